This is an optimization exercise on Yosys and OpenROAD, whose aim is small area, a short achievable clock period and few clock cycles per item, not a production implementation.
In this exercise RTL edits were held to simulation tests only and were not proved equivalent to the original.
The runs stand in the order in which they began. Some may have run side by side, so a run need not build on the results above it, and the first need not be the original design.
Not every run is shown, and edits may drop behaviour that the tests do not exercise.
Power is estimated from default activity; no workload was simulated.

==> design.v <==
module qam_demap_pack (
    input  wire               clk,
    input  wire               rst,         
    input  wire               cfg_we,
    input  wire [3:0]         cfg_idx,
    input  wire signed [15:0] cfg_re,
    input  wire signed [15:0] cfg_im,
    input  wire [3:0]         cfg_code,
    input  wire               in_valid,
    output wire               in_ready,
    input  wire signed [15:0] in_re,
    input  wire signed [15:0] in_im,
    input  wire               in_last,
    output reg                out_valid,
    input  wire               out_ready,
    output reg  [7:0]         out_char,
    output reg                out_last,
    output wire               idle
);
    localparam [1:0] S_IDLE = 2'd0,
                     S_SCAN = 2'd1,
                     S_EMIT = 2'd2;
    reg signed [15:0] tab_re   [0:15];
    reg signed [15:0] tab_im   [0:15];
    reg        [3:0]  tab_code [0:15];
    function [15:0] level;
        input [1:0] a;
        case (a)
            2'd0: level = 16'hD000;    
            2'd1: level = 16'hF000;    
            2'd2: level = 16'h1000;    
            default: level = 16'h3000;  
        endcase
    endfunction
    function [1:0] gray;
        input [1:0] a;
        gray = a ^ (a >> 1);
    endfunction
    integer i;
    always @(posedge clk) begin
        if (rst) begin
            for (i = 0; i < 16; i = i + 1) begin
                tab_re[i]   <= level(i[3:2]);
                tab_im[i]   <= level(i[1:0]);
                tab_code[i] <= {gray(i[3:2]), gray(i[1:0])};
            end
        end else if (cfg_we) begin
            tab_re[cfg_idx]   <= cfg_re;
            tab_im[cfg_idx]   <= cfg_im;
            tab_code[cfg_idx] <= cfg_code;
        end
    end
    reg [1:0]         state;
    reg [3:0]         j;
    reg signed [15:0] z_re, z_im;
    reg               z_last;
    reg [33:0]        best_d;
    reg [3:0]         best_code;
    wire signed [16:0] dre = z_re - tab_re[j];
    wire signed [16:0] dim = z_im - tab_im[j];
    wire [33:0]        dist_j = dre * dre + dim * dim;
    wire               closer = (j == 4'd0) || (dist_j < best_d);
    reg               half_valid;
    reg [3:0]         half_code;
    wire out_free = !out_valid || out_ready;
    assign in_ready = (state == S_IDLE);
    assign idle     = (state == S_IDLE);
    always @(posedge clk) begin
        if (rst) begin
            state      <= S_IDLE;
            j          <= 4'd0;
            z_re       <= 16'sd0;
            z_im       <= 16'sd0;
            z_last     <= 1'b0;
            best_d     <= 34'd0;
            best_code  <= 4'd0;
            half_valid <= 1'b0;
            half_code  <= 4'd0;
            out_valid  <= 1'b0;
            out_char   <= 8'd0;
            out_last   <= 1'b0;
        end else begin
            if (out_valid && out_ready)
                out_valid <= 1'b0;
            case (state)
                S_IDLE: begin
                    if (in_valid) begin
                        z_re   <= in_re;
                        z_im   <= in_im;
                        z_last <= in_last;
                        j      <= 4'd0;
                        state  <= S_SCAN;
                    end
                end
                S_SCAN: begin
                    if (closer) begin
                        best_d    <= dist_j;
                        best_code <= tab_code[j];
                    end
                    j <= j + 4'd1;
                    if (j == 4'd15)
                        state <= S_EMIT;
                end
                S_EMIT: begin
                    if (!half_valid) begin
                        half_valid <= !z_last;
                        half_code  <= best_code;
                        state      <= S_IDLE;
                    end else if (out_free) begin
                        out_valid  <= 1'b1;
                        out_char   <= {half_code, best_code};
                        out_last   <= z_last;
                        half_valid <= 1'b0;
                        state      <= S_IDLE;
                    end
                end
                default: state <= S_IDLE;
            endcase
        end
    end
endmodule
==> run.sh <==
#!/bin/bash
# synth_recipe.tcl (not shown) runs the flow's synth.tcl, then flattens the netlist and writes it again
# the make line also repeats each setting of config.mk as NAME=value (left out here)
make -C /OpenROAD-flow-scripts/flow DESIGN_CONFIG=/design/flow/config.mk WORK_HOME=/design/flow/orfs CLKGATE_MAP_FILE= SYNTH_SCRIPT=/design/flow/synth_recipe.tcl finish
==> config.mk <==
export PLATFORM = sky130hd
export DESIGN_NAME = qam_demap_pack
export DESIGN_NICKNAME = qam_demap_pack
export VERILOG_FILES = /design/flow/design.v
export SDC_FILE = /design/flow/constraint.sdc
export NUM_CORES = 4
export LEC_CHECK = 0
export CAP_MARGIN = 20
export CORE_MARGIN = 2
export CORE_UTILIZATION = 40
export SLEW_MARGIN = 20
==> constraint.sdc <==
create_clock -name core_clock -period 13.0 [get_ports {clk}]
set_input_delay 2.6000 -clock core_clock [delete_from_list [all_inputs] [get_ports {clk}]]
set_output_delay 2.6000 -clock core_clock [all_outputs]
set_load 0.01 [all_outputs]
==> run summary, run 1 <==
post-synthesis cell area 51100 sq um; EDFF count, synth 576; root buf cell sky130_fd_sc_hd__clkbuf_16; vias 31991; kind of end point of the critical path flip-flop; DRT Pass-1 Iters 6; tightest slew margin relative to the limit 0.364; average detailed-routed wire length per instance 23.2 um; placeable core region 127000 sq um; number of distinct standard cells referenced by the synthesized netlist 80; leading register cell type out of synthesis sky130_fd_sc_hd__edfxtp_1; most frequently used cell type in the post-synthesis netlist sky130_fd_sc_hd__inv_1; overall routing resource usage 0.219; worst hold path class reg2reg; worst clock skew 0.0169 ns; share of the cycle needed by the critical path after routing 0.974; Largest stage delay, worst path 0.58 ns; run status finished clean; cell type of the slowest stage on the worst timing path sky130_fd_sc_hd__fa_1; yosys warns 1; CTS tree done; I/O pin count 90; die height 361 um; clock buffer count from CTS 73; post-route standard cell area excluding fillers 57600 sq um; critical setup path kind reg2reg; cell area after placement 54600 sq um; depth of the CTS H-tree 3; chip width 361 um; source-to-sink clock delay at the later pin of the worst-skew pair 0.63 ns; fraction of final layout cells with drive strength greater than 1 0.142; Syn Nets 5159; Critical Path Start Type flip-flop; sum of routed wire length over all layers 142 mm; weighted congestion at the end of routability-driven global placement 0.902; sequential-to-total area share from yosys stat 0.376; number of violations reported at the end of detailed-routing iteration 0 2701; Sinks on Clock Net 672; actual transition at the worst max-transition pin 0.951 ns; buffer depth of the longest clock path 3; std cell rows 131; hold-fix buffers at CTS 0; Die Area 131000 sq um; post-synthesis instance total 4270; most area-hungry cell type in the Yosys netlist sky130_fd_sc_hd__edfxtp_1; fin crit period 12.66 ns; clock-pin slew reported for the worst setup and hold paths after clock tree synthesis 0.06 ns; antenna viol nets, final 0; average instance area after synthesis 12.0 sq um; via count of the first global-routing pass 33796; number of placed instances with taps included 5962; DR vias/cell 5.20; initial core utilization 0.401; post-route non-filler standard cell count 6148; total global routing overflow 0; antenna violations before repair 13; share of async-settable or async-resettable flops after synthesis 0; Slew Viols, Final 0; synthesized flop and latch total 672; final routed DRC violation total 0; ranking of synthesized cells by area sky130_fd_sc_hd__edfxtp_1 (34%), sky130_fd_sc_hd__fa_1 (24%), sky130_fd_sc_hd__mux4_2 (7.9%); pre-CTS setup slack -0.0240 ns; endpoints failing hold 0; worst-path fanout max 15; # setup viols final 0; largest net degree at the start of global routing 56; Final Net Count 5319; cell types with the highest counts after synthesis sky130_fd_sc_hd__inv_1 (746), sky130_fd_sc_hd__fa_1 (607), sky130_fd_sc_hd__edfxtp_1 (576); Worst Path Required 13.52 ns; WP data arrival 13.18 ns; number of port buffers 89; post-layout worst setup margin 0.344 ns; global-route wire length before repair 212 mm; synthesis-to-finish area growth 12.8%; peak clock frequency supported by timing 79.0 MHz; max cap viols 0; placed wire-length estimate after detailed placement 97.9 mm; most frequent cell on the critical path sky130_fd_sc_hd__fa_1; share of the synthesized area in the top cell type 0.339
stage by stage:
stage / hold WS [ns] / util / setup TNS (ns)
finish: 0.460 / 0.453 / 0
global route: 0.485 / 0.453 / -0.241
CTS: 0.461 / 0.447 / 0
detailed placement: 0.451 / 0.429 / -0.0240
global placement: 0.445 / 0.429 / 0
floorplan: 0.436 / - / 0
final cells by class:
type,count,area [sq um]
fillers,11633,69600
multi-input cells,2616,28400
flip-flops and latches,672,19200
inverters,761,2880
repair buffers,305,2730
well taps,1662,2080
clock buffers,96,2000
clock inverters,32,307
diodes,3,7.51
repair inverters,1,5.00
path summary, 6_finish.rpt:
path,start,to,slack (ns),cells past startpoint
hold / removal,z_re[8]$_SDFFE_PP0P_,z_re[8]$_SDFFE_PP0P_,0.46,2
setup reg to reg,flip-flop,best_d[31]$_SDFFE_PP0P_,0.34,45
hold reg to reg,z_re[8]$_SDFFE_PP0P_,z_re[8]$_SDFFE_PP0P_,0.46,2
setup / recovery,flip-flop,best_d[31]$_SDFFE_PP0P_,0.34,45
kinds of logic (layout without fill, tap and decap cells):
| kind of cell | count (synthesis) | in the layout | share of synthesized area |
|---|---|---|---|
| DFF | 672 | 672 | 0.376 |
| buffers and inverters | 982 | 1195 | 0.0734 |
| muxes | 224 | 224 | 0.0880 |
| adders and majority gates | 811 | 811 | 0.288 |
| and+or+nand+nor | 1277 | 1277 | 0.130 |
| AOI/OAI and AO/OA | 223 | 223 | 0.0297 |
| xor gates and xnor gates | 81 | 81 | 0.0145 |
| other | 0 | 3 | 0 |
what timing repair did:
action	CTS	global route
endpoints found under the setup margin	1	38
resized for setup	2	70
gates cloned	0	2
setup buffers	0	53
pin swaps	0	15
registers in the layout, summed over array words and instances, names as in the netlist, named ones only:
name / flops
out_valid: 1
j: 4
out_char: 8
out_last: 1
state: 2
tab_im: 256
tab_re: 256
z_im: 16
best_d: 34
half_valid: 1
z_re: 16
tab_code: 64
z_last: 1
best_code: 4
half_code: 4
worst max-delay path, delay by kind of cell, from the launching register on:
family | cells | cell delay (ns)
AO/OA/AOI/OAI | 14 | 3.26
buffers and inverters | 10 | 1.36
adder cells (fa/ha/maj) | 11 | 4.93
AND/OR/NAND/NOR | 6 | 1.19
flip-flops | 1 | 0.41
multiplexers | 2 | 1.00
XOR/XNOR | 2 | 0.32
layout by cell type (no fill, tap or decap), types with 14 or more instances in the layout:
| cell | count |
|---|---|
| sky130_fd_sc_hd__clkbuf_1 | 18 |
| sky130_fd_sc_hd__mux2i_1 | 43 |
| sky130_fd_sc_hd__nand2b_1 | 47 |
| sky130_fd_sc_hd__buf_4 | 194 |
| sky130_fd_sc_hd__dfxtp_1 | 92 |
| sky130_fd_sc_hd__xor2_1 | 16 |
| sky130_fd_sc_hd__edfxtp_1 | 576 |
| sky130_fd_sc_hd__clkdlybuf4s50_1 | 88 |
| sky130_fd_sc_hd__o21ai_0 | 21 |
| sky130_fd_sc_hd__nand2_1 | 222 |
| sky130_fd_sc_hd__a21oi_1 | 71 |
| sky130_fd_sc_hd__ha_1 | 198 |
| sky130_fd_sc_hd__xnor2_1 | 59 |
| sky130_fd_sc_hd__inv_1 | 744 |
| sky130_fd_sc_hd__nor2b_1 | 14 |
| sky130_fd_sc_hd__nor2_2 | 17 |
| sky130_fd_sc_hd__and2_1 | 473 |
| sky130_fd_sc_hd__fa_1 | 606 |
| sky130_fd_sc_hd__clkbuf_16 | 77 |
| sky130_fd_sc_hd__or2_2 | 33 |
| sky130_fd_sc_hd__nor2_1 | 294 |
| sky130_fd_sc_hd__nand3_1 | 14 |
| sky130_fd_sc_hd__a21o_1 | 30 |
| sky130_fd_sc_hd__mux4_2 | 180 |
| sky130_fd_sc_hd__or3_1 | 89 |
| sky130_fd_sc_hd__nor3_1 | 17 |
| sky130_fd_sc_hd__clkinv_2 | 14 |
layer usage:
metal  GRT usage  vias up  routed length [um]
met4      0.0615        8                3830
met2       0.385      976               73500
li1            -    14132                   -
met3      0.0294      205                8460
met5           0        -                  52
met1       0.284    16670               56600
Testbench counts, summed over its fixed seeds: cycles 36,872, symbols 2,048.
Power of run 1 is not shown: default switching activity piles up to over one toggle a cycle in this logic, so the estimate is an artifact.
==> run 2, diff against run 1 <==
==> design.v (replaced) <==
module qam_demap_pack (
    input  wire               clk,
    input  wire               rst,         
    input  wire               cfg_we,
    input  wire [3:0]         cfg_idx,
    input  wire signed [15:0] cfg_re,
    input  wire signed [15:0] cfg_im,
    input  wire [3:0]         cfg_code,
    input  wire               in_valid,
    output wire               in_ready,
    input  wire signed [15:0] in_re,
    input  wire signed [15:0] in_im,
    input  wire               in_last,
    output reg                out_valid,
    input  wire               out_ready,
    output reg  [7:0]         out_char,
    output reg                out_last,
    output wire               idle
);
    localparam integer SH = 9;           
    reg [15:0] tab_re   [0:15];
    reg [15:0] tab_im   [0:15];
    reg [3:0]  tab_code [0:15];
    reg [15:0] wr;
    function [15:0] level;
        input [1:0] a;
        case (a)
            2'd0: level = 16'hD000;    
            2'd1: level = 16'hF000;    
            2'd2: level = 16'h1000;    
            default: level = 16'h3000;  
        endcase
    endfunction
    function [1:0] gray;
        input [1:0] a;
        gray = a ^ (a >> 1);
    endfunction
    always @(posedge clk) begin
        if (cfg_we) begin
            tab_re[cfg_idx]   <= cfg_re;
            tab_im[cfg_idx]   <= cfg_im;
            tab_code[cfg_idx] <= cfg_code;
        end
    end
    always @(posedge clk) begin
        if (rst)
            wr <= 16'd0;
        else if (cfg_we)
            wr[cfg_idx] <= 1'b1;
    end
    reg        zv;
    reg [15:0] z_re, z_im;
    reg        z_last;
    function [7:0] sq4;
        input [3:0] x;
        case (x)
            4'd0:  sq4 = 8'd0;    4'd1:  sq4 = 8'd1;
            4'd2:  sq4 = 8'd4;    4'd3:  sq4 = 8'd9;
            4'd4:  sq4 = 8'd16;   4'd5:  sq4 = 8'd25;
            4'd6:  sq4 = 8'd36;   4'd7:  sq4 = 8'd49;
            4'd8:  sq4 = 8'd64;   4'd9:  sq4 = 8'd81;
            4'd10: sq4 = 8'd100;  4'd11: sq4 = 8'd121;
            4'd12: sq4 = 8'd144;  4'd13: sq4 = 8'd169;
            4'd14: sq4 = 8'd196;  default: sq4 = 8'd225;
        endcase
    endfunction
    function [4:0] lbound;
        input [6:0] zc, tc;
        reg [7:0] d;
        begin
            d = {zc[6], zc} - {tc[6], tc};
            if (d[7])
                lbound = (d[7:4] == 4'hF) ? {1'b0, ~d[3:0]} : 5'd15;
            else if (d[7:4] != 4'h0)
                lbound = 5'd15;
            else if (d[3:0] == 4'h0)
                lbound = 5'b10000;
            else
                lbound = {1'b0, d[3:0] - 4'd1};
        end
    endfunction
    function [8:0] hsq;
        input [4:0] l;
        case (l)
            5'd0:  hsq = 9'd4;    5'd1:  hsq = 9'd9;
            5'd2:  hsq = 9'd16;   5'd3:  hsq = 9'd25;
            5'd4:  hsq = 9'd36;   5'd5:  hsq = 9'd49;
            5'd6:  hsq = 9'd64;   5'd7:  hsq = 9'd81;
            5'd8:  hsq = 9'd100;  5'd9:  hsq = 9'd121;
            5'd10: hsq = 9'd144;  5'd11: hsq = 9'd169;
            5'd12: hsq = 9'd196;  5'd13: hsq = 9'd225;
            5'd14: hsq = 9'd256;  5'd15: hsq = 9'd289;
            default: hsq = 9'd1;
        endcase
    endfunction
    wire [16*5-1:0]  lr_all, li_all;
    wire [16*9-1:0]  lo_all;         
    wire [16*4-1:0]  key_all;        
    wire [16*18-1:0] pay_all;        
    genvar g;
    generate
        for (g = 0; g < 16; g = g + 1) begin : pe
            localparam [3:0] G = g;
            wire [15:0] ere = wr[g] ? tab_re[g] : level(G[3:2]);
            wire [15:0] eim = wr[g] ? tab_im[g] : level(G[1:0]);
            wire [3:0]  cde = wr[g] ? tab_code[g] : {gray(G[3:2]), gray(G[1:0])};
            wire [4:0]  lr  = lbound(z_re[15:SH], ere[15:SH]);
            wire [4:0]  li  = lbound(z_im[15:SH], eim[15:SH]);
            assign lo_all[9*g +: 9]   = sq4(lr[3:0]) + sq4(li[3:0]);
            assign key_all[4*g +: 4]  = (lr[3:0] > li[3:0]) ? lr[3:0] : li[3:0];
            assign pay_all[18*g +: 18] = {G, cde, lr, li};
        end
    endgenerate
    wire [8*4-1:0] t1k;  wire [8*18-1:0] t1p;
    wire [4*4-1:0] t2k;  wire [4*18-1:0] t2p;
    wire [2*4-1:0] t3k;  wire [2*18-1:0] t3p;
    wire [2*9-1:0] f3;
    wire [1:0]     s3;
    generate
        for (g = 0; g < 8; g = g + 1) begin : l1
            wire b = key_all[4*(2*g+1) +: 4] < key_all[4*(2*g) +: 4];
            assign t1k[4*g +: 4]   = b ? key_all[4*(2*g+1) +: 4]  : key_all[4*(2*g) +: 4];
            assign t1p[18*g +: 18] = b ? pay_all[18*(2*g+1) +: 18] : pay_all[18*(2*g) +: 18];
        end
        for (g = 0; g < 4; g = g + 1) begin : l2
            wire b = t1k[4*(2*g+1) +: 4] < t1k[4*(2*g) +: 4];
            assign t2k[4*g +: 4]   = b ? t1k[4*(2*g+1) +: 4]  : t1k[4*(2*g) +: 4];
            assign t2p[18*g +: 18] = b ? t1p[18*(2*g+1) +: 18] : t1p[18*(2*g) +: 18];
        end
        for (g = 0; g < 2; g = g + 1) begin : l3
            wire b = t2k[4*(2*g+1) +: 4] < t2k[4*(2*g) +: 4];
            wire [17:0] p = b ? t2p[18*(2*g+1) +: 18] : t2p[18*(2*g) +: 18];
            assign t3k[4*g +: 4]   = b ? t2k[4*(2*g+1) +: 4]  : t2k[4*(2*g) +: 4];
            assign t3p[18*g +: 18] = p;
            assign f3[9*g +: 9] = hsq(p[9:5]) + hsq(p[4:0]);
            assign s3[g] = (p[8:5] >= 4'd14) || (p[3:0] >= 4'd14);
        end
    endgenerate
    wire        fin    = t3k[7:4] < t3k[3:0];
    wire [17:0] win    = fin ? t3p[35:18] : t3p[17:0];
    wire [3:0]  m      = win[17:14];
    wire [3:0]  m_code = win[13:10];
    wire [8:0]  hi_m   = fin ? f3[17:9] : f3[8:0];
    wire        m_sat  = fin ? s3[1] : s3[0];
    wire [15:0] sep;
    generate
        for (g = 0; g < 16; g = g + 1) begin : chk
            assign sep[g] = (m == g) || (lo_all[9*g +: 9] > hi_m);
        end
    endgenerate
    wire fast_ok = (&sep) && !m_sat;
    reg        rv, r_ok, r_last;
    reg [3:0]  r_code;
    reg [15:0] r_re, r_im;
    reg        hv;
    reg [3:0]  h_code;
    reg        fb_busy, fb_done;
    wire r_res  = r_ok || fb_done;
    wire r_take = rv && r_res && (!hv || !out_valid || out_ready);
    wire r_free = !rv || r_take;
    wire r_sure = rv && r_res && (!hv || !out_valid);
    assign in_ready = !zv || !rv || r_sure;
    assign idle     = !zv && !rv;
    wire accept = in_valid && in_ready;
    wire z_move = zv && r_free;
    reg [1:0]  fb_ph;            
    reg [3:0]  fj, fb_b, best_j;
    reg [16:0] a_re, a_im;
    reg [32:0] acc, best_d;
    wire [15:0] f_re = wr[fj] ? tab_re[fj] : level(fj[3:2]);
    wire [15:0] f_im = wr[fj] ? tab_im[fj] : level(fj[1:0]);
    wire [16:0] f_dr = {r_re[15], r_re} - {f_re[15], f_re};
    wire [16:0] f_di = {r_im[15], r_im} - {f_im[15], f_im};
    wire [32:0] acc_nx = {acc[31:0], 1'b0} + (a_re[fb_b] ? a_re[15:0] : 16'd0)
                                           + (a_im[fb_b] ? a_im[15:0] : 16'd0);
    wire [3:0]  fb_code = wr[best_j] ? tab_code[best_j]
                                     : {gray(best_j[3:2]), gray(best_j[1:0])};
    always @(posedge clk) begin
        if (rst) begin
            zv <= 1'b0;
            rv <= 1'b0;
            hv <= 1'b0;
            out_valid <= 1'b0;
            fb_busy <= 1'b0;
            fb_done <= 1'b0;
        end else begin
            if (accept) begin
                z_re <= in_re;
                z_im <= in_im;
                z_last <= in_last;
                zv <= 1'b1;
            end else if (z_move)
                zv <= 1'b0;
            if (r_free) begin
                rv <= zv;
                r_ok <= fast_ok;
                r_code <= m_code;
                r_last <= z_last;
                r_re <= z_re;
                r_im <= z_im;
            end
            if (out_valid && out_ready)
                out_valid <= 1'b0;
            if (r_take) begin
                if (!hv) begin
                    hv <= !r_last;
                    h_code <= fb_done ? fb_code : r_code;
                end else begin
                    out_valid <= 1'b1;
                    out_char <= {h_code, fb_done ? fb_code : r_code};
                    out_last <= r_last;
                    hv <= 1'b0;
                end
            end
            if (r_take)
                fb_done <= 1'b0;
            if (rv && !r_ok && !fb_busy && !fb_done) begin
                fb_busy <= 1'b1;
                fb_ph <= 2'd0;
                fj <= 4'd0;
            end else if (fb_busy) begin
                case (fb_ph)
                    2'd0: begin
                        a_re <= f_dr;
                        a_im <= f_di;
                        fb_ph <= 2'd1;
                    end
                    2'd1: begin
                        if (a_re[16]) a_re <= 17'd0 - a_re;
                        if (a_im[16]) a_im <= 17'd0 - a_im;
                        acc <= 33'd0;
                        fb_b <= 4'd15;
                        fb_ph <= 2'd2;
                    end
                    default: begin
                        acc <= acc_nx;
                        fb_b <= fb_b - 4'd1;
                        if (fb_b == 4'd0) begin
                            if (fj == 4'd0 || acc_nx < best_d) begin
                                best_d <= acc_nx;
                                best_j <= fj;
                            end
                            fj <= fj + 4'd1;
                            fb_ph <= 2'd0;
                            if (fj == 4'd15) begin
                                fb_busy <= 1'b0;
                                fb_done <= 1'b1;
                            end
                        end
                    end
                endcase
            end
        end
    end
endmodule
==> run summary, run 2 <==
I/O pin count 90 (unchanged); Largest stage delay, worst path 0.55 ns (was 0.58 ns); synthesis-to-finish area growth 17.3% (was 12.8%); endpoints failing hold 0 (unchanged); buffer depth of the longest clock path 3 (unchanged); worst-path fanout max 9 (was 15); synthesized flop and latch total 803 (was 672); Critical Path Start Type flip-flop (unchanged); most frequently used cell type in the post-synthesis netlist sky130_fd_sc_hd__edfxtp_1 (was sky130_fd_sc_hd__inv_1); placeable core region 169000 sq um (was 127000 sq um); number of distinct standard cells referenced by the synthesized netlist 133 (was 80); Final Net Count 8093 (was 5319); sequential-to-total area share from yosys stat 0.349 (was 0.376); WP data arrival 13.04 ns (was 13.18 ns); cell type of the slowest stage on the worst timing path sky130_fd_sc_hd__or4_4 (was sky130_fd_sc_hd__fa_1); number of cells on the worst reg-to-reg path 65 (was 45); average instance area after synthesis 10.0 sq um (was 12.0 sq um); worst hold path class reg2reg (unchanged); commonest non-fill, non-tap cells in the layout sky130_fd_sc_hd__edfxtp_1 (773), sky130_fd_sc_hd__ha_1 (649), sky130_fd_sc_hd__buf_4 (469), sky130_fd_sc_hd__nand2_1 (460), sky130_fd_sc_hd__nor2_1 (446) (was sky130_fd_sc_hd__inv_1 (744), sky130_fd_sc_hd__fa_1 (606), sky130_fd_sc_hd__edfxtp_1 (576), sky130_fd_sc_hd__and2_1 (473), sky130_fd_sc_hd__nor2_1 (294)); total global routing overflow 0 (unchanged); global-route wire length before repair 348 mm (was 212 mm); most common cell after layout, fill and taps aside sky130_fd_sc_hd__edfxtp_1 (was sky130_fd_sc_hd__inv_1); run status finished clean (unchanged); final cell utilization of the core 0.472 (was 0.453); post-synthesis instance total 6792 (was 4270); pre-CTS setup slack -0.355 ns (was -0.0240 ns); post-synthesis cell area 68200 sq um (was 51100 sq um); share of the synthesized area in the top cell type 0.340 (was 0.339); antenna viol nets, final 0 (unchanged); placed wire-length estimate after detailed placement 187 mm (was 97.9 mm); largest delay contributor family on the critical path compound AO/OA/AOI/OAI gates (was adder cells); share of async-settable or async-resettable flops after synthesis 0 (unchanged); weighted congestion at the end of routability-driven global placement 0.985 (was 0.902); kind of end point of the critical path flip-flop (unchanged); source-to-sink clock delay at the later pin of the worst-skew pair 0.68 ns (was 0.63 ns); critical setup path kind reg2reg (unchanged); clock buffer count from CTS 87 (was 73); CTS tree done (unchanged); yosys warns 1 (unchanged); most area-hungry cell type in the Yosys netlist sky130_fd_sc_hd__edfxtp_1 (unchanged); largest net degree at the start of global routing 47 (was 56); final routed DRC violation total 0 (unchanged); max cap viols 0 (unchanged); post-route non-filler standard cell count 9582 (was 6148); antenna violations before repair 31 (was 13); most frequent cell on the critical path sky130_fd_sc_hd__ha_1 (was sky130_fd_sc_hd__fa_1); Syn Nets 7603 (was 5159); initial core utilization 0.402 (was 0.401); leading register cell type out of synthesis sky130_fd_sc_hd__edfxtp_1 (unchanged); std cell rows 151 (was 131); die height 417 um (was 361 um); Worst Path Required 13.48 ns (was 13.52 ns); via count of the first global-routing pass 54006 (was 33796); share of the cycle needed by the critical path after routing 0.966 (was 0.974); chip width 417 um (was 361 um); ranking of synthesized cells by area sky130_fd_sc_hd__edfxtp_1 (34%), sky130_fd_sc_hd__ha_1 (12%), sky130_fd_sc_hd__mux4_2 (6.3%) (was sky130_fd_sc_hd__edfxtp_1 (34%), sky130_fd_sc_hd__fa_1 (24%), sky130_fd_sc_hd__mux4_2 (7.9%)); Slew Viols, Final 0 (unchanged); tightest slew margin relative to the limit 0.196 (was 0.364); number of cells on the worst hold path 0 (was 2); cell depth of the worst setup path 65 (was 45); hold-fix buffers at CTS 0 (unchanged); vias 57577 (was 31991); # setup viols final 0 (unchanged); actual transition at the worst max-transition pin 1.20 ns (was 0.951 ns); fraction of final layout cells with drive strength greater than 1 0.174 (was 0.142); number of placed instances with taps included 9354 (was 5962); number of port buffers 89 (unchanged); sum of routed wire length over all layers 240 mm (was 142 mm); peak clock frequency supported by timing 79.6 MHz (was 79.0 MHz); clock-pin slew reported for the worst setup and hold paths after clock tree synthesis 0.08 ns (was 0.06 ns); worst clock skew 0.0590 ns (was 0.0169 ns); root buf cell sky130_fd_sc_hd__clkbuf_16 (unchanged); cell types with the highest counts after synthesis sky130_fd_sc_hd__edfxtp_1 (773), sky130_fd_sc_hd__ha_1 (665), sky130_fd_sc_hd__a21oi_1 (481) (was sky130_fd_sc_hd__inv_1 (746), sky130_fd_sc_hd__fa_1 (607), sky130_fd_sc_hd__edfxtp_1 (576)); average detailed-routed wire length per instance 25.1 um (was 23.2 um); DRT Pass-1 Iters 6 (unchanged); number of buffers and inverters on the critical path 14 (was 10); overall routing resource usage 0.265 (was 0.219); EDFF count, synth 773 (was 576); post-layout worst setup margin 0.440 ns (was 0.344 ns); DR vias/cell 6.01 (was 5.20); Regs by FF count tab_im: 256 flops, tab_re: 256 flops, tab_code: 64 flops (unchanged); number of violations reported at the end of detailed-routing iteration 0 5747 (was 2701); total of fill cells in the finished design 15584 (was 11633); Worst Hold Margin 0.416 ns (was 0.460 ns); fin crit period 12.56 ns (was 12.66 ns); Die Area 174000 sq um (was 131000 sq um); Sinks on Clock Net 803 (was 672); depth of the CTS H-tree 3 (unchanged)
## run 2: cell count changes after synthesis, sizes merged, moves of 92 or more
cell / previous run / this run
xnor2: 62 / 219
fa: 607 / 68
nand2: 224 / 469
ha: 204 / 665
a21oi: 78 / 483
nand2b: 48 / 140
inv: 753 / 450
nor2b: 14 / 212
a21o: 31 / 160
o21ai: 34 / 312
edfxtp: 576 / 773
and2: 474 / 165
nor2: 314 / 477
## run 2: layer usage
metal  track usage  routed length [um]
met4         0.114               12400
met3        0.0332               16500
met1         0.362              103000
met2         0.423              108000
met5             0                 176
## run 2: per-stage QoR
stage | area, sq um | setup TNS [ns]
global route | 80000 | -0.178
CTS | 78400 | 0
detailed placement | 75300 | -0.355
finish | 80000 | 0
global placement | 75200 | -0.113
floorplan | 68800 | 0
## run 2: path summary, 6_finish.rpt
kind,from,to,slack [ns]
setup / recovery,z_re[9]$_DFFE_PP_,r_ok$_DFFE_PP_,0.44
hold / removal,z_re[7]$_DFFE_PP_,r_re[7]$_DFFE_PP_,0.42
hold reg to reg,z_re[7]$_DFFE_PP_,r_re[7]$_DFFE_PP_,0.42
setup reg to reg,z_re[9]$_DFFE_PP_,r_ok$_DFFE_PP_,0.44
## run 2: final cells by class
| class | count | area, sq um | area share |
|---|---|---|---|
| timing repair buffer | 598 | 5100 | 0.0638 |
| clock inverter | 52 | 781 | 0.00976 |
| sequential | 803 | 23800 | 0.298 |
| clock buffer | 110 | 2310 | 0.0289 |
| antenna | 9 | 22.5 | 0.000282 |
| multi-input combinational | 5340 | 43500 | 0.543 |
| inverter | 452 | 1710 | 0.0213 |
| tap | 2218 | 2780 | 0.0347 |
## run 2: repair_timing
action	4_1_cts	5_1_grt
cloned	0	2
pin swaps	4	69
setup buffers	5	49
setup endpoints to repair	1	1
gates resized for setup	13	264
## run 2: kinds of logic after synthesis
| family | after synthesis | share of synthesized area |
|---|---|---|
| adders and majority gates | 752 | 0.145 |
| xor gates and xnor gates | 319 | 0.0414 |
| AOI/OAI and AO/OA | 1856 | 0.184 |
| buffers and inverters | 649 | 0.0372 |
| and+or+nand+nor | 2077 | 0.158 |
| DFF | 803 | 0.349 |
| muxes | 336 | 0.0851 |
Testbench counts for the RTL of run 2, summed over its fixed seeds: cycles 2,072, symbols 2,048.
Power of run 2 is left out for the same reason.
==> run 3, diff against run 2 <==
==> design.v (replaced) <==
module qam_demap_pack (
    input  wire               clk,
    input  wire               rst,         
    input  wire               cfg_we,
    input  wire [3:0]         cfg_idx,
    input  wire signed [15:0] cfg_re,
    input  wire signed [15:0] cfg_im,
    input  wire [3:0]         cfg_code,
    input  wire               in_valid,
    output wire               in_ready,
    input  wire signed [15:0] in_re,
    input  wire signed [15:0] in_im,
    input  wire               in_last,
    output reg                out_valid,
    input  wire               out_ready,
    output reg  [7:0]         out_char,
    output reg                out_last,
    output wire               idle
);
    localparam integer SH = 9;           
    reg [15:0] tab_re   [0:15];
    reg [15:0] tab_im   [0:15];
    reg [3:0]  tab_code [0:15];
    reg [15:0] wr;
    function [15:0] level;
        input [1:0] a;
        case (a)
            2'd0: level = 16'hD000;    
            2'd1: level = 16'hF000;    
            2'd2: level = 16'h1000;    
            default: level = 16'h3000;  
        endcase
    endfunction
    function [1:0] gray;
        input [1:0] a;
        gray = a ^ (a >> 1);
    endfunction
    always @(posedge clk) begin
        if (cfg_we) begin
            tab_re[cfg_idx]   <= cfg_re;
            tab_im[cfg_idx]   <= cfg_im;
            tab_code[cfg_idx] <= cfg_code;
        end
    end
    always @(posedge clk) begin
        if (rst)
            wr <= 16'd0;
        else if (cfg_we)
            wr[cfg_idx] <= 1'b1;
    end
    reg        zv;                   
    reg [15:0] z_re, z_im;
    reg        z_last;
    reg        yv;                   
    reg [15:0] y_re, y_im;
    reg        y_last;
    reg [7:0]  lq [0:15];            
    reg [14:0] y_any;                
    reg        rv, r_ok, r_last;     
    reg [3:0]  r_code;
    reg [15:0] r_re, r_im;
    localparam [127:0] SQ_TAB = {8'd225, 8'd196, 8'd169, 8'd144, 8'd121, 8'd100, 8'd81, 8'd64,
                                 8'd49,  8'd36,  8'd25,  8'd16,  8'd9,   8'd4,   8'd1,  8'd0};
    localparam [127:0] HSQ_TAB = {8'd255, 8'd255, 8'd225, 8'd196, 8'd169, 8'd144, 8'd121, 8'd100,
                                  8'd81,  8'd64,  8'd49,  8'd36,  8'd25,  8'd16,  8'd9,   8'd4};
    function [3:0] lbound;
        input [6:0] zc, tc;
        reg [7:0] d;
        begin
            d = {zc[6], zc} - {tc[6], tc};
            if (d[7])
                lbound = (d[7:4] == 4'hF) ? ~d[3:0] : 4'd15;
            else if (d[7:4] != 4'h0)
                lbound = 4'd15;
            else if (d[3:0] == 4'h0)
                lbound = 4'd0;
            else
                lbound = d[3:0] - 4'd1;
        end
    endfunction
    genvar g, v;
    integer k, q;
    wire [16*8-1:0]  lq_nx;
    wire [16*15-1:0] le_nx;          
    generate
        for (g = 0; g < 16; g = g + 1) begin : lb
            localparam [3:0] G = g;
            wire [15:0] ere = wr[g] ? tab_re[g] : level(G[3:2]);
            wire [15:0] eim = wr[g] ? tab_im[g] : level(G[1:0]);
            wire [3:0]  lr  = lbound(z_re[15:SH], ere[15:SH]);
            wire [3:0]  li  = lbound(z_im[15:SH], eim[15:SH]);
            wire [3:0]  key = lr | li;
            assign lq_nx[8*g +: 8] = {lr, li};
            for (v = 0; v < 15; v = v + 1) begin : th
                assign le_nx[15*g + v] = (key <= v);
            end
        end
    endgenerate
    wire [14:0] any_nx;
    generate
        for (v = 0; v < 15; v = v + 1) begin : mn
            wire [15:0] col;
            for (g = 0; g < 16; g = g + 1) begin : c
                assign col[g] = le_nx[15*g + v];
            end
            assign any_nx[v] = |col;
        end
    endgenerate
    wire [16*16-1:0] lo_all;         
    wire [16*9-1:0]  hi_all;         
    wire [16*4-1:0]  code_all;
    wire [15:0]      hsat;           
    wire [15:0]      is_min;         
    generate
        for (g = 0; g < 16; g = g + 1) begin : pe
            localparam [3:0] G = g;
            wire [3:0]  lr  = lq[g][7:4];
            wire [3:0]  li  = lq[g][3:0];
            wire [3:0]  key = lr | li;
            wire [14:0] gt;          
            for (v = 0; v < 15; v = v + 1) begin : th
                assign gt[v] = (key > v);
            end
            assign is_min[g] = ~|(y_any & gt);
            assign code_all[4*g +: 4] = wr[g] ? tab_code[g] : {gray(G[3:2]), gray(G[1:0])};
            assign lo_all[16*g +: 16] = {SQ_TAB[8*lr +: 8], SQ_TAB[8*li +: 8]};
            assign hi_all[9*g +: 9]   = {1'b0, HSQ_TAB[8*lr +: 8]} + {1'b0, HSQ_TAB[8*li +: 8]};
            assign hsat[g] = (lr >= 4'd14) || (li >= 4'd14);
        end
    endgenerate
    reg        multi, pre;
    reg [8:0]  hi_m;
    reg [3:0]  m_code;
    reg        m_sat;
    always @* begin
        multi = 1'b0;
        hi_m = 9'd0;
        m_code = 4'd0;
        m_sat = 1'b0;
        for (k = 0; k < 16; k = k + 1) begin
            hi_m   = hi_m   | (hi_all[9*k +: 9]   & {9{is_min[k]}});
            m_code = m_code | (code_all[4*k +: 4] & {4{is_min[k]}});
            m_sat  = m_sat  | (hsat[k] & is_min[k]);
        end
        pre = is_min[0];
        for (k = 1; k < 16; k = k + 1) begin
            multi = multi | (is_min[k] & pre);
            pre = pre | is_min[k];
        end
    end
    wire [15:0] sep;
    generate
        for (g = 0; g < 16; g = g + 1) begin : chk
            wire [9:0] t = {2'b00, lo_all[16*g+8 +: 8]} + {2'b00, lo_all[16*g +: 8]} + {1'b0, ~hi_m};
            assign sep[g] = is_min[g] || t[9];
        end
    endgenerate
    wire fast_ok = (&sep) && !m_sat && !multi;
    reg        hv;                   
    reg [3:0]  h_code;
    reg        fb_busy, fb_done;
    wire r_res  = r_ok || fb_done;
    wire r_take = rv && r_res && (!hv || !out_valid || out_ready);
    wire r_free = !rv || r_take;
    wire y_move = yv && r_free;
    wire y_free = !yv || y_move;
    wire z_move = zv && y_free;
    wire r_sure = rv && r_res && (!hv || !out_valid);
    assign in_ready = !zv || !yv || !rv || r_sure;
    assign idle     = !zv && !yv && !rv;
    wire accept = in_valid && in_ready;
    reg [1:0]  fb_ph;            
    reg [3:0]  fj, fb_b, best_j;
    reg [16:0] a_re, a_im;
    reg [32:0] acc, best_d;
    wire [15:0] f_re = wr[fj] ? tab_re[fj] : level(fj[3:2]);
    wire [15:0] f_im = wr[fj] ? tab_im[fj] : level(fj[1:0]);
    wire [16:0] f_dr = {r_re[15], r_re} - {f_re[15], f_re};
    wire [16:0] f_di = {r_im[15], r_im} - {f_im[15], f_im};
    wire [32:0] acc_nx = {acc[31:0], 1'b0} + (a_re[fb_b] ? a_re[15:0] : 16'd0)
                                           + (a_im[fb_b] ? a_im[15:0] : 16'd0);
    wire [3:0]  fb_code = wr[best_j] ? tab_code[best_j]
                                     : {gray(best_j[3:2]), gray(best_j[1:0])};
    always @(posedge clk) begin
        if (rst) begin
            zv <= 1'b0;
            yv <= 1'b0;
            rv <= 1'b0;
            hv <= 1'b0;
            out_valid <= 1'b0;
            fb_busy <= 1'b0;
            fb_done <= 1'b0;
        end else begin
            if (accept) begin
                z_re <= in_re;
                z_im <= in_im;
                z_last <= in_last;
                zv <= 1'b1;
            end else if (z_move)
                zv <= 1'b0;
            if (y_free) begin
                yv <= zv;
                y_re <= z_re;
                y_im <= z_im;
                y_last <= z_last;
                y_any <= any_nx;
                for (q = 0; q < 16; q = q + 1)
                    lq[q] <= lq_nx[8*q +: 8];
            end
            if (r_free) begin
                rv <= yv;
                r_ok <= fast_ok;
                r_code <= m_code;
                r_last <= y_last;
                r_re <= y_re;
                r_im <= y_im;
            end
            if (out_valid && out_ready)
                out_valid <= 1'b0;
            if (r_take) begin
                if (!hv) begin
                    hv <= !r_last;
                    h_code <= fb_done ? fb_code : r_code;
                end else begin
                    out_valid <= 1'b1;
                    out_char <= {h_code, fb_done ? fb_code : r_code};
                    out_last <= r_last;
                    hv <= 1'b0;
                end
            end
            if (r_take)
                fb_done <= 1'b0;
            if (rv && !r_ok && !fb_busy && !fb_done) begin
                fb_busy <= 1'b1;
                fb_ph <= 2'd0;
                fj <= 4'd0;
            end else if (fb_busy) begin
                case (fb_ph)
                    2'd0: begin
                        a_re <= f_dr;
                        a_im <= f_di;
                        fb_ph <= 2'd1;
                    end
                    2'd1: begin
                        if (a_re[16]) a_re <= 17'd0 - a_re;
                        if (a_im[16]) a_im <= 17'd0 - a_im;
                        acc <= 33'd0;
                        fb_b <= 4'd15;
                        fb_ph <= 2'd2;
                    end
                    2'd2: begin
                        acc <= acc_nx;
                        fb_b <= fb_b - 4'd1;
                        if (fb_b == 4'd0)
                            fb_ph <= 2'd3;
                    end
                    default: begin
                        if (fj == 4'd0 || acc < best_d) begin
                            best_d <= acc;
                            best_j <= fj;
                        end
                        fj <= fj + 4'd1;
                        fb_ph <= 2'd0;
                        if (fj == 4'd15) begin
                            fb_busy <= 1'b0;
                            fb_done <= 1'b1;
                        end
                    end
                endcase
            end
        end
    end
endmodule
==> run summary, run 3 <==
run status finished clean (unchanged); worst-path fanout max 16 (was 9); fin crit period 8.39 ns (was 12.56 ns); fraction of final layout cells with drive strength greater than 1 0.0921 (was 0.174); cell area after placement 82100 sq um (was 75300 sq um); actual transition at the worst max-transition pin 1.26 ns (was 1.20 ns); Setup crit start lq[10][5]$_DFFE_PP_ (was z_re[9]$_DFFE_PP_); share of the cycle needed by the critical path after routing 0.645 (was 0.966); hold-fix buffers at CTS 0 (unchanged); total negative slack for setup checks 0 ns (unchanged); root buf cell sky130_fd_sc_hd__clkbuf_16 (unchanged); weighted congestion at the end of routability-driven global placement 1.05 (was 0.985); average detailed-routed wire length per instance 28.7 um (was 25.1 um); std cell rows 161 (was 151); yosys warns 2 (was 1); Resized Gates After CTS 0 (was 13); most common cell after layout, fill and taps aside sky130_fd_sc_hd__edfxtp_1 (unchanged); placeable core region 193000 sq um (was 169000 sq um); ranking of synthesized cells by area sky130_fd_sc_hd__edfxtp_1 (37%), sky130_fd_sc_hd__ha_1 (12%), sky130_fd_sc_hd__mux4_2 (5.5%) (was sky130_fd_sc_hd__edfxtp_1 (34%), sky130_fd_sc_hd__ha_1 (12%), sky130_fd_sc_hd__mux4_2 (6.3%)); placed wire-length estimate after detailed placement 226 mm (was 187 mm); Critical Path Start Type flip-flop (unchanged); worst reg2reg startpoint lq[10][5]$_DFFE_PP_ (was z_re[9]$_DFFE_PP_); clock-pin slew reported for the worst setup and hold paths after clock tree synthesis 0.07 ns (was 0.08 ns); Largest stage delay, worst path 0.90 ns (was 0.55 ns); critical setup path kind reg2reg (unchanged); number of setup buffers added after CTS 0 (was 5); # setup viols final 0 (unchanged); most frequently used cell type in the post-synthesis netlist sky130_fd_sc_hd__edfxtp_1 (unchanged); EDFF count, synth 950 (was 773); share of the synthesized area in the top cell type 0.367 (was 0.340); largest net degree at the start of global routing 68 (was 47); basic-gate share of the synthesized area counting and, or, nand and nor cells 0.156 (was 0.158); WP data arrival 8.89 ns (was 13.04 ns); largest delay contributor family on the critical path compound AO/OA/AOI/OAI gates (unchanged); die height 445 um (was 417 um); max cap viols 0 (unchanged); Syn Nets 8562 (was 7603); post-synthesis cell area 77800 sq um (was 68200 sq um); Regs by FF count tab_im: 256 flops, tab_re: 256 flops, lq: 128 flops (was tab_im: 256 flops, tab_re: 256 flops, tab_code: 64 flops); endpoints failing hold 0 (unchanged); worst clock skew 0.0885 ns (was 0.0590 ns); DRT Pass-1 Iters 8 (was 6); antenna violations before repair 20 (was 31); source-to-sink clock delay at the later pin of the worst-skew pair 0.80 ns (was 0.68 ns); worst hold path class reg2reg (unchanged); post-route standard cell area excluding fillers 85800 sq um (was 80000 sq um); chip width 445 um (was 417 um); Sinks on Clock Net 981 (was 803); vias 63748 (was 57577); Final Net Count 8612 (was 8093); P per Cell Area 102 nW/um^2; DR vias/cell 6.21 (was 6.01); final cell utilization of the core 0.445 (was 0.472); tightest slew margin relative to the limit 0.159 (was 0.196); fraction of synthesized area in multiplexers 0.0704 (was 0.0851); Worst Path Required 13.50 ns (was 13.48 ns); peak clock frequency supported by timing 119 MHz (was 79.6 MHz); xor/xnor cell area share of the yosys netlist 0.0320 (was 0.0414); worst vdd ir 0.000120 V; via count of the first global-routing pass 60395 (was 54006); depth of the CTS H-tree 3 (unchanged); CTS tree done (unchanged); commonest non-fill, non-tap cells in the layout sky130_fd_sc_hd__edfxtp_1 (950), sky130_fd_sc_hd__ha_1 (729), sky130_fd_sc_hd__nand2_1 (555), sky130_fd_sc_hd__nor2_1 (552), sky130_fd_sc_hd__inv_1 (511) (was sky130_fd_sc_hd__edfxtp_1 (773), sky130_fd_sc_hd__ha_1 (649), sky130_fd_sc_hd__buf_4 (469), sky130_fd_sc_hd__nand2_1 (460), sky130_fd_sc_hd__nor2_1 (446)); I/O pin count 90 (unchanged); most frequent cell on the critical path sky130_fd_sc_hd__ha_1 (unchanged); total power draw 8.77 mW; leading register cell type out of synthesis sky130_fd_sc_hd__edfxtp_1 (unchanged); total global routing overflow 0 (unchanged); number of violations reported at the end of detailed-routing iteration 0 7063 (was 5747); final routed DRC violation total 0 (unchanged); Leakage 31.7 nW; buffer depth of the longest clock path 3 (unchanged); sum of routed wire length over all layers 295 mm (was 240 mm); antenna viol nets, final 0 (unchanged); arithmetic-cell share of the synthesized area counting full adders, half adders and majority gates 0.159 (was 0.145); clock buffer count from CTS 108 (was 87); number of distinct standard cells referenced by the synthesized netlist 115 (was 133); global-route wire length before repair 422 mm (was 348 mm); Die Area 198000 sq um (was 174000 sq um); cell type of the slowest stage on the worst timing path sky130_fd_sc_hd__a2111oi_1 (was sky130_fd_sc_hd__or4_4); startpoint of the tightest hold check path y_im[12]$_DFFE_PP_ (was z_re[7]$_DFFE_PP_); Compound-Gate Fraction of Synth Area 0.169 (was 0.184); share of async-settable or async-resettable flops after synthesis 0 (unchanged); number of port buffers 89 (unchanged); unrepaired setup endpoints after global routing false; Worst Hold Margin 0.402 ns (was 0.416 ns); initial core utilization 0.403 (was 0.402); synthesized flop and latch total 981 (was 803); kind of end point of the critical path flip-flop (unchanged); total of fill cells in the finished design 18216 (was 15584); synthesis-to-finish area growth 10.3% (was 17.3%); number of buffers and inverters on the critical path 3 (was 14); overall routing resource usage 0.290 (was 0.265); post-synthesis instance total 7593 (was 6792); sequential-to-total area share from yosys stat 0.374 (was 0.349); most area-hungry cell type in the Yosys netlist sky130_fd_sc_hd__edfxtp_1 (unchanged); cell types with the highest counts after synthesis sky130_fd_sc_hd__edfxtp_1 (950), sky130_fd_sc_hd__ha_1 (729), sky130_fd_sc_hd__nor2_1 (573) (was sky130_fd_sc_hd__edfxtp_1 (773), sky130_fd_sc_hd__ha_1 (665), sky130_fd_sc_hd__a21oi_1 (481)); Slew Viols, Final 0 (unchanged); average instance area after synthesis 10.3 sq um (was 10.0 sq um); largest family of logic cells by synthesized area compound AO/OA/AOI/OAI gates (unchanged); R2R setup slack 4.61 ns (was 0.44 ns)
==> run 3: path summary, 6_finish.rpt <==
check | cells after the start | end
worst max-delay path | 27 | r_ok$_DFFE_PP_
worst min-delay path | 0 | r_im[12]$_DFFE_PP_
worst max register to register | 27 | r_ok$_DFFE_PP_
worst min register to register | 0 | r_im[12]$_DFFE_PP_
==> run 3: power breakdown <==
group	switching (mW)	internal [mW]
Clock	1.39	1.85
Combinational	1.18	0.667
Sequential	0.105	3.57
Total	2.68	6.09
==> run 3: final cells by class <==
| class | count | area [sq um] | area share |
|---|---|---|---|
| clock inverters | 68 | 872 | 0.0102 |
| multi-input cells | 5818 | 45900 | 0.535 |
| clock buffers | 137 | 2890 | 0.0337 |
| repair buffers | 220 | 1890 | 0.0220 |
| inverters | 514 | 1930 | 0.0225 |
| well taps | 2526 | 3160 | 0.0368 |
| diodes | 3 | 7.51 | 0.0000875 |
| flip-flops and latches | 981 | 29200 | 0.340 |
==> run 3: routing by layer <==
| metal | wire length, um | part of all wire | track usage |
|---|---|---|---|
| met1 | 124000 | 0.42 | 0.394 |
| met3 | 26100 | 0.088 | 0.0523 |
| met4 | 17600 | 0.060 | 0.150 |
| met2 | 128000 | 0.43 | 0.443 |
| met5 | 212 | 0.00072 | 0 |
==> run 3: kinds of logic (layout without fill, tap and decap cells) <==
family,Yosys count,in the layout
adders and majority gates,893,893
buffers and inverters,794,939
and+or+nand+nor,2355,2355
other,0,3
DFF,981,981
AOI/OAI and AO/OA,1986,1986
xor gates and xnor gates,284,284
muxes,300,300
==> run 3: per-stage QoR <==
stage / instances / setup WS [ns]
after floorplan: 7593 / 0.549
after global routing: 10264 / 4.36
after detailed placement: 10059 / 4.75
after CTS: 10264 / 4.73
final: 10267 / 4.61
after global placement: 10058 / 4.50
Testbench counts for the RTL of run 3, summed over its fixed seeds: cycles 2,080, symbols 2,048.
==> run 4, diff against run 3 <==
--- a/config.mk
+++ b/config.mk
@@ -7,5 +7,6 @@
 export LEC_CHECK = 0
 export CAP_MARGIN = 20
 export CORE_MARGIN = 2
-export CORE_UTILIZATION = 40
+export CORE_UTILIZATION = 55
+export SETUP_SLACK_MARGIN = 5
 export SLEW_MARGIN = 20
==> run summary, run 4 <==
Cell Int Power 6.00 mW (was 6.09 mW); I/O pin count 90 (unchanged); worst reg2reg startpoint y_any[7]$_DFFE_PP_ (was lq[10][5]$_DFFE_PP_); buffer depth of the longest clock path 3 (unchanged); critical path, cell by cell inv_1 -> nand2_1 -> a2111oi_0 -> a31oi_1 -> nor2_1 -> buf_4 -> a22oi_1 -> nand4_1 -> nor2_4 -> buf_4 -> fa_1 -> ha_1 -> a21oi_1 -> nor2_1 -> a2111oi_0 -> o31ai_1 -> o221ai_1 -> nand4bb_1 -> nor4_1 -> and4_1; number of port buffers 89 (unchanged); fraction of final layout cells with drive strength greater than 1 0.0938 (was 0.0921); unrepaired setup endpoints after global routing false (unchanged); Largest stage delay, worst path 0.76 ns (was 0.90 ns); post-layout worst setup margin 5.33 ns (was 4.61 ns); largest net degree at the start of global routing 83 (was 68); kind of end point of the critical path flip-flop (unchanged); clock-pin slew reported for the worst setup and hold paths after clock tree synthesis 0.06 ns (was 0.07 ns); cell area after placement 81300 sq um (was 82100 sq um); most common cell after layout, fill and taps aside sky130_fd_sc_hd__edfxtp_1 (unchanged); share of the synthesized area in the top cell type 0.367 (unchanged); antenna violations before repair 42 (was 20); Die Area 145000 sq um (was 198000 sq um); sequential cell area in the final layout 29200 sq um (about the same); weighted congestion at the end of routability-driven global placement 1.07 (was 1.05); Worst Path Required 13.48 ns (was 13.50 ns); post-route standard cell area excluding fillers 85000 sq um (was 85800 sq um); R2R setup slack 5.33 ns (was 4.61 ns); root buf cell sky130_fd_sc_hd__clkbuf_16 (unchanged); peak clock frequency supported by timing 130 MHz (was 119 MHz); most area-hungry cell type in the Yosys netlist sky130_fd_sc_hd__edfxtp_1 (unchanged); max cap viols 0 (unchanged); critical setup path kind reg2reg (unchanged); total power draw 8.68 mW (was 8.77 mW); # setup viols final 0 (unchanged); synthesized flop and latch total 981 (unchanged); share of async-settable or async-resettable flops after synthesis 0 (unchanged); sum of routed wire length over all layers 293 mm (was 295 mm); number of distinct standard cells referenced by the synthesized netlist 115 (unchanged); run status finished clean (unchanged); portion of total power attributed to the clock network 0.361 (was 0.370); startpoint of the tightest hold check path y_im[13]$_DFFE_PP_ (was y_im[12]$_DFFE_PP_); Slew Viols, Final 0 (unchanged); total negative slack for setup checks 0 ns (unchanged); Syn Nets 8562 (unchanged); Worst Hold Margin 0.395 ns (was 0.402 ns); placeable core region 141000 sq um (was 193000 sq um); clock buffer count from CTS 108 (unchanged); multi-input logic area 45900 sq um (about the same); worst hold path class reg2reg (unchanged); final routed DRC violation total 0 (unchanged); placed wire-length estimate after detailed placement 220 mm (was 226 mm); die height 380 um (was 445 um); sequential-to-total area share from yosys stat 0.374 (unchanged); yosys warns 2 (unchanged); worst clock skew 0.0643 ns (was 0.0885 ns); worst vdd ir 0.000140 V (was 0.000120 V); fin crit period 7.67 ns (was 8.39 ns); Critical Path Start Type flip-flop (unchanged); share of the cycle needed by the critical path after routing 0.590 (was 0.645); endpoints failing hold 0 (unchanged); P per Cell Area 102 nW/um^2 (about the same); Regs by FF count tab_im: 256 flops, tab_re: 256 flops, lq: 128 flops (unchanged); Comb power frac 0.215 (was 0.211); actual transition at the worst max-transition pin 1.38 ns (was 1.26 ns); post-synthesis cell area 77800 sq um (unchanged); CTS tree done (unchanged); source-to-sink clock delay at the later pin of the worst-skew pair 0.78 ns (was 0.80 ns); depth of the CTS H-tree 3 (unchanged); Switch Pwr 2.68 mW (about the same); sw frac 0.309 (was 0.306); pre-CTS setup slack 5.25 ns (was 4.75 ns); total global routing overflow 0 (unchanged); Sinks on Clock Net 981 (unchanged); tightest slew margin relative to the limit 0.0677 (was 0.159); chip width 380 um (was 445 um); via count of the first global-routing pass 60786 (was 60395); commonest non-fill, non-tap cells in the layout sky130_fd_sc_hd__edfxtp_1 (950), sky130_fd_sc_hd__ha_1 (729), sky130_fd_sc_hd__nand2_1 (555), sky130_fd_sc_hd__nor2_1 (554), sky130_fd_sc_hd__inv_1 (510) (was sky130_fd_sc_hd__edfxtp_1 (950), sky130_fd_sc_hd__ha_1 (729), sky130_fd_sc_hd__nand2_1 (555), sky130_fd_sc_hd__nor2_1 (552), sky130_fd_sc_hd__inv_1 (511)); Final Net Count 8625 (was 8612); antenna viol nets, final 0 (unchanged); average detailed-routed wire length per instance 30.3 um (was 28.7 um); synthesis-to-finish area growth 9.24% (was 10.3%); average instance area after synthesis 10.3 sq um (unchanged); std cell rows 138 (was 161); DRT Pass-1 Iters 9 (was 8); DR vias/cell 6.77 (was 6.21); ranking of synthesized cells by area sky130_fd_sc_hd__edfxtp_1 (37%), sky130_fd_sc_hd__ha_1 (12%), sky130_fd_sc_hd__mux4_2 (5.5%) (unchanged); EDFF count, synth 950 (unchanged); cell type of the slowest stage on the worst timing path sky130_fd_sc_hd__a2111oi_0 (was sky130_fd_sc_hd__a2111oi_1); initial core utilization 0.552 (was 0.403); global-route wire length before repair 417 mm (was 422 mm); WP data arrival 8.15 ns (was 8.89 ns); worst-path fanout max 15 (was 16); leading register cell type out of synthesis sky130_fd_sc_hd__edfxtp_1 (unchanged); most frequently used cell type in the post-synthesis netlist sky130_fd_sc_hd__edfxtp_1 (unchanged); register share of total power 0.423 (was 0.419); cell types with the highest counts after synthesis sky130_fd_sc_hd__edfxtp_1 (950), sky130_fd_sc_hd__ha_1 (729), sky130_fd_sc_hd__nor2_1 (573) (unchanged); total of fill cells in the finished design 11741 (was 18216); vias 65370 (was 63748); number of violations reported at the end of detailed-routing iteration 0 8861 (was 7063); overall routing resource usage 0.396 (was 0.290); Setup crit start y_any[7]$_DFFE_PP_ (was lq[10][5]$_DFFE_PP_); post-synthesis instance total 7593 (unchanged); Leakage 31.7 nW (about the same)
## run 4: cell counts after synthesis
No cell type changed its count.
## run 4: final cells by class
type                       count  share of cell area
sequential                   981               0.343
timing repair buffer         233              0.0235
tap                         1890              0.0278
inverter                     514              0.0227
clock inverter                65             0.00908
clock buffer                 133              0.0332
antenna                       15            0.000441
multi-input combinational   5818               0.540
## run 4: metrics by stage
step	util	std cells
after floorplan	-	7593
after global placement	0.576	9430
after detailed placement	0.576	9432
after CTS	0.602	9630
after global routing	0.602	9635
final	0.603	9649
## run 4: path summary, 6_finish.rpt
kind | endpoint | depth (start not counted)
setup / recovery | r_ok$_DFFE_PP_ | 20
hold / removal | r_im[13]$_DFFE_PP_ | 0
setup reg to reg | r_ok$_DFFE_PP_ | 20
hold reg to reg | r_im[13]$_DFFE_PP_ | 0
## run 4: cell families (layout without fill, tap and decap cells)
kind of cell,count (synthesis),count (layout),synth area share
other cells,0,15,0
simple gates,2355,2355,0.156
buf+inv,794,945,0.0388
mux,300,300,0.0704
xor+xnor,284,284,0.0320
fa+ha+maj,893,893,0.159
flops,981,981,0.374
compound gates,1986,1986,0.169
## run 4: layer usage
layer / up-vias / wire length (um) / GRT usage
met5: - / 172 / 0
li1: 28686 / - / -
met4: 26 / 19600 / 0.220
met2: 4033 / 122000 / 0.573
met1: 31714 / 115000 / 0.546
met3: 911 / 35700 / 0.0956
## run 4: critical path: cells and delay by family, from the launching register on
| family | cells | cell delay, ns |
|---|---|---|
| simple gates | 8 | 1.79 |
| flops | 1 | 0.52 |
| compound gates | 7 | 2.64 |
| fa+ha+maj | 2 | 0.88 |
| buf+inv | 3 | 1.49 |
## run 4: power groups by stage
| stage | Sequential [mW] | Clock [mW] | Combinational, mW |
|---|---|---|---|
| CTS | 3.67 | 3.17 | 1.81 |
| finish | 3.67 | 3.14 | 1.87 |
| floorplan | 3.68 | 0 | 1.17 |
| global placement | 3.73 | 0 | 1.77 |
| detailed placement | 3.73 | 0 | 1.79 |
| global route | 3.68 | 3.27 | 2.00 |
## run 4: what timing repair did
item                                    CTS  global route
setup buffers                             0             2
resized for setup                         0             1
endpoints found under the setup margin    0             1
hold buffers                              0             0
==> run 5, diff against run 4 <==
--- a/design.v
+++ b/design.v
@@ -107,7 +107,7 @@
         end
     endgenerate
     wire [16*16-1:0] lo_all;         
-    wire [16*9-1:0]  hi_all;         
+    wire [16*16-1:0] hi_all;         
     wire [16*4-1:0]  code_all;
     wire [15:0]      hsat;           
     wire [15:0]      is_min;         
@@ -124,21 +124,21 @@
             assign is_min[g] = ~|(y_any & gt);
             assign code_all[4*g +: 4] = wr[g] ? tab_code[g] : {gray(G[3:2]), gray(G[1:0])};
             assign lo_all[16*g +: 16] = {SQ_TAB[8*lr +: 8], SQ_TAB[8*li +: 8]};
-            assign hi_all[9*g +: 9]   = {1'b0, HSQ_TAB[8*lr +: 8]} + {1'b0, HSQ_TAB[8*li +: 8]};
+            assign hi_all[16*g +: 16] = {HSQ_TAB[8*lr +: 8], HSQ_TAB[8*li +: 8]};
             assign hsat[g] = (lr >= 4'd14) || (li >= 4'd14);
         end
     endgenerate
     reg        multi, pre;
-    reg [8:0]  hi_m;
+    reg [15:0] hi_m;                 
     reg [3:0]  m_code;
     reg        m_sat;
     always @* begin
         multi = 1'b0;
-        hi_m = 9'd0;
+        hi_m = 16'd0;
         m_code = 4'd0;
         m_sat = 1'b0;
         for (k = 0; k < 16; k = k + 1) begin
-            hi_m   = hi_m   | (hi_all[9*k +: 9]   & {9{is_min[k]}});
+            hi_m   = hi_m   | (hi_all[16*k +: 16] & {16{is_min[k]}});
             m_code = m_code | (code_all[4*k +: 4] & {4{is_min[k]}});
             m_sat  = m_sat  | (hsat[k] & is_min[k]);
         end
@@ -151,7 +151,8 @@
     wire [15:0] sep;
     generate
         for (g = 0; g < 16; g = g + 1) begin : chk
-            wire [9:0] t = {2'b00, lo_all[16*g+8 +: 8]} + {2'b00, lo_all[16*g +: 8]} + {1'b0, ~hi_m};
+            wire [9:0] t = {2'b00, lo_all[16*g+8 +: 8]} + {2'b00, lo_all[16*g +: 8]}
+                         + {2'b00, ~hi_m[15:8]} + {2'b00, ~hi_m[7:0]} + 10'd1;
             assign sep[g] = is_min[g] || t[9];
         end
     endgenerate
==> run summary, run 5 <==
run status finished clean (unchanged); I/O pin count 90 (unchanged); number of port buffers 89 (unchanged); std cell rows 138 (unchanged); post-layout worst setup margin 5.19 ns (was 5.33 ns); ranking of synthesized cells by area sky130_fd_sc_hd__edfxtp_1 (37%), sky130_fd_sc_hd__ha_1 (10%), sky130_fd_sc_hd__fa_1 (6.2%) (was sky130_fd_sc_hd__edfxtp_1 (37%), sky130_fd_sc_hd__ha_1 (12%), sky130_fd_sc_hd__mux4_2 (5.5%)); chip width 381 um (was 380 um); worst reg2reg startpoint y_any[1]$_DFFE_PP_ (was y_any[7]$_DFFE_PP_); tightest slew margin relative to the limit 0.147 (was 0.0677); synthesized flop and latch total 981 (unchanged); source-to-sink clock delay at the later pin of the worst-skew pair 0.76 ns (was 0.78 ns); CTS tree done (unchanged); terminus of the critical flop-to-flop path r_ok$_DFFE_PP_ (unchanged); post-synthesis instance total 7601 (was 7593); final routed DRC violation total 0 (unchanged); number of cells on the worst hold path 0 (unchanged); cell types with the highest counts after synthesis sky130_fd_sc_hd__edfxtp_1 (950), sky130_fd_sc_hd__ha_1 (640), sky130_fd_sc_hd__inv_1 (607) (was sky130_fd_sc_hd__edfxtp_1 (950), sky130_fd_sc_hd__ha_1 (729), sky130_fd_sc_hd__nor2_1 (573)); total global routing overflow 0 (unchanged); number of cells on the worst reg-to-reg path 25 (was 20); actual transition at the worst max-transition pin 1.27 ns (was 1.38 ns); most frequently used cell type in the post-synthesis netlist sky130_fd_sc_hd__edfxtp_1 (unchanged); sum of routed wire length over all layers 300 mm (was 293 mm); average instance area after synthesis 10.3 sq um (about the same); peak clock frequency supported by timing 128 MHz (was 130 MHz); total power draw 8.39 mW (was 8.68 mW); synthesis-to-finish area growth 8.79% (was 9.24%); number of buffers and inverters on the critical path 6 (was 3); Sinks on Clock Net 981 (unchanged); worst-path fanout max 20 (was 15); commonest non-fill, non-tap cells in the layout sky130_fd_sc_hd__edfxtp_1 (950), sky130_fd_sc_hd__ha_1 (640), sky130_fd_sc_hd__inv_1 (606), sky130_fd_sc_hd__nand2_1 (586), sky130_fd_sc_hd__nor2_1 (508) (was sky130_fd_sc_hd__edfxtp_1 (950), sky130_fd_sc_hd__ha_1 (729), sky130_fd_sc_hd__nand2_1 (555), sky130_fd_sc_hd__nor2_1 (554), sky130_fd_sc_hd__inv_1 (510)); pre-CTS setup slack 4.65 ns (was 5.25 ns); root buf cell sky130_fd_sc_hd__clkbuf_16 (unchanged); worst min-delay path endpoint r_re[14]$_DFFE_PP_ (was r_im[13]$_DFFE_PP_); overall routing resource usage 0.407 (was 0.396); Setup crit start y_any[1]$_DFFE_PP_ (was y_any[7]$_DFFE_PP_); sw frac 0.301 (was 0.309); buffer depth of the longest clock path 3 (unchanged); Cell Int Power 5.86 mW (was 6.00 mW); Final Net Count 8570 (was 8625); DRT Pass-1 Iters 10 (was 9); antenna violations before repair 24 (was 42); register share of total power 0.442 (was 0.423); post-synthesis cell area 78000 sq um (was 77800 sq um); Regs by FF count tab_im: 256 flops, tab_re: 256 flops, lq: 128 flops (unchanged); weighted congestion at the end of routability-driven global placement 1.11 (was 1.07); max cap viols 0 (unchanged); worst clock skew 0.0792 ns (was 0.0643 ns); depth of the CTS H-tree 3 (unchanged); most frequent cell on the critical path sky130_fd_sc_hd__inv_1; # setup viols final 0 (unchanged); most area-hungry cell type in the Yosys netlist sky130_fd_sc_hd__edfxtp_1 (unchanged); antenna viol nets, final 0 (unchanged); number of placed instances with taps included 9370 (was 9432); Largest stage delay, worst path 1.07 ns (was 0.76 ns); Die Area 145000 sq um (about the same); sequential-to-total area share from yosys stat 0.374 (about the same); P per Cell Area 98.9 nW/um^2 (was 102 nW/um^2); DR vias/cell 6.90 (was 6.77); unrepaired setup endpoints after global routing false (unchanged); critical setup path kind reg2reg (unchanged); Critical Path Start Type flip-flop (unchanged); via count of the first global-routing pass 61634 (was 60786); initial core utilization 0.552 (about the same); largest net degree at the start of global routing 152 (was 83); total negative slack for setup checks 0 ns (unchanged); Slew Viols, Final 0 (unchanged); EDFF count, synth 950 (unchanged); placed wire-length estimate after detailed placement 226 mm (was 220 mm); Comb power frac 0.203 (was 0.215); Syn Nets 8561 (was 8562); Leakage 32.0 nW (was 31.7 nW); Worst Hold Margin 0.416 ns (was 0.395 ns); Worst Path Required 13.59 ns (was 13.48 ns); die height 381 um (was 380 um); leading register cell type out of synthesis sky130_fd_sc_hd__edfxtp_1 (unchanged); yosys warns 2 (unchanged); portion of total power attributed to the clock network 0.355 (was 0.361); worst vdd ir 0.000143 V (was 0.000140 V); startpoint of the tightest hold check path y_re[14]$_DFFE_PP_ (was y_im[13]$_DFFE_PP_); share of the cycle needed by the critical path after routing 0.601 (was 0.590); R2R setup slack 5.19 ns (was 5.33 ns); share of async-settable or async-resettable flops after synthesis 0 (unchanged); clock-pin slew reported for the worst setup and hold paths after clock tree synthesis 0.07 ns (was 0.06 ns); largest delay contributor family on the critical path compound AO/OA/AOI/OAI gates (unchanged); cell type of the slowest stage on the worst timing path sky130_fd_sc_hd__a2111oi_1 (was sky130_fd_sc_hd__a2111oi_0); average detailed-routed wire length per instance 31.3 um (was 30.3 um); kind of end point of the critical path flip-flop (unchanged); share of the synthesized area in the top cell type 0.366 (was 0.367); placeable core region 141000 sq um (about the same); fin crit period 7.81 ns (was 7.67 ns); vias 66136 (was 65370); global-route wire length before repair 429 mm (was 417 mm); Switch Pwr 2.53 mW (was 2.68 mW); worst hold path class reg2reg (unchanged); WP data arrival 8.41 ns (was 8.15 ns); most common cell after layout, fill and taps aside sky130_fd_sc_hd__edfxtp_1 (unchanged); number of violations reported at the end of detailed-routing iteration 0 8982 (was 8861); endpoints failing hold 0 (unchanged); number of distinct standard cells referenced by the synthesized netlist 107 (was 115); post-route non-filler standard cell count 9590 (was 9649); clock buffer count from CTS 103 (was 108); fraction of final layout cells with drive strength greater than 1 0.0909 (was 0.0938)
==> run 5: worst max-delay path by stage <==
stage               cells after the start  slack, ns              to
finish                                 25       5.19  r_ok$_DFFE_PP_
global route                           29       5.01  r_ok$_DFFE_PP_
CTS                                    25       5.05  r_ok$_DFFE_PP_
detailed placement                     25       4.65  r_ok$_DFFE_PP_
global placement                       25       4.70  r_ok$_DFFE_PP_
floorplan                              27       5.02  r_ok$_DFFE_PP_
==> run 5: per-layer routing <==
layer,up-vias,GRT usage,routed length [um]
met1,32290,0.559,118000
met2,4235,0.590,126000
met4,22,0.245,22000
li1,28644,-,-
met3,945,0.0890,33900
met5,-,0,143
==> run 5: final cells by class <==
class                           count  area (sq um)
Sequential cell                   981         29200
Antenna cell                        8          20.0
Timing Repair Buffer              236          2020
Clock inverter                     63           706
Clock buffer                      124          2700
Inverter                          613          2310
Multi-Input combinational cell   5675         45600
Fill cell                       11883         56400
Tap cell                         1890          2360
==> run 5: timing repair <==
item	CTS	global route
setup endpoints to repair	1	1
hold buffers	0	0
pin swaps	0	1
gates resized for setup	3	7
setup buffers	0	23
==> run 5: through the flow <==
step,utilization,cell area (sq um)
global route,0.601,84800
floorplan,-,78000
CTS,0.599,84600
detailed placement,0.575,81200
finish,0.601,84900
global placement,0.575,81200
==> run 5: power by group through the flow <==
| stage | combinational [mW] | sequential, mW | clock, mW |
|---|---|---|---|
| 2_1_floorplan | 1.13 | 3.67 | 0 |
| 3_3_place_gp | 1.60 | 3.77 | 0 |
| 3_5_place_dp | 1.63 | 3.77 | 0 |
| 4_1_cts | 1.64 | 3.71 | 3.02 |
| 5_1_grt | 1.86 | 3.71 | 3.13 |
| 6_report | 1.70 | 3.71 | 2.98 |
==> run 5: worst reg2reg max path, stage by stage (launching register included) <==
cell and delay (ns):
sky130_fd_sc_hd__edfxtp_1 0.66, sky130_fd_sc_hd__clkinv_1 0.56, sky130_fd_sc_hd__a22oi_1 0.36, sky130_fd_sc_hd__a211oi_1 0.12
sky130_fd_sc_hd__o21ai_4 0.16, sky130_fd_sc_hd__buf_4 0.37, sky130_fd_sc_hd__inv_1 0.19, sky130_fd_sc_hd__a2111oi_1 1.07
sky130_fd_sc_hd__and3_1 0.36, sky130_fd_sc_hd__buf_4 0.52, sky130_fd_sc_hd__fa_1 0.52, sky130_fd_sc_hd__inv_1 0.08
sky130_fd_sc_hd__fa_1 0.41, sky130_fd_sc_hd__inv_1 0.07, sky130_fd_sc_hd__ha_1 0.15, sky130_fd_sc_hd__a21oi_1 0.06
sky130_fd_sc_hd__nor2b_1 0.10, sky130_fd_sc_hd__o21ai_0 0.16, sky130_fd_sc_hd__nand2_1 0.13, sky130_fd_sc_hd__o22ai_1 0.08
sky130_fd_sc_hd__nor4bb_1 0.16, sky130_fd_sc_hd__a31oi_1 0.20, sky130_fd_sc_hd__nand4_1 0.11, sky130_fd_sc_hd__or4_1 0.53
sky130_fd_sc_hd__nor4_1 0.36, sky130_fd_sc_hd__o2111a_1 0.25
==> run 5: cell families after synthesis <==
| logic type | after synthesis | share of synthesized area |
|---|---|---|
| flip-flops | 981 | 0.374 |
| XOR/XNOR | 161 | 0.0181 |
| AND/OR/NAND/NOR | 2344 | 0.154 |
| buffers and inverters | 945 | 0.0456 |
| adder cells (fa/ha/maj) | 883 | 0.165 |
| AO/OA/AOI/OAI | 2000 | 0.176 |
| multiplexers | 287 | 0.0681 |
Testbench counts for the RTL of run 5, summed over its fixed seeds: cycles 2,080, symbols 2,048.
==> run 6, diff against run 5 <==
==> flow/run.sh (new file) <==
#!/bin/bash
set -euo pipefail
sed 's/SETUP_SLACK_MARGIN=[0-9.]*/SETUP_SLACK_MARGIN=7/' standard.sh > standard_margin7.sh
bash standard_margin7.sh > standard.log 2>&1
==> standard.sh (new file) <==
#!/bin/bash
# synth_recipe.tcl (not shown) runs the flow's synth.tcl, then flattens the netlist and writes it again
# the make line also repeats each setting of config.mk as NAME=value (left out here)
make -C /OpenROAD-flow-scripts/flow DESIGN_CONFIG=/design/flow/config.mk WORK_HOME=/design/flow/orfs CLKGATE_MAP_FILE= SYNTH_SCRIPT=/design/flow/synth_recipe.tcl "${@:-finish}"
removed: run.sh
==> run summary, run 6 <==
peak clock frequency supported by timing 152 MHz (was 128 MHz); Critical Path Start Type flip-flop (unchanged); actual transition at the worst max-transition pin 1.26 ns (was 1.27 ns); clock-pin slew reported for the worst setup and hold paths after clock tree synthesis 0.09 ns (was 0.07 ns); number of buffers and inverters on the critical path 5 (was 6); DR WL met2 133 mm (was 126 mm); placed wire-length estimate after detailed placement 233 mm (was 226 mm); total power draw 8.58 mW (was 8.39 mW); synthesis-to-finish area growth 12.9% (was 8.79%); critical setup path kind reg2reg (unchanged); clock buffer count from CTS 104 (was 103); I/O pin count 90 (unchanged); overall routing resource usage 0.424 (was 0.407); # setup viols final 0 (unchanged); post-synthesis cell area 78000 sq um (unchanged); commonest non-fill, non-tap cells in the layout sky130_fd_sc_hd__edfxtp_1 (950), sky130_fd_sc_hd__ha_1 (640), sky130_fd_sc_hd__inv_1 (600), sky130_fd_sc_hd__nand2_1 (581), sky130_fd_sc_hd__nor2_1 (500) (was sky130_fd_sc_hd__edfxtp_1 (950), sky130_fd_sc_hd__ha_1 (640), sky130_fd_sc_hd__inv_1 (606), sky130_fd_sc_hd__nand2_1 (586), sky130_fd_sc_hd__nor2_1 (508)); cell area after placement 81400 sq um (was 81200 sq um); ranking of synthesized cells by area sky130_fd_sc_hd__edfxtp_1 (37%), sky130_fd_sc_hd__ha_1 (10%), sky130_fd_sc_hd__fa_1 (6.2%) (unchanged); Largest stage delay, worst path 0.65 ns (was 1.07 ns); placeable core region 141000 sq um (unchanged); synthesized flop and latch total 981 (unchanged); number of distinct standard cells referenced by the synthesized netlist 107 (unchanged); initial core utilization 0.552 (unchanged); most area-hungry cell type in the Yosys netlist sky130_fd_sc_hd__edfxtp_1 (unchanged); DR vias/cell 6.88 (was 6.90); die height 381 um (unchanged); Final Net Count 8820 (was 8570); endpoints failing hold 0 (unchanged); buffer depth of the longest clock path 3 (unchanged); most common cell after layout, fill and taps aside sky130_fd_sc_hd__edfxtp_1 (unchanged); Worst Path Required 13.48 ns (was 13.59 ns); share of the cycle needed by the critical path after routing 0.507 (was 0.601); sequential-to-total area share from yosys stat 0.374 (unchanged); source-to-sink clock delay at the later pin of the worst-skew pair 0.79 ns (was 0.76 ns); total negative slack for setup checks 0 ns (unchanged); total global routing overflow 0 (unchanged); EDFF count, synth 950 (unchanged); critical path, cell by cell buf_8 -> or4_4 -> buf_4 -> a21oi_1 -> a32o_1 -> nand2_2 -> buf_8 -> o22ai_1 -> a221o_1 -> nor4_4 -> nand2_1 -> buf_4 -> fa_1 -> inv_1 -> fa_1 -> ha_1 -> a21o_1 -> a21o_1 -> a21oi_1 -> nor3b_1 -> a211oi_1 -> o221ai_1 -> nor4_1 -> o2111a_1; kind of end point of the critical path flip-flop (unchanged); WP data arrival 7.07 ns (was 8.41 ns); top layer used by detailed routing met5 (unchanged); number of port buffers 89 (unchanged); final routed DRC violation total 0 (unchanged); most frequently used cell type in the post-synthesis netlist sky130_fd_sc_hd__edfxtp_1 (unchanged); number of placed instances with taps included 9387 (was 9370); fraction of final layout cells with drive strength greater than 1 0.134 (was 0.0909); post-route standard cell area excluding fillers 88000 sq um (was 84900 sq um); root buf cell sky130_fd_sc_hd__clkbuf_16 (unchanged); max cap viols 0 (unchanged); via count of the first global-routing pass 63978 (was 61634); std cell rows 138 (unchanged); worst clock skew 0.0963 ns (was 0.0792 ns); average detailed-routed wire length per instance 32.0 um (was 31.3 um); number of violations reported at the end of detailed-routing iteration 0 9667 (was 8982); share of the synthesized area in the top cell type 0.366 (unchanged); Regs by FF count tab_im: 256 flops, tab_re: 256 flops, lq: 128 flops (unchanged); antenna viol nets, final 0 (unchanged); DRT Pass-1 Iters 6 (was 10); leading register cell type out of synthesis sky130_fd_sc_hd__edfxtp_1 (unchanged); vias 67786 (was 66136); cell type of the slowest stage on the worst timing path sky130_fd_sc_hd__nor3b_1 (was sky130_fd_sc_hd__a2111oi_1); tightest slew margin relative to the limit 0.149 (was 0.147); share of async-settable or async-resettable flops after synthesis 0 (unchanged); worst hold path class reg2reg (unchanged); P per Cell Area 97.5 nW/um^2 (was 98.9 nW/um^2); routed length on met1 119 mm (was 118 mm); Die Area 145000 sq um (unchanged); cell types with the highest counts after synthesis sky130_fd_sc_hd__edfxtp_1 (950), sky130_fd_sc_hd__ha_1 (640), sky130_fd_sc_hd__inv_1 (607) (unchanged); fin crit period 6.59 ns (was 7.81 ns); worst vdd ir 0.000131 V (was 0.000143 V); global-route wire length before repair 445 mm (was 429 mm); post-synthesis instance total 7601 (unchanged); Slew Viols, Final 0 (unchanged); Sinks on Clock Net 981 (unchanged); Syn Nets 8561 (unchanged); Worst Hold Margin 0.418 ns (was 0.416 ns); largest delay contributor family on the critical path compound AO/OA/AOI/OAI gates (unchanged); antenna violations before repair 24 (unchanged); unrepaired setup endpoints after global routing true (was false); met3 wire length 36.9 mm (was 33.9 mm); depth of the CTS H-tree 3 (unchanged); Leakage 33.5 nW (was 32.0 nW); worst-path fanout max 22 (was 20); yosys warns 2 (unchanged); CTS tree done (unchanged); sum of routed wire length over all layers 315 mm (was 300 mm); weighted congestion at the end of routability-driven global placement 1.09 (was 1.11); average instance area after synthesis 10.3 sq um (unchanged); chip width 381 um (unchanged); post-route non-filler standard cell count 9853 (was 9590); run status finished clean (unchanged); largest net degree at the start of global routing 146 (was 152)
run 6: cell counts after synthesis:
No cell type changed its count.
run 6: area by class of cell:
cell class	count	area, sq um
Fill cell	11454	53200
Multi-Input combinational cell	5676	46300
Sequential cell	981	29200
Timing Repair Buffer	484	4380
Clock buffer	124	2720
Tap cell	1890	2360
Inverter	613	2340
Clock inverter	73	796
Antenna cell	12	30.0
run 6: repair_timing:
action / CTS / global route
hold buffers: 0 / 0
setup buffers: 200 / 50
gates cloned: 5 / 0
gates resized for setup: 177 / 43
setup endpoints to repair: 32 / 31
pin swaps: 24 / 12
run 6: kinds of logic (layout without fill, tap and decap cells):
logic type	Yosys count	in the layout	synth area share
simple gates	2344	2345	0.154
compound gates	2000	2000	0.176
flops	981	981	0.374
buf+inv	945	1294	0.0456
fa+ha+maj	883	883	0.165
mux	287	287	0.0681
xor+xnor	161	161	0.0181
other cells	0	12	0
run 6: per-stage QoR:
step,util,setup slack [ns]
floorplan,-,6.57
global placement,0.576,4.61
detailed placement,0.576,4.50
CTS,0.619,6.61
global route,0.623,6.28
finish,0.623,6.41
run 6: per-layer routing:
layer / global-route usage / vias up
met5: 0 / -
met2: 0.624 / 4638
met4: 0.281 / 24
met3: 0.0970 / 1154
met1: 0.563 / 32817
li1: - / 29153
run 6: power by group:
part / leakage [nW] / internal (mW) / total (mW) / switching [mW]
clock: 1.68 / 1.68 / 3.06 / 1.38
combinational: 23.0 / 0.696 / 1.87 / 1.18
sequential: 8.76 / 3.57 / 3.65 / 0.0787
total: 33.5 / 5.94 / 8.58 / 2.64
run 6: worst paths after layout:
check                                          to  cells past startpoint               start  slack [ns]
worst max-delay path               r_ok$_DFFE_PP_                     24  y_any[6]$_DFFE_PP_        6.41
worst min-delay path            y_im[3]$_DFFE_PP_                      0   z_im[3]$_DFFE_PP_        0.42
worst max register to register     r_ok$_DFFE_PP_                     24  y_any[6]$_DFFE_PP_        6.41
worst min register to register  y_im[3]$_DFFE_PP_                      0   z_im[3]$_DFFE_PP_        0.42
run 6: worst register-to-register path, delay by kind of cell, from the launching register on:
| kind | cells | cell delay, ns |
|---|---|---|
| buf+inv | 5 | 1.06 |
| fa+ha+maj | 3 | 1.11 |
| compound gates | 10 | 2.04 |
| flops | 1 | 0.39 |
| simple gates | 6 | 1.74 |
==> run 7, diff against run 6 <==
==> flow/run.sh (replaced) <==
#!/bin/bash
set -euo pipefail
sed 's/SETUP_SLACK_MARGIN=[0-9.]*/SETUP_SLACK_MARGIN=8/' standard.sh > standard_margin8.sh
bash standard_margin8.sh > standard.log 2>&1
==> run summary, run 7 <==
Leakage 34.9 nW (was 33.5 nW); number of cells on the worst reg-to-reg path 22 (was 24); final cell utilization of the core 0.647 (was 0.623); hold-fix buffers at CTS 0 (unchanged); post-route standard cell area excluding fillers 91400 sq um (was 88000 sq um); fraction of final layout cells with drive strength greater than 1 0.178 (was 0.134); global-route wire length before repair 453 mm (was 445 mm); number of violations reported at the end of detailed-routing iteration 0 10321 (was 9667); share of async-settable or async-resettable flops after synthesis 0 (unchanged); tightest slew margin relative to the limit 0.248 (was 0.149); number of cells on the worst hold path 0 (unchanged); average instance area after synthesis 10.3 sq um (unchanged); Syn Nets 8561 (unchanged); EDFF count, synth 950 (unchanged); I/O pin count 90 (unchanged); sum of routed wire length over all layers 325 mm (was 315 mm); sw frac 0.305 (was 0.307); cell types with the highest counts after synthesis sky130_fd_sc_hd__edfxtp_1 (950), sky130_fd_sc_hd__ha_1 (640), sky130_fd_sc_hd__inv_1 (607) (unchanged); peak clock frequency supported by timing 152 MHz (about the same); post-synthesis cell area 78000 sq um (unchanged); die height 381 um (unchanged); max cap viols 0 (unchanged); register share of total power 0.415 (was 0.425); clock buffer count from CTS 103 (was 104); overall routing resource usage 0.431 (was 0.424); via count of the first global-routing pass 64829 (was 63978); source-to-sink clock delay at the later pin of the worst-skew pair 0.79 ns (about the same); clock-pin slew reported for the worst setup and hold paths after clock tree synthesis 0.09 ns (about the same); run status finished clean (unchanged); leading register cell type out of synthesis sky130_fd_sc_hd__edfxtp_1 (unchanged); Comb power frac 0.227 (was 0.218); share of the synthesized area in the top cell type 0.366 (unchanged); most common cell after layout, fill and taps aside sky130_fd_sc_hd__edfxtp_1 (unchanged); worst-path fanout max 16 (was 22); Critical Path Start Type flip-flop (unchanged); P per Cell Area 96.1 nW/um^2 (was 97.5 nW/um^2); placeable core region 141000 sq um (unchanged); largest net degree at the start of global routing 79 (was 146); Switch Pwr 2.68 mW (was 2.64 mW); share of the cycle needed by the critical path after routing 0.506 (was 0.507); buffer depth of the longest clock path 3 (unchanged); chip width 381 um (unchanged); total of fill cells in the finished design 11139 (was 11454); total negative slack for setup checks 0 ns (unchanged); commonest non-fill, non-tap cells in the layout sky130_fd_sc_hd__edfxtp_1 (950), sky130_fd_sc_hd__ha_1 (634), sky130_fd_sc_hd__inv_1 (591), sky130_fd_sc_hd__nand2_1 (581), sky130_fd_sc_hd__nor2_1 (488) (was sky130_fd_sc_hd__edfxtp_1 (950), sky130_fd_sc_hd__ha_1 (640), sky130_fd_sc_hd__inv_1 (600), sky130_fd_sc_hd__nand2_1 (581), sky130_fd_sc_hd__nor2_1 (500)); CTS tree done (unchanged); Sinks on Clock Net 981 (unchanged); Largest stage delay, worst path 0.56 ns (was 0.65 ns); root buf cell sky130_fd_sc_hd__clkbuf_16 (unchanged); Worst Path Required 13.58 ns (was 13.48 ns); endpoints failing hold 0 (unchanged); fin crit period 6.57 ns (was 6.59 ns); most area-hungry cell type in the Yosys netlist sky130_fd_sc_hd__edfxtp_1 (unchanged); Slew Viols, Final 0 (unchanged); actual transition at the worst max-transition pin 1.13 ns (was 1.26 ns); # setup viols final 0 (unchanged); total global routing overflow 0 (unchanged); worst vdd ir 0.000146 V (was 0.000131 V); weighted congestion at the end of routability-driven global placement 1.05 (was 1.09); std cell rows 138 (unchanged); unrepaired setup endpoints after global routing true (unchanged); antenna viol nets, final 0 (unchanged); most frequently used cell type in the post-synthesis netlist sky130_fd_sc_hd__edfxtp_1 (unchanged); Final Net Count 8998 (was 8820); kind of end point of the critical path flip-flop (unchanged); synthesis-to-finish area growth 17.2% (was 12.9%); Cell Int Power 6.11 mW (was 5.94 mW); placed wire-length estimate after detailed placement 230 mm (was 233 mm); worst clock skew 0.121 ns (was 0.0963 ns); R2R setup slack 6.43 ns (was 6.41 ns); synthesized flop and latch total 981 (unchanged); depth of the CTS H-tree 3 (unchanged); initial core utilization 0.552 (unchanged); DR vias/cell 6.95 (was 6.88); antenna violations before repair 17 (was 24); portion of total power attributed to the clock network 0.359 (was 0.357); Worst Hold Margin 0.373 ns (was 0.418 ns); worst hold path class reg2reg (unchanged); number of distinct standard cells referenced by the synthesized netlist 107 (unchanged); critical path, cell by cell buf_8 -> clkinvlp_4 -> o221ai_1 -> a211oi_2 -> buf_6 -> buf_12 -> o211ai_1 -> o21ai_2 -> or4_1 -> or4_4 -> buf_12 -> buf_4 -> fa_1 -> fa_1 -> inv_1 -> ha_1 -> nor4bb_1 -> a211oi_1 -> a31oi_1 -> a31oi_1 -> nor4_2 -> o2111a_1 (was buf_8 -> or4_4 -> buf_4 -> a21oi_1 -> a32o_1 -> nand2_2 -> buf_8 -> o22ai_1 -> a221o_1 -> nor4_4 -> nand2_1 -> buf_4 -> fa_1 -> inv_1 -> fa_1 -> ha_1 -> a21o_1 -> a21o_1 -> a21oi_1 -> nor3b_1 -> a211oi_1 -> o221ai_1 -> nor4_1 -> o2111a_1); final routed DRC violation total 0 (unchanged); cell area after placement 81400 sq um (about the same); sequential-to-total area share from yosys stat 0.374 (unchanged); cell type of the slowest stage on the worst timing path sky130_fd_sc_hd__or4_4 (was sky130_fd_sc_hd__nor3b_1); Die Area 145000 sq um (unchanged); DRT Pass-1 Iters 8 (was 6); WP data arrival 7.15 ns (was 7.07 ns); post-synthesis instance total 7601 (unchanged); number of port buffers 89 (unchanged); critical setup path kind reg2reg (unchanged); yosys warns 2 (unchanged); vias 69697 (was 67786); average detailed-routed wire length per instance 32.4 um (was 32.0 um); ranking of synthesized cells by area sky130_fd_sc_hd__edfxtp_1 (37%), sky130_fd_sc_hd__ha_1 (10%), sky130_fd_sc_hd__fa_1 (6.2%) (unchanged); Regs by FF count tab_im: 256 flops, tab_re: 256 flops, lq: 128 flops (unchanged)
## run 7: layout make-up
class                   count  area [sq um]  share of cell area
flip-flops and latches    981         29200               0.319
diodes                      9          22.5            0.000246
clock buffers             124          2660              0.0290
inverters                 613          2360              0.0258
multi-input cells        5679         47700               0.521
well taps                1890          2360              0.0259
clock inverters            69           923              0.0101
repair buffers            660          6270              0.0685
## run 7: what timing repair did
| action | in CTS | in global routing |
|---|---|---|
| gates resized for setup | 397 | 219 |
| cloned | 11 | 7 |
| endpoints found under the setup margin | 144 | 118 |
| endpoints found under the hold margin | 0 | 0 |
| setup buffers | 302 | 114 |
| pin swaps | 81 | 108 |
## run 7: layer usage
| metal | routed length (um) | track usage | vias to the layer above |
|---|---|---|---|
| met1 | 120000 | 0.570 | 33783 |
| met3 | 40000 | 0.106 | 1244 |
| li1 | - | - | 29527 |
| met5 | 74 | 0 | - |
| met2 | 137000 | 0.633 | 5133 |
| met4 | 28000 | 0.282 | 10 |
## run 7: power by group through the flow
stage | combinational (mW) | clock, mW | sequential [mW]
floorplan | 1.14 | 0 | 3.67
global placement | 1.62 | 0 | 3.76
detailed placement | 1.65 | 0 | 3.76
CTS | 1.84 | 3.15 | 3.64
global route | 2.14 | 3.26 | 3.65
finish | 1.99 | 3.15 | 3.64
## run 7: worst paths after layout
check                                         from                end
worst max-delay path            y_any[4]$_DFFE_PP_     r_ok$_DFFE_PP_
worst min register to register   y_im[0]$_DFFE_PP_  r_im[0]$_DFFE_PP_
worst min-delay path             y_im[0]$_DFFE_PP_  r_im[0]$_DFFE_PP_
worst max register to register  y_any[4]$_DFFE_PP_     r_ok$_DFFE_PP_
## run 7: kinds of logic (layout without fill, tap and decap cells)
logic type,count (synthesis),after routing,synth area share
simple gates,2344,2345,0.154
flops,981,981,0.374
fa+ha+maj,883,883,0.165
compound gates,2000,2003,0.176
other cells,0,9,0
xor+xnor,161,161,0.0181
buf+inv,945,1466,0.0456
mux,287,287,0.0681
## run 7: through the flow
step,instances,worst slack (ns),power [mW]
floorplan,7601,6.57,4.81
global placement,9388,4.78,5.37
detailed placement,9388,4.66,5.41
CTS,9894,6.63,8.63
global route,10017,6.36,9.04
finish,10025,6.43,8.79
## run 7: worst max-delay path: cells and delay by family (launching register included)
family                   cells  cell delay, ns
AO/OA/AOI/OAI                8            1.88
adder cells (fa/ha/maj)      3            1.22
buffers and inverters        7            1.19
flip-flops                   1            0.35
AND/OR/NAND/NOR              4            1.78

[separate check: timing with driven ports]
Ports are ideal in the flow. The routed layouts listed here were re-timed in OpenROAD. Step 1 sets driving cells, clkbuf_16 on the clock port and buf_2 on the other inputs (assumed; they add their load-dependent delay and slew). Step 2 adds t to the input delays and takes it off the output delays; t is the mean of the earliest and latest rising clock arrival at the registers after step 1. Input paths then give back, and output paths get back, about the clock's delay inside the block. Three values: ideal, step 1, step 2; two values: the first two.
run | shift t [ns] | setup WS [ns] | worst slew at a driven data input, ns | cell pins on the clock port's net
run 1 | 0.694 | 0.344 / 0.344 / 0.344 | 0.15 | 1
run 2 | 0.732 | 0.440 / 0.440 / 0.440 | 0.18 | 1
run 3 | 0.840 | 4.610 / 4.610 / 4.610 | 0.08 | 1
run 4 | 0.836 | 5.329 / 5.329 / 5.329 | 0.22 | 1
run 5 | 0.802 | 5.187 / 5.187 / 5.187 | 0.17 | 1
run 6 | 0.824 | 6.409 / 6.409 / 6.409 | 0.08 | 1
run 7 | 0.815 | 6.426 / 6.426 / 6.426 | 0.09 | 1
After both steps setup and hold are still met in every run listed.
